Source: an optimization exercise on an open RTL-to-GDS flow (aim: a short achievable clock period and few clock cycles per item). Production flows keep margins and buffers that such runs may drop.
RTL that was checked went through simulation tests only; none was proved equivalent to the original.
The runs stand in the order in which they began. Some may have run side by side, so a run need not build on the results above it, and the first need not be the original design.
Some runs may be left out. An edit can pass the tests and still lose a function that they never use.
Only the layout flow was run in runs 4 and 5; the RTL was not checked for function there.

==> design.v <==
module ppm_core (
    input  wire        clk,
    input  wire        rst,
    input  wire        start,
    input  wire        mode,
    input  wire [15:0] len,
    output wire        ready,
    input  wire        in_valid,
    input  wire [7:0]  in_data,
    output wire        in_ready,
    output reg         out_we,
    output reg  [18:0] out_addr,
    output reg  [7:0]  out_data,
    output wire        tbl_clr,
    output wire [11:0] tbl_raddr,
    output wire        tbl_we,
    output wire [11:0] tbl_waddr,
    output wire [7:0]  tbl_wdata,
    input  wire [7:0]  tbl_rdata,
    output wire        done,
    output wire [18:0] out_len,
    output wire [1:0]  stop
);
    localparam [63:0] MIXER = 64'hFF51AFD7ED558CCD;
    localparam [1:0] STOP_ENC_END = 2'd1;
    localparam [1:0] STOP_NO_CTRL = 2'd2;
    localparam [1:0] STOP_NO_LIT  = 2'd3;
    localparam [3:0] S_IDLE   = 4'd0;
    localparam [3:0] S_E_CLR  = 4'd1;
    localparam [3:0] S_E_GET  = 4'd2;
    localparam [3:0] S_E_CMP  = 4'd3;
    localparam [3:0] S_E_FLAG = 4'd4;
    localparam [3:0] S_D_CLR  = 4'd5;
    localparam [3:0] S_D_CTRL = 4'd6;
    localparam [3:0] S_D_SLOT = 4'd7;
    localparam [3:0] S_D_HIT  = 4'd8;
    localparam [3:0] S_D_LIT  = 4'd9;
    localparam [3:0] S_DONE   = 4'd10;
    reg [3:0]  state;
    reg [15:0] in_len;      
    reg [15:0] in_pos;      
    reg [18:0] o_len;       
    reg [23:0] ctx;         
    reg [11:0] key;         
    reg [7:0]  cur;         
    reg [7:0]  flags;       
    reg [2:0]  bitpos;      
    reg [18:0] flagpos;     
    reg [1:0]  stop_r;
    wire [63:0] prod = {40'd0, ctx} * MIXER;
    wire [11:0] hkey = prod[63:52];
    wire [7:0]  slot_bit = 8'h80 >> bitpos;
    wire        in_end   = (in_pos == in_len);
    assign ready     = (state == S_IDLE);
    assign done      = (state == S_DONE);
    assign out_len   = o_len;
    assign stop      = stop_r;
    assign tbl_clr   = (state == S_E_CLR) || (state == S_D_CLR);
    assign tbl_raddr = hkey;
    assign tbl_we    = ((state == S_E_CMP) && (tbl_rdata != cur)) || (state == S_D_LIT);
    assign tbl_waddr = key;
    assign tbl_wdata = cur;
    assign in_ready  = ((state == S_E_GET) && !in_end) ||
                       ((state == S_D_CTRL) && !in_end) ||
                       ((state == S_D_SLOT) && ((flags & slot_bit) == 8'h00) && !in_end);
    always @(posedge clk) begin
        out_we <= 1'b0;
        if (rst) begin
            state  <= S_IDLE;
            stop_r <= 2'd0;
            o_len  <= 19'd0;
            ctx    <= 24'd0;
        end else begin
            case (state)
            S_IDLE: begin
                if (start) begin
                    in_len  <= len;
                    in_pos  <= 16'd0;
                    ctx     <= 24'd0;
                    flags   <= 8'h00;
                    bitpos  <= 3'd0;
                    flagpos <= 19'd0;
                    if (mode) begin
                        o_len <= 19'd0;
                        state <= S_D_CLR;
                    end else begin
                        o_len <= 19'd1;      
                        state <= S_E_CLR;
                    end
                end
            end
            S_E_CLR: state <= S_E_GET;    
            S_E_GET: begin
                if (in_end) begin
                    out_we   <= 1'b1;
                    out_addr <= flagpos;
                    out_data <= flags;
                    stop_r   <= STOP_ENC_END;
                    state    <= S_DONE;
                end else if (in_valid) begin
                    cur    <= in_data;
                    key    <= hkey;       
                    in_pos <= in_pos + 16'd1;
                    state  <= S_E_CMP;
                end
            end
            S_E_CMP: begin
                if (tbl_rdata == cur) begin
                    flags <= flags | slot_bit;
                end else begin
                    out_we    <= 1'b1;
                    out_addr  <= o_len;
                    out_data  <= cur;
                    o_len     <= o_len + 19'd1;
                end
                ctx    <= {ctx[15:0], cur};
                bitpos <= bitpos + 3'd1;
                state  <= (bitpos == 3'd7) ? S_E_FLAG : S_E_GET;
            end
            S_E_FLAG: begin
                out_we   <= 1'b1;
                out_addr <= flagpos;
                out_data <= flags;
                flagpos  <= o_len;
                o_len    <= o_len + 19'd1;
                flags    <= 8'h00;
                state    <= S_E_GET;
            end
            S_D_CLR: state <= S_D_CTRL;
            S_D_CTRL: begin
                if (in_end) begin
                    stop_r <= STOP_NO_CTRL;
                    state  <= S_DONE;
                end else if (in_valid) begin
                    flags  <= in_data;
                    bitpos <= 3'd0;
                    in_pos <= in_pos + 16'd1;
                    state  <= S_D_SLOT;
                end
            end
            S_D_SLOT: begin
                key <= hkey;              
                if ((flags & slot_bit) != 8'h00) begin
                    state <= S_D_HIT;
                end else if (in_end) begin
                    stop_r <= STOP_NO_LIT;
                    state  <= S_DONE;
                end else if (in_valid) begin
                    cur    <= in_data;
                    in_pos <= in_pos + 16'd1;
                    state  <= S_D_LIT;
                end
            end
            S_D_HIT: begin
                out_we   <= 1'b1;
                out_addr <= o_len;
                out_data <= tbl_rdata;
                o_len    <= o_len + 19'd1;
                ctx      <= {ctx[15:0], tbl_rdata};
                bitpos   <= bitpos + 3'd1;
                state    <= (bitpos == 3'd7) ? S_D_CTRL : S_D_SLOT;
            end
            S_D_LIT: begin
                out_we    <= 1'b1;
                out_addr  <= o_len;
                out_data  <= cur;
                o_len     <= o_len + 19'd1;
                ctx       <= {ctx[15:0], cur};
                bitpos    <= bitpos + 3'd1;
                state     <= (bitpos == 3'd7) ? S_D_CTRL : S_D_SLOT;
            end
            S_DONE: state <= S_IDLE;
            default: state <= S_IDLE;
            endcase
        end
    end
endmodule
==> run.sh <==
#!/bin/bash
# synth_recipe.tcl (not shown) runs the flow's synth.tcl, then flattens the netlist and writes it again
# the make line also repeats each setting of config.mk as NAME=value (left out here)
make -C /OpenROAD-flow-scripts/flow DESIGN_CONFIG=/design/flow/config.mk WORK_HOME=/design/flow/orfs CLKGATE_MAP_FILE= SYNTH_SCRIPT=/design/flow/synth_recipe.tcl finish
==> config.mk <==
export PLATFORM = sky130hd
export DESIGN_NAME = ppm_core
export DESIGN_NICKNAME = ppm_core
export VERILOG_FILES = /design/flow/design.v
export SDC_FILE = /design/flow/constraint.sdc
export NUM_CORES = 4
export LEC_CHECK = 0
export CAP_MARGIN = 20
export CORE_MARGIN = 2
export CORE_UTILIZATION = 40
export PLACE_DENSITY = 0.6
export SLEW_MARGIN = 20
==> constraint.sdc <==
create_clock -name core_clock -period 15.0 [get_ports {clk}]
set_input_delay 3.0000 -clock core_clock [delete_from_list [all_inputs] [get_ports {clk}]]
set_output_delay 3.0000 -clock core_clock [all_outputs]
set_load 0.01 [all_outputs]
==> results.py, run 1 <==
metrics = {
    "yosys": {
        "synth_most_common_cell": "inv_1",
        "synth_compound_area_share_pct": 6.194,
        "synth-seq-cells": 159,
        "syn_inst": 2373,
        "synth_top_area_cell": "fa_1",
        "muxShareOfSynthArea_pct": 0.1642,
        "yosysUniqueCellTypes": 57,
        "synth_simple_gate_area_share_pct": 7.918,
        "netlist_top_cells_area": "fa_1 41%, ha_1 13%, edfxtp_1 13%, inv_1 11%, dfxtp_1 4.1%",
        "avgSynthCellArea_um2": 10.28,
        "synthAdderAreaFrac_pct": 54.55,
        "yosysWarnings": 1,
        "synth_top_area_share_pct": 41.05,
        "synth_edf_count": 109,
        "synth-seq-area-share_pct": 17.53,
        "synthTopCellsByCount": "688 x inv_1, 500 x fa_1, 263 x ha_1",
        "synth_comb_area_leader": "adder cells",
        "syn_nets": 3173,
        "synth_xor_area_share_pct": 2.622,
        "ys.flop_type": "edfxtp_1",
        "synthArstFlopShare_pct": 0,
        "netlist_area_mm2": 0.02438,
    },
    "cts": {
        "clk_latency_ns": 0.48,
        "cts_buffers": 17,
        "clockBufferDepth": 2,
        "htree_levels": 4,
        "cts_tree": "done",
        "cts-root-buf": "clkbuf_16",
        "clk_pin_slew_ns": 0.07,
        "hold_buffers": 0,
        "cts_sinks": 159,
        "cts.repair.resized": 0,
        "cts_setup_buffers": 0,
    },
    "die": {
        "start_util_pct": 40.40,
        "pin_count": 123,
        "core-area_mm2": 0.06036,
        "dieArea_mm2": 0.06295,
        "row_count": 90,
        "die_y_um": 250.9,
        "die_w_um": 250.9,
    },
    "placed_design": {
        "place_area_mm2": 0.02663,
        "dp_hpwl_mm": 67.68,
        "globalplace.congestion": 0.9970,
        "io_buffers": 122,
        "dp_cells": 3265,
    },
    "setup_path": {
        "arrival_ns": 9.31,
        "crit_fanout": 11,
        "cp-start-kind": "flip-flop",
        "cp-end-kind": "output pin",
        "critPathKind": "flip-flop to output pin",
        "cp.required_ns": 12.00,
    },
    "worst_hold_path": {
        "hold_class": "flip-flop to flip-flop",
    },
    "cells_and_area": {
        "finalCoreUtilization_pct": 45.11,
        "n_antenna_cell": 0,
        "area_delta_synth_final_pct": 11.67,
        "num-nets-final": 3302,
        "instances_no_fill": 3297,
        "final_cell_area_mm2": 0.02723,
        "drive_gt1_share_pct": 2.624,
    },
    "global_routing": {
        "grt_pass1_wl_mm": 117.1,
        "grt_max_degree": 39,
        "antenna_found_initial": 1,
        "grt_pass1_vias": 18410,
        "grt.overflow.total": 0,
        "grt_util_all_layers_pct": 25.61,
    },
    "timing": {
        "fin_tns_setup_ns": 0,
        "maxClockFrequency_mhz": 81.23,
        "skew_ns": 0.02112,
        "hold_viol_final": 0,
        "maxSlewViolCount": 0,
        "period_needed_ns": 12.31,
        "finalCritPeriodShare_pct": 82.07,
        "slew_headroom_pct": 25.51,
        "worstMarginPinSlew_ns": 1.106,
        "setup_viol": 0,
        "rsz0062_at_grt": "false",
    },
    "detailed_routing": {
        "dr_total_vias": 16800,
        "avgViaCountPerCell": 5.095,
        "drtIter0Drc": 1009,
        "drtAntennaViolNets": 0,
        "dr.pass1.iters": 5,
        "wirelength_mm": 77.54,
        "wl_per_cell_um": 23.52,
        "route.detailed.drc": 0,
    },
    "flow_run": {
        "drv_cap": 0,
    },
    "run_status": {
        "status": "no timing/DRC/antenna violations",
    },
}
## final timing paths
check                         startpoint                endpoint  slack, ns  cells after the start
hold reg to reg   stop_r[1]$_SDFFE_PP0P_  stop_r[1]$_SDFFE_PP0P_       0.47                      2
setup / recovery     ctx[4]$_SDFFE_PP0P_           tbl_raddr[11]       2.69                     24
setup reg to reg     ctx[4]$_SDFFE_PP0P_       key[10]$_DFFE_PP_       6.56                     23
hold / removal    stop_r[1]$_SDFFE_PP0P_  stop_r[1]$_SDFFE_PP0P_       0.47                      2
## area by class of cell
| class | count | area, um^2 |
|---|---|---|
| fillers | 5762 | 33130 |
| multi-input cells | 1499 | 17470 |
| flip-flops and latches | 159 | 4274 |
| inverters | 688 | 2582 |
| repair buffers | 137 | 1334 |
| well taps | 782 | 978.4 |
| clock buffers | 19 | 442.9 |
| clock inverters | 13 | 150.1 |
## layer usage
layer / up-vias / global-route usage [%] / wire length, um
li1: 7539 / - / -
met1: 8583 / 33.76 / 33070
met2: 539 / 41.02 / 35560
met3: 135 / 4.649 / 4756
met4: 2 / 12.30 / 4137
met5: - / 0 / 9
## critical path, cell delays in order (launching register included)
cell	delay [ns]
dfxtp_1	0.81
ha_1	0.52
inv_1	0.24
fa_1	0.54
inv_1	0.07
fa_1	0.53
inv_1	0.05
fa_1	0.49
inv_1	0.07
fa_1	0.50
fa_1	0.49
inv_1	0.05
fa_1	0.48
inv_1	0.04
ha_1	0.30
a21oi_1	0.22
o21ai_0	0.21
nor3_1	0.32
o21ai_0	0.14
o21ai_0	0.89
a21oi_1	0.36
o31ai_1	0.48
nand2_1	0.12
o211ai_1	0.28
clkdlybuf4s50_1	0.60
## cells in the final DEF, fill, tap and decap left out, types with 4 or more instances in the layout
cell type	count
o21a_1	9
buf_4	15
o21bai_1	4
fa_1	500
o21ai_0	58
o211ai_1	7
inv_6	5
xor2_1	42
clkdlybuf4s50_1	122
and2_1	24
a22oi_1	10
xnor2_1	31
a211oi_1	10
clkbuf_16	17
or3_1	15
nor4_1	7
a21o_1	24
or2_2	9
nor3_1	21
nand3_1	40
and3_1	12
dfxtp_1	50
edfxtp_1	109
ha_1	263
nand2_1	175
nand4_1	16
a21oi_1	88
inv_1	688
nor2_1	74
a221oi_1	5
nor2b_1	8
mux2i_1	4
## sequential cells by signal, summed over array words and instances, names as in the netlist
name and cells:
ctx 24, flagpos 19, o_len 19, out_addr 19
in_len 16, in_pos 16, key 12, cur 8
flags 8, out_data 8, state 4, bitpos 3
stop_r 2, out_we 1
## logic make-up after synthesis
kind of cell | Yosys count
fa+ha+maj | 763
buf+inv | 715
simple gates | 414
compound gates | 245
flops | 159
xor+xnor | 73
mux | 4
## metrics by stage
stage | hold WS, ns | setup WS (ns)
floorplan | 0.4823 | 5.541
global placement | 0.4596 | 3.271
detailed placement | 0.4611 | 3.311
CTS | 0.4710 | 2.766
global route | 0.4901 | 2.224
finish | 0.4687 | 2.689
Testbench counts, summed over its fixed seeds: cycles 89,810, bytes 34,146.
Power of run 1 is not shown: the default activity estimate is doubtful for this run.
==> inputs of run 2 (changes only) <==
==> design.v (replaced) <==
module ppm_core (
    input  wire        clk,
    input  wire        rst,
    input  wire        start,
    input  wire        mode,
    input  wire [15:0] len,
    output wire        ready,
    input  wire        in_valid,
    input  wire [7:0]  in_data,
    output wire        in_ready,
    output reg         out_we,
    output reg  [18:0] out_addr,
    output reg  [7:0]  out_data,
    output wire        tbl_clr,
    output wire [11:0] tbl_raddr,
    output wire        tbl_we,
    output wire [11:0] tbl_waddr,
    output wire [7:0]  tbl_wdata,
    input  wire [7:0]  tbl_rdata,
    output wire        done,
    output wire [18:0] out_len,
    output wire [1:0]  stop
);
    localparam [63:0] MIXER = 64'hFF51AFD7ED558CCD;
    localparam [1:0] STOP_ENC_END = 2'd1;
    localparam [1:0] STOP_NO_CTRL = 2'd2;
    localparam [1:0] STOP_NO_LIT  = 2'd3;
    reg        ready_r;
    reg        done_r;
    reg        run;         
    reg        mode_r;
    reg [15:0] rem;         
    reg        in_ready_r;
    reg [1:0]  stop_r;
    reg [18:0] o_len;
    assign ready    = ready_r;
    assign done     = done_r;
    assign in_ready = in_ready_r;
    assign out_len  = o_len;
    assign stop     = stop_r;
    assign tbl_clr  = ready_r;      
    reg [7:0] fq0, fq1, fq2, fq3;
    reg [1:0] rp, wp;
    reg [2:0] cnt;
    wire [7:0] head  = (rp == 2'd0) ? fq0 : (rp == 2'd1) ? fq1 : (rp == 2'd2) ? fq2 : fq3;
    wire [1:0] rp1   = rp + 2'd1;
    wire [7:0] head1 = (rp1 == 2'd0) ? fq0 : (rp1 == 2'd1) ? fq1 : (rp1 == 2'd2) ? fq2 : fq3;
    wire       push  = in_valid && in_ready_r;
    reg [23:0] ctx;
    reg [63:0] xh;          
    wire [63:0] p0 = {56'd0, ctx[7:0]} * MIXER;
    wire [63:0] hsum = p0 + xh;
    wire [11:0] hkey = hsum[63:52];
    wire [63:0] p1 = {48'd0, ctx[7:0], 8'd0} * MIXER;
    wire [63:0] p2 = {40'd0, ctx[15:8], 16'd0} * MIXER;
    wire [63:0] xh_next = p1 + p2;
    reg [2:0] kbit;         
    reg [7:0] ctrl;         
    reg       ctrl_v;
    reg [1:0] wait_c;       
    reg       ended;        
    reg        r_v, r_hit, r_last, r_end;
    reg [11:0] key_r;
    reg [7:0]  rb;
    reg        we_r;
    assign tbl_raddr = key_r;
    assign tbl_waddr = key_r;
    assign tbl_wdata = rb;
    assign tbl_we    = we_r;
    reg        d_v, d_hit, d_last, d_end;
    reg [7:0]  d_b;
    reg        e_v, e_last, e_end;
    reg [7:0]  e_b, e_rd;
    reg [7:0]  flags;
    reg [2:0]  ebit;
    reg        dirty;       
    reg [18:0] flagpos;
    reg        pz_v;        
    reg [18:0] pz_addr;
    reg        fin;         
    reg        iss;         
    reg        iss_hit;     
    reg [7:0]  iss_b;       
    reg [1:0]  pop;
    reg        ld_ctrl;
    reg        iss_last;
    reg        end_now;
    reg        end_tok;
    reg [1:0]  end_code;
    wire       dbit     = ctrl[3'd7 - kbit];
    always @* begin
        iss = 1'b0; iss_hit = 1'b0; iss_b = head; pop = 2'd0; ld_ctrl = 1'b0;
        iss_last = 1'b0; end_now = 1'b0; end_tok = 1'b0; end_code = STOP_NO_CTRL;
        if (run && !ended) begin
            if (!mode_r) begin
                if (cnt != 3'd0) begin
                    if (!(pz_v && kbit == 3'd7)) begin
                        iss = 1'b1; pop = 2'd1;
                        iss_last = (rem == 16'd0) && (cnt == 3'd1);
                    end
                end else if (rem == 16'd0) begin
                    end_tok = 1'b1;           
                end
            end else begin
                if (!ctrl_v) begin
                    if (cnt != 3'd0) begin
                        ld_ctrl = 1'b1; pop = 2'd1;
                        if (wait_c == 2'd0) begin
                            if (head[7]) begin
                                iss = 1'b1; iss_hit = 1'b1;
                            end else if (cnt >= 3'd2) begin
                                iss = 1'b1; iss_b = head1; pop = 2'd2;
                            end
                        end
                    end else if (rem == 16'd0) begin
                        end_now = 1'b1; end_code = STOP_NO_CTRL;
                    end
                end else begin
                    if (dbit) begin
                        if (wait_c == 2'd0) begin
                            iss = 1'b1; iss_hit = 1'b1;
                        end
                    end else if (cnt != 3'd0) begin
                        if (wait_c == 2'd0) begin
                            iss = 1'b1; pop = 2'd1;
                        end
                    end else if (rem == 16'd0) begin
                        end_now = 1'b1; end_code = STOP_NO_LIT;
                    end
                end
            end
        end
    end
    wire       e_hit   = (e_rd == e_b);
    wire [7:0] e_mask  = 8'h80 >> ebit;
    wire [7:0] e_flags = e_hit ? (flags | e_mask) : flags;
    wire       e_dirty = e_hit ? 1'b0 : dirty;
    wire [18:0] o_len1 = o_len + 19'd1;
    wire [18:0] o_len2 = o_len + 19'd2;
    wire [2:0] cnt_next = cnt + {2'd0, push} - {1'b0, pop};
    wire [15:0] rem_next = rem - {15'd0, push};
    always @(posedge clk) begin
        done_r <= 1'b0;
        out_we <= 1'b0;
        we_r   <= 1'b0;
        if (rst) begin
            ready_r    <= 1'b1;
            run        <= 1'b0;
            in_ready_r <= 1'b0;
            r_v <= 1'b0; r_end <= 1'b0; r_last <= 1'b0;
            d_v <= 1'b0; d_end <= 1'b0; d_last <= 1'b0;
            e_v <= 1'b0; e_end <= 1'b0; e_last <= 1'b0;
            fin <= 1'b0;
            pz_v <= 1'b0;
            cnt <= 3'd0;
            stop_r <= 2'd0;
            o_len <= 19'd0;
        end else if (ready_r) begin
            r_v <= 1'b0; r_end <= 1'b0; r_last <= 1'b0;
            d_v <= 1'b0; d_end <= 1'b0; d_last <= 1'b0;
            e_v <= 1'b0; e_end <= 1'b0; e_last <= 1'b0;
            if (start) begin
                ready_r    <= 1'b0;
                run        <= 1'b1;
                mode_r     <= mode;
                rem        <= len;
                in_ready_r <= (len != 16'd0);
                cnt <= 3'd0; rp <= 2'd0; wp <= 2'd0;
                ctx <= 24'd0; xh <= 64'd0;
                kbit <= 3'd0; ctrl_v <= 1'b0; wait_c <= 2'd0; ended <= 1'b0;
                flags <= 8'd0; ebit <= 3'd0; dirty <= 1'b1; flagpos <= 19'd0;
                pz_v <= 1'b0; fin <= 1'b0;
                o_len <= mode ? 19'd0 : 19'd1;
            end
        end else begin
            if (push) begin
                case (wp)
                2'd0: fq0 <= in_data;
                2'd1: fq1 <= in_data;
                2'd2: fq2 <= in_data;
                default: fq3 <= in_data;
                endcase
                wp <= wp + 2'd1;
            end
            rp  <= rp + pop;
            cnt <= cnt_next;
            rem <= rem_next;
            in_ready_r <= (rem_next != 16'd0) && (cnt_next < 3'd4);
            if (wait_c != 2'd0) wait_c <= wait_c - 2'd1;
            if (ld_ctrl) begin
                ctrl <= head; ctrl_v <= 1'b1;
            end
            r_v    <= iss;
            r_hit  <= iss_hit;
            r_last <= iss_last;
            r_end  <= end_tok;
            we_r   <= iss && !iss_hit;
            if (iss) begin
                key_r <= hkey;
                xh    <= xh_next;
                rb    <= iss_b;
                if (!iss_hit) ctx <= {ctx[15:0], iss_b};
                else wait_c <= 2'd2;
                kbit  <= kbit + 3'd1;
                if (kbit == 3'd7) ctrl_v <= 1'b0;
                if (iss_last) ended <= 1'b1;
            end
            if (end_tok) ended <= 1'b1;
            if (end_now) begin
                ended  <= 1'b1;
                stop_r <= end_code;
            end
            d_v    <= r_v;
            d_hit  <= r_hit;
            d_b    <= rb;
            d_last <= r_last;
            d_end  <= r_end;
            if (mode_r) begin
                if (d_v) begin
                    out_we   <= 1'b1;
                    out_addr <= o_len;
                    out_data <= d_hit ? tbl_rdata : d_b;
                    o_len    <= o_len1;
                    if (d_hit) ctx <= {ctx[15:0], tbl_rdata};
                end
                if ((end_now || ended) && !r_v) begin
                    done_r  <= 1'b1;
                    ready_r <= 1'b1;
                    run     <= 1'b0;
                end
            end
            e_v    <= d_v && !mode_r;
            e_b    <= d_b;
            e_rd   <= tbl_rdata;
            e_last <= d_last;
            e_end  <= d_end;
            if (!mode_r) begin
                if (e_v) begin
                    out_we <= 1'b1;
                    if (e_hit) begin
                        out_addr <= flagpos;
                        out_data <= e_flags;
                    end else begin
                        out_addr <= o_len;
                        out_data <= e_b;
                    end
                    if (ebit == 3'd7) begin
                        if (e_dirty) begin
                            pz_v    <= 1'b1;
                            pz_addr <= flagpos;
                        end
                        flagpos <= e_hit ? o_len : o_len1;
                        o_len   <= e_hit ? o_len1 : o_len2;
                        flags   <= 8'd0;
                        dirty   <= 1'b1;
                    end else begin
                        flags <= e_flags;
                        dirty <= e_dirty;
                        if (!e_hit) o_len <= o_len1;
                    end
                    ebit <= ebit + 3'd1;
                    if (e_last) begin
                        if (pz_v || e_dirty || ebit == 3'd7) fin <= 1'b1;
                        else begin
                            done_r  <= 1'b1;
                            ready_r <= 1'b1;
                            run     <= 1'b0;
                            stop_r  <= STOP_ENC_END;
                        end
                    end
                end else if (e_end || fin) begin
                    out_we <= 1'b1;
                    if (pz_v) begin
                        out_addr <= pz_addr;
                        out_data <= 8'd0;
                        pz_v     <= 1'b0;
                    end else begin
                        out_addr <= flagpos;
                        out_data <= 8'd0;
                    end
                    if (!pz_v || !dirty) begin
                        fin     <= 1'b0;
                        done_r  <= 1'b1;
                        ready_r <= 1'b1;
                        run     <= 1'b0;
                        stop_r  <= STOP_ENC_END;
                    end else begin
                        fin <= 1'b1;
                    end
                end else if (pz_v) begin
                    out_we   <= 1'b1;
                    out_addr <= pz_addr;
                    out_data <= 8'd0;
                    pz_v     <= 1'b0;
                end
            end
        end
    end
endmodule
==> results.py, run 2 <==
metrics = {
    "yosys": {
        "syn_nets": 4401,
        "synth_top_area_share_pct": 22.65,
        "netlist_top_cells_area": "edfxtp_1 23%, fa_1 20%, ha_1 14%, inv_1 5.7%, a21oi_1 3.3%",
        "synth_top_area_cell": "edfxtp_1",
        "synth_edf_count": 263,
        "ys.flop_type": "edfxtp_1",
        "synth-seq-area-share_pct": 25.01,
        "synthTopCellsByCount": "528 x inv_1, 397 x ha_1, 340 x fa_1",
        "synth-seq-cells": 304,
        "netlist_area_mm2": 0.03486,
        "yosysWarnings": 1,
        "syn_inst": 3627,
        "synthArstFlopShare_pct": 0,
        "avgSynthCellArea_um2": 9.612,
        "synth_most_common_cell": "inv_1",
        "yosysUniqueCellTypes": 83,
    },
    "die": {
        "die_y_um": 299.2,
        "dieArea_mm2": 0.08953,
        "start_util_pct": 40.25,
        "core-area_mm2": 0.08662,
        "pin_count": 123,
        "die_w_um": 299.2,
        "row_count": 108,
    },
    "worst_hold_path": {
        "hold_class": "flip-flop to flip-flop",
    },
    "global_routing": {
        "grt_util_all_layers_pct": 21.86,
        "grt_max_degree": 76,
        "grt.overflow.total": 0,
        "antenna_found_initial": 0,
        "grt_pass1_wl_mm": 153.5,
        "grt_pass1_vias": 26190,
    },
    "detailed_routing": {
        "drtIter0Drc": 2152,
        "dr.pass1.iters": 6,
        "wirelength_mm": 98.10,
        "drtAntennaViolNets": 0,
        "dr_total_vias": 26340,
        "route.detailed.drc": 0,
        "avgViaCountPerCell": 5.416,
        "wl_per_cell_um": 20.17,
    },
    "setup_path": {
        "cp_slowest_cell": "edfxtp_1",
        "cp.required_ns": 15.43,
        "cpLargestDelayFamily": "adder cells",
        "max_stage_delay_ns": 0.80,
        "arrival_ns": 8.96,
        "critPathKind": "flip-flop to flip-flop",
        "crit_fanout": 12,
        "crit_buf_inv": 2,
        "cp-start-kind": "flip-flop",
        "crit_top_cell": "a21o_1",
        "cp-end-kind": "flip-flop",
    },
    "cells_and_area": {
        "regMostFlops": "xh",
        "area_delta_synth_final_pct": 10.28,
        "num-nets-final": 4454,
        "drive_gt1_share_pct": 4.207,
        "n_fill_cell": 8339,
        "final_common_cell": "inv_1",
        "layout_common_cells": "526 x inv_1, 397 x ha_1, 340 x fa_1",
        "n_antenna_cell": 0,
        "largest_reg_flops": 56,
    },
    "timing": {
        "maxClockFrequency_mhz": 117.3,
        "hold_viol_final": 0,
        "finalCritPeriodShare_pct": 56.84,
        "period_needed_ns": 8.526,
        "worstMarginPinSlew_ns": 1.034,
        "rsz0062_at_grt": "false",
        "maxSlewViolCount": 0,
        "fin_tns_setup_ns": 0,
        "skew_ns": 0.02180,
        "slew_headroom_pct": 31.04,
        "setup_viol": 0,
    },
    "placed_design": {
        "io_buffers": 122,
        "dp_hpwl_mm": 78.85,
        "globalplace.congestion": 0.9505,
    },
    "flow_run": {
        "drv_cap": 0,
    },
    "cts": {
        "clk_latency_ns": 0.58,
        "cts_tree": "done",
        "cts_buffers": 37,
        "htree_levels": 2,
        "cts.repair.resized": 0,
        "clockBufferDepth": 3,
        "cts_sinks": 304,
        "clk_pin_slew_ns": 0.06,
        "cts-root-buf": "clkbuf_16",
        "hold_buffers": 0,
        "cts_setup_buffers": 0,
    },
    "run_status": {
        "status": "no timing/DRC/antenna violations",
    },
}
## run 2: cell types whose count changed after synthesis, moves of 40 or more
cell,delta
a21o_1,+99
a21oi_1,+139
clkbuf_1,+84
edfxtp_1,+154
fa_1,-160
ha_1,+134
inv_1,-160
mux2i_1,+40
nand2_1,+88
nor2_1,+157
o21ai_0,+118
xnor2_1,+88
## run 2: logic make-up (layout without fill, tap and decap cells)
family | after synthesis | in the layout | share of synthesized area (%)
adder cells (fa/ha/maj) | 737 | 737 | 33.77
multiplexers | 73 | 73 | 2.781
XOR/XNOR | 186 | 186 | 4.673
AO/OA/AOI/OAI | 814 | 814 | 15.07
buffers and inverters | 668 | 749 | 7.357
flip-flops | 304 | 304 | 25.01
AND/OR/NAND/NOR | 845 | 845 | 11.33
## run 2: cell type report
cell class                 instances  area, um^2  area share [%]
multi-input combinational       2655       23600           61.38
sequential                       304        8722           22.69
inverter                         528        1982           5.155
timing repair buffer             154        1461           3.801
tap                             1155        1445           3.759
clock buffer                      46        1011           2.630
clock inverter                    21       226.5          0.5891
## run 2: worst paths after layout
path / endpoint / slack, ns / depth (start not counted) / start
worst max-delay path: xh[63]$_SDFFCE_PP0P_ / 6.47 / 28 / ctx[6]$_SDFFCE_PP0P_
worst min-delay path: e_end$_SDFF_PN0_ / 0.43 / 1 / d_end$_SDFF_PN0_
worst max register to register: xh[63]$_SDFFCE_PP0P_ / 6.47 / 28 / ctx[6]$_SDFFCE_PP0P_
worst min register to register: e_end$_SDFF_PN0_ / 0.43 / 1 / d_end$_SDFF_PN0_
## run 2: through the flow
stage	hold slack (ns)	setup slack, ns	util (%)	cells	area, um^2
floorplan	0.4003	6.239	-	3627	34860
global placement	0.4020	6.704	42.95	4796	37200
detailed placement	0.4156	6.675	42.96	4796	37210
CTS	0.4305	6.640	44.38	4863	38440
global route	0.4384	6.025	44.38	4863	38440
finish	0.4299	6.474	44.38	4863	38440
## run 2: routing by layer
metal  part of all wire [%]  track usage (%)  vias to the layer above
met3                    4.3            2.029                      123
li1                       -                -                    12630
met2                     47            35.61                      657
met4                    2.4            5.452                        0
met5                      0                0                        -
met1                     47            31.34                    12930
Testbench counts for the RTL of run 2, summed over its fixed seeds: cycles 64,731, bytes 34,146.
Power of run 2 is not shown: default switching activity piles up to over one toggle a cycle in this logic, so the estimate is an artifact.
==> inputs of run 3 (changes only) <==
--- a/config.mk
+++ b/config.mk
@@ -5,6 +5,7 @@
 export SDC_FILE = /design/flow/constraint.sdc
 export NUM_CORES = 4
 export LEC_CHECK = 0
+export ABC_CLOCK_PERIOD_IN_PS = 3000
 export CAP_MARGIN = 20
 export CORE_MARGIN = 2
 export CORE_UTILIZATION = 40
==> results.py, run 3 <==
metrics = {
    "setup_path": {
        "max_stage_delay_ns": 0.80,
        "critPathKind": "flip-flop to flip-flop",
        "crit_top_cell": "a21o_1",
        "crit_fanout": 12,
        "cp-start-kind": "flip-flop",
        "cp-end-kind": "flip-flop",
        "cp_slowest_cell": "edfxtp_1",
        "cp.required_ns": 15.43,
        "arrival_ns": 8.96,
    },
    "timing": {
        "hold_viol_final": 0,
        "maxClockFrequency_mhz": 117.3,
        "slew_headroom_pct": 31.04,
        "finalCritPeriodShare_pct": 56.84,
        "setup_viol": 0,
        "rsz0062_at_grt": "false",
        "worstMarginPinSlew_ns": 1.034,
        "period_needed_ns": 8.526,
        "maxSlewViolCount": 0,
        "skew_ns": 0.02180,
        "fin_tns_setup_ns": 0,
    },
    "cts": {
        "cts-root-buf": "clkbuf_16",
        "clk_pin_slew_ns": 0.06,
        "cts_buffers": 37,
        "cts_sinks": 304,
        "cts_setup_buffers": 0,
        "clk_latency_ns": 0.58,
        "htree_levels": 2,
        "clockBufferDepth": 3,
        "hold_buffers": 0,
        "cts_tree": "done",
        "cts.repair.resized": 0,
    },
    "cells_and_area": {
        "final_cell_area_mm2": 0.03844,
        "largest_reg_flops": 56,
        "final_common_cell": "inv_1",
        "drive_gt1_share_pct": 4.207,
        "regMostFlops": "xh",
        "area_delta_synth_final_pct": 10.28,
        "finalCoreUtilization_pct": 44.38,
        "num-nets-final": 4454,
        "n_fill_cell": 8339,
        "n_antenna_cell": 0,
        "layout_common_cells": "526 x inv_1, 397 x ha_1, 340 x fa_1",
    },
    "yosys": {
        "netlist_top_cells_area": "edfxtp_1 23%, fa_1 20%, ha_1 14%, inv_1 5.7%, a21oi_1 3.3%",
        "synth-seq-area-share_pct": 25.01,
        "synth_edf_count": 263,
        "yosysWarnings": 1,
        "ys.flop_type": "edfxtp_1",
        "synth_most_common_cell": "inv_1",
        "avgSynthCellArea_um2": 9.612,
        "synth_top_area_cell": "edfxtp_1",
        "yosysUniqueCellTypes": 83,
        "synthArstFlopShare_pct": 0,
        "synth_top_area_share_pct": 22.65,
        "syn_inst": 3627,
        "synth-seq-cells": 304,
        "netlist_area_mm2": 0.03486,
        "synthTopCellsByCount": "528 x inv_1, 397 x ha_1, 340 x fa_1",
        "syn_nets": 4401,
    },
    "global_routing": {
        "grt_max_degree": 76,
        "grt_util_all_layers_pct": 21.86,
        "grt.overflow.total": 0,
        "grt_pass1_wl_mm": 153.5,
        "antenna_found_initial": 0,
        "grt_pass1_vias": 26190,
    },
    "detailed_routing": {
        "route.detailed.drc": 0,
        "avgViaCountPerCell": 5.416,
        "dr_total_vias": 26340,
        "drtAntennaViolNets": 0,
        "drtIter0Drc": 2152,
        "wl_per_cell_um": 20.17,
        "wirelength_mm": 98.10,
        "dr.pass1.iters": 6,
    },
    "worst_hold_path": {
        "hold_class": "flip-flop to flip-flop",
    },
    "die": {
        "die_y_um": 299.2,
        "pin_count": 123,
        "row_count": 108,
        "die_w_um": 299.2,
        "dieArea_mm2": 0.08953,
        "start_util_pct": 40.25,
        "core-area_mm2": 0.08662,
    },
    "placed_design": {
        "io_buffers": 122,
        "place_area_mm2": 0.03721,
        "globalplace.congestion": 0.9505,
        "dp_hpwl_mm": 78.85,
    },
    "run_status": {
        "status": "no timing/DRC/antenna violations",
    },
    "flow_run": {
        "drv_cap": 0,
    },
}
==> run 3: cell counts after synthesis <==
Identical to the previous run, type by type.
==> run 3: worst paths after layout <==
check	slack, ns	to	depth (start not counted)	start
worst max-delay path	6.47	xh[63]$_SDFFCE_PP0P_	28	ctx[6]$_SDFFCE_PP0P_
worst min-delay path	0.43	e_end$_SDFF_PN0_	1	d_end$_SDFF_PN0_
worst max register to register	6.47	xh[63]$_SDFFCE_PP0P_	28	ctx[6]$_SDFFCE_PP0P_
worst min register to register	0.43	e_end$_SDFF_PN0_	1	d_end$_SDFF_PN0_
==> run 3: worst max-delay path: cells and delay by family, from the launching register on <==
family,cells,cell delay (ns)
xor gates and xnor gates,1,0.19
and+or+nand+nor,3,0.76
adders and majority gates,6,3.14
buffers and inverters,2,0.37
AOI/OAI and AO/OA,16,3.11
DFF,1,0.80
==> run 3: final cells by class <==
cell class	instances	area [um^2]	share of cell area, %
Clock inverter	21	226.5	0.5891
Multi-Input combinational cell	2655	23600	61.38
Timing Repair Buffer	154	1461	3.801
Clock buffer	46	1011	2.630
Inverter	528	1982	5.155
Sequential cell	304	8722	22.69
Tap cell	1155	1445	3.759
==> run 3: logic make-up (layout without fill, tap and decap cells) <==
| family | after synthesis | count (layout) | synth area share (%) |
|---|---|---|---|
| fa+ha+maj | 737 | 737 | 33.77 |
| simple gates | 845 | 845 | 11.33 |
| flops | 304 | 304 | 25.01 |
| compound gates | 814 | 814 | 15.07 |
| buf+inv | 668 | 749 | 7.357 |
| mux | 73 | 73 | 2.781 |
| xor+xnor | 186 | 186 | 4.673 |
==> run 3: metrics by stage <==
step | setup WS (ns) | hold slack (ns) | cells
2_1_floorplan | 6.239 | 0.4003 | 3627
3_3_place_gp | 6.704 | 0.4020 | 4796
3_5_place_dp | 6.675 | 0.4156 | 4796
4_1_cts | 6.640 | 0.4305 | 4863
5_1_grt | 6.025 | 0.4384 | 4863
6_report | 6.474 | 0.4299 | 4863
==> run 3: metal layers <==
layer	up-vias	track usage (%)	wire [um]
met1	12930	31.34	45810
met3	123	2.029	4267
met2	657	35.61	45680
met4	0	5.452	2347
met5	-	0	0
li1	12630	-	-
Power of run 3 is left out for the same reason.
==> inputs of run 4 (changes only) <==
--- a/design.v
+++ b/design.v
@@ -25,6 +25,182 @@
     localparam [1:0] STOP_ENC_END = 2'd1;
     localparam [1:0] STOP_NO_CTRL = 2'd2;
     localparam [1:0] STOP_NO_LIT  = 2'd3;
+    localparam [1023:0] PLT = {
+        16'hfffe,
+        16'hfffe,
+        16'hfffe,
+        16'hfffe,
+        16'h0ffe,
+        16'hf03e,
+        16'h71c6,
+        16'hb6da,
+        16'h9b6c,
+        16'hd25a,
+        16'h64cc,
+        16'h56aa,
+        16'h83e0,
+        16'h7318,
+        16'h4ad4,
+        16'he38e,
+        16'h6c92,
+        16'ha5a4,
+        16'h3332,
+        16'h5554,
+        16'hfffe,
+        16'hfffe,
+        16'h1ffe,
+        16'he07e,
+        16'he38e,
+        16'h6c92,
+        16'ha5a4,
+        16'h3332,
+        16'h5554,
+        16'hfffe,
+        16'hfffe,
+        16'h3ffe,
+        16'hc07e,
+        16'hc78e,
+        16'hd9b2,
+        16'h4ad4,
+        16'he38e,
+        16'h2492,
+        16'h4924,
+        16'h2492,
+        16'h4924,
+        16'h2492,
+        16'h4924,
+        16'h2492,
+        16'h6924,
+        16'h4d92,
+        16'h94b4,
+        16'hce66,
+        16'h56aa,
+        16'h83e0,
+        16'h6318,
+        16'h5294,
+        16'h18c6,
+        16'h294a,
+        16'h6318,
+        16'h5294,
+        16'h18c6,
+        16'h294a,
+        16'h6318,
+        16'h5294,
+        16'h39c6,
+        16'h5a5a,
+        16'hcccc,
+        16'haaaa
+    };
+    function [63:0] plmul;
+        input [3:0] n;
+        integer j;
+        begin
+            for (j = 0; j < 64; j = j + 1)
+                plmul[j] = PLT[16 * j + n];
+        end
+    endfunction
+    localparam [1023:0] PHT = {
+        16'h0ffe,
+        16'hf03e,
+        16'h71c6,
+        16'hb6da,
+        16'h9b6c,
+        16'hd25a,
+        16'h64cc,
+        16'h56aa,
+        16'h83e0,
+        16'h7318,
+        16'h4ad4,
+        16'he38e,
+        16'h6c92,
+        16'ha5a4,
+        16'h3332,
+        16'h5554,
+        16'hfffe,
+        16'hfffe,
+        16'h1ffe,
+        16'he07e,
+        16'he38e,
+        16'h6c92,
+        16'ha5a4,
+        16'h3332,
+        16'h5554,
+        16'hfffe,
+        16'hfffe,
+        16'h3ffe,
+        16'hc07e,
+        16'hc78e,
+        16'hd9b2,
+        16'h4ad4,
+        16'he38e,
+        16'h2492,
+        16'h4924,
+        16'h2492,
+        16'h4924,
+        16'h2492,
+        16'h4924,
+        16'h2492,
+        16'h6924,
+        16'h4d92,
+        16'h94b4,
+        16'hce66,
+        16'h56aa,
+        16'h83e0,
+        16'h6318,
+        16'h5294,
+        16'h18c6,
+        16'h294a,
+        16'h6318,
+        16'h5294,
+        16'h18c6,
+        16'h294a,
+        16'h6318,
+        16'h5294,
+        16'h39c6,
+        16'h5a5a,
+        16'hcccc,
+        16'haaaa,
+        16'h0000,
+        16'h0000,
+        16'h0000,
+        16'h0000
+    };
+    function [63:0] phmul;
+        input [3:0] n;
+        integer j;
+        begin
+            for (j = 0; j < 64; j = j + 1)
+                phmul[j] = PHT[16 * j + n];
+        end
+    endfunction
+    function [63:0] ksadd;
+        input [63:0] a;
+        input [63:0] b;
+        reg   [63:0] g, p, gn, pn;
+        integer i, d;
+        begin
+            g = a & b;
+            p = a ^ b;
+            for (d = 1; d < 64; d = d * 2) begin
+                gn = g; pn = p;
+                for (i = d; i < 64; i = i + 1) begin
+                    gn[i] = g[i] | (p[i] & g[i - d]);
+                    pn[i] = p[i] & p[i - d];
+                end
+                g = gn; p = pn;
+            end
+            ksadd = a ^ b ^ {g[62:0], 1'b0};
+        end
+    endfunction
+    function [63:0] add3;
+        input [63:0] a;
+        input [63:0] b;
+        input [63:0] c;
+        begin
+            add3 = ksadd(a ^ b ^ c, {((a & b) | (a & c) | (b & c)), 1'b0});
+        end
+    endfunction
+    reg        rst_q;       
     reg        ready_r;
     reg        done_r;
     reg        run;         
@@ -46,14 +222,14 @@
     wire [1:0] rp1   = rp + 2'd1;
     wire [7:0] head1 = (rp1 == 2'd0) ? fq0 : (rp1 == 2'd1) ? fq1 : (rp1 == 2'd2) ? fq2 : fq3;
     wire       push  = in_valid && in_ready_r;
-    reg [23:0] ctx;
+    reg [63:0] pl, ph;      
     reg [63:0] xh;          
-    wire [63:0] p0 = {56'd0, ctx[7:0]} * MIXER;
-    wire [63:0] hsum = p0 + xh;
-    wire [11:0] hkey = hsum[63:52];
-    wire [63:0] p1 = {48'd0, ctx[7:0], 8'd0} * MIXER;
-    wire [63:0] p2 = {40'd0, ctx[15:8], 16'd0} * MIXER;
-    wire [63:0] xh_next = p1 + p2;
+    reg [63:0] zh;          
+    wire [63:0] hsum    = add3(pl, ph, xh);
+    wire [11:0] hkey    = hsum[63:52];
+    wire [63:0] xh_next = add3({pl[55:0], 8'd0}, {ph[55:0], 8'd0}, zh);
+    wire [63:0] pfull   = ksadd(pl, ph);
+    wire [63:0] zh_next = {pfull[47:0], 16'd0};
     reg [2:0] kbit;         
     reg [7:0] ctrl;         
     reg       ctrl_v;
@@ -140,11 +316,12 @@
     wire [2:0] cnt_next = cnt + {2'd0, push} - {1'b0, pop};
     wire [15:0] rem_next = rem - {15'd0, push};
     always @(posedge clk) begin
+        rst_q  <= rst;
         done_r <= 1'b0;
         out_we <= 1'b0;
         we_r   <= 1'b0;
-        if (rst) begin
-            ready_r    <= 1'b1;
+        if (rst_q) begin
+            ready_r    <= 1'b0;
             run        <= 1'b0;
             in_ready_r <= 1'b0;
             r_v <= 1'b0; r_end <= 1'b0; r_last <= 1'b0;
@@ -155,22 +332,23 @@
             cnt <= 3'd0;
             stop_r <= 2'd0;
             o_len <= 19'd0;
-        end else if (ready_r) begin
+        end else if (!run) begin
             r_v <= 1'b0; r_end <= 1'b0; r_last <= 1'b0;
             d_v <= 1'b0; d_end <= 1'b0; d_last <= 1'b0;
             e_v <= 1'b0; e_end <= 1'b0; e_last <= 1'b0;
-            if (start) begin
+            cnt <= 3'd0; rp <= 2'd0; wp <= 2'd0;
+            pl <= 64'd0; ph <= 64'd0; xh <= 64'd0; zh <= 64'd0;
+            kbit <= 3'd0; ctrl_v <= 1'b0; wait_c <= 2'd0; ended <= 1'b0;
+            flags <= 8'd0; ebit <= 3'd0; dirty <= 1'b1; flagpos <= 19'd0;
+            pz_v <= 1'b0; fin <= 1'b0;
+            o_len <= {18'd0, ~mode};    
+            mode_r <= mode;
+            rem    <= len;
+            ready_r <= 1'b1;
+            if (ready_r && start) begin
                 ready_r    <= 1'b0;
                 run        <= 1'b1;
-                mode_r     <= mode;
-                rem        <= len;
                 in_ready_r <= (len != 16'd0);
-                cnt <= 3'd0; rp <= 2'd0; wp <= 2'd0;
-                ctx <= 24'd0; xh <= 64'd0;
-                kbit <= 3'd0; ctrl_v <= 1'b0; wait_c <= 2'd0; ended <= 1'b0;
-                flags <= 8'd0; ebit <= 3'd0; dirty <= 1'b1; flagpos <= 19'd0;
-                pz_v <= 1'b0; fin <= 1'b0;
-                o_len <= mode ? 19'd0 : 19'd1;
             end
         end else begin
             if (push) begin
@@ -198,9 +376,14 @@
             if (iss) begin
                 key_r <= hkey;
                 xh    <= xh_next;
+                zh    <= zh_next;
                 rb    <= iss_b;
-                if (!iss_hit) ctx <= {ctx[15:0], iss_b};
-                else wait_c <= 2'd2;
+                if (!iss_hit) begin
+                    pl <= plmul(iss_b[3:0]);
+                    ph <= phmul(iss_b[7:4]);
+                end else begin
+                    wait_c <= 2'd2;
+                end
                 kbit  <= kbit + 3'd1;
                 if (kbit == 3'd7) ctrl_v <= 1'b0;
                 if (iss_last) ended <= 1'b1;
@@ -221,7 +404,10 @@
                     out_addr <= o_len;
                     out_data <= d_hit ? tbl_rdata : d_b;
                     o_len    <= o_len1;
-                    if (d_hit) ctx <= {ctx[15:0], tbl_rdata};
+                    if (d_hit) begin
+                        pl <= plmul(tbl_rdata[3:0]);
+                        ph <= phmul(tbl_rdata[7:4]);
+                    end
                 end
                 if ((end_now || ended) && !r_v) begin
                     done_r  <= 1'b1;
==> flow/run.sh (new file) <==
#!/bin/bash
# The standard layout, with timing repair asked to leave a larger setup margin
# at the design's own clock period and constraints.
set -euo pipefail
bash standard.sh SETUP_SLACK_MARGIN=11 finish > make_finish.log 2>&1
==> standard.sh (new file) <==
#!/bin/bash
# synth_recipe.tcl (not shown) runs the flow's synth.tcl, then flattens the netlist and writes it again
# the make line also repeats each setting of config.mk as NAME=value (left out here)
make -C /OpenROAD-flow-scripts/flow DESIGN_CONFIG=/design/flow/config.mk WORK_HOME=/design/flow/orfs CLKGATE_MAP_FILE= SYNTH_SCRIPT=/design/flow/synth_recipe.tcl "${@:-finish}"
==> config.mk (replaced) <==
export PLATFORM = sky130hd
export DESIGN_NAME = ppm_core
export DESIGN_NICKNAME = ppm_core
export VERILOG_FILES = /design/flow/design.v
export SDC_FILE = /design/flow/constraint.sdc
export NUM_CORES = 4
export LEC_CHECK = 0
export CAP_MARGIN = 20
export CORE_MARGIN = 2
export CORE_UTILIZATION = 35
export PLACE_DENSITY = 0.55
export SLEW_MARGIN = 20
removed: run.sh
==> results.py, run 4 <==
metrics = {
    "run_status": {
        "status": "no timing/DRC/antenna violations",
    },
    "placed_design": {
        "globalplace.congestion": 0.9005,
        "io_buffers": 122,
        "pre_cts_slack_ns": 9.063,
        "dp_hpwl_mm": 80.99,
    },
    "timing": {
        "worstMarginPinSlew_ns": 1.209,
        "hold_viol_final": 0,
        "fin_tns_setup_ns": 0,
        "setup_ws_ns": 10.68,
        "period_needed_ns": 4.322,
        "maxClockFrequency_mhz": 231.4,
        "rsz0062_at_grt": "true",
        "maxSlewViolCount": 0,
        "setup_viol": 0,
        "finalCritPeriodShare_pct": 28.81,
        "skew_ns": 0.02234,
        "slew_headroom_pct": 19.09,
    },
    "global_routing": {
        "grt_util_all_layers_pct": 23.52,
        "grt.overflow.total": 0,
        "grt_pass1_wl_mm": 176.1,
        "grt_pass1_vias": 27030,
        "antenna_found_initial": 2,
        "grt_max_degree": 76,
    },
    "setup_path": {
        "critical_path_cell_count": 1,
        "crit_buf_inv": 1,
        "arrival_ns": 1.32,
        "critPathLaunch": "rb[3]$_DFFE_PP_",
        "cp-end-kind": "output pin",
        "cp_slowest_cell": "edfxtp_1",
        "crit_end": "tbl_wdata[3]",
        "regToRegEndpoint": "xh[62]$_SDFFCE_PN0P_",
        "cp-start-kind": "flip-flop",
        "r2r_slack_ns": 11.03,
        "r2r_start": "ph[8]$_SDFFCE_PN0N_",
        "critPathKind": "flip-flop to output pin",
        "crit_fanout": 2,
        "cp.required_ns": 12.00,
        "worstPathCellList": "buf_2",
        "rr_worst_depth": 13,
        "max_stage_delay_ns": 0.49,
        "cpLargestDelayFamily": "flip-flops",
    },
    "detailed_routing": {
        "drtAntennaViolNets": 0,
        "dr_total_vias": 29060,
        "route.detailed.drc": 0,
        "avgViaCountPerCell": 5.811,
        "wl_per_cell_um": 23.82,
        "drtIter0Drc": 3264,
        "wirelength_mm": 119.1,
        "dr.pass1.iters": 5,
    },
    "cells_and_area": {
        "layout_common_cells": "421 x edfxtp_1, 340 x a21oi_1, 339 x nand2_1",
        "finalCoreUtilization_pct": 43.17,
        "n_fill_cell": 9075,
        "final_common_cell": "edfxtp_1",
        "multiInputGateArea_mm2": 0.02041,
        "reg_top3": "ph: 64 flops, pl: 64 flops, xh: 54 flops",
        "drive_gt1_share_pct": 20.52,
        "area_delta_synth_final_pct": 22.56,
        "seq_area_mm2": 0.01357,
        "num-nets-final": 4046,
    },
    "die": {
        "die_w_um": 313.0,
        "core-area_mm2": 0.09487,
        "die_y_um": 313.0,
        "dieArea_mm2": 0.09795,
        "start_util_pct": 35.22,
        "pin_count": 123,
        "row_count": 113,
    },
    "yosys": {
        "synthTopCellsByCount": "421 x edfxtp_1, 377 x a21oi_1, 366 x nor2_1",
        "syn_nets": 3826,
        "yosysUniqueCellTypes": 86,
        "syn_inst": 3471,
        "avgSynthCellArea_um2": 9.626,
        "yosysWarnings": 1,
        "synth_top_area_share_pct": 37.84,
        "ys.flop_type": "edfxtp_1",
        "synth_most_common_cell": "edfxtp_1",
        "synthArstFlopShare_pct": 0,
        "synth-seq-cells": 463,
        "netlist_area_mm2": 0.03341,
        "synth_top_area_cell": "edfxtp_1",
        "netlist_top_cells_area": "edfxtp_1 38%, ha_1 7.8%, fa_1 6.5%, a21oi_1 5.6%, nor2_1 4.1%",
        "synth-seq-area-share_pct": 40.35,
        "synth_edf_count": 421,
    },
    "cts": {
        "clk_pin_slew_ns": 0.06,
        "cts_sinks": 463,
        "htree_levels": 2,
        "clk_latency_ns": 0.64,
        "cts_buffers": 54,
        "clockBufferDepth": 3,
        "cts_tree": "done",
        "hold_buffers": 0,
        "cts-root-buf": "clkbuf_16",
    },
    "worst_hold_path": {
        "hold_class": "flip-flop to flip-flop",
        "hold_path.startpoint": "r_hit$_DFFE_PP_",
    },
    "flow_run": {
        "drv_cap": 0,
    },
}
## run 4: cell types whose count changed in the layout (fill, tap and decap cells not counted), moves of 33 or more
cell             change
buf_2               +51
buf_4              +200
a21oi_1            +112
buf_6               +52
inv_1              -472
nand2_1             +76
ha_1               -231
o21ai_0             -40
nor2_1             +108
clkdlybuf4s50_1     -95
fa_1               -236
edfxtp_1           +158
a211oi_1            +33
o21ai_1             +38
## run 4: worst reg2reg max path: cells and delay by family, from the launching register on
family | cells | cell delay (ns)
adder cells (fa/ha/maj) | 2 | 0.82
buffers and inverters | 2 | 0.25
multiplexers | 1 | 0.17
flip-flops | 1 | 0.55
AO/OA/AOI/OAI | 8 | 1.92
## run 4: through the flow
stage,std cells,hold slack [ns],area (um^2)
2_1_floorplan,3471,0.4003,34300
3_3_place_gp,4678,0.4031,36140
3_5_place_dp,4678,0.4054,36140
4_1_cts,4921,0.4189,39620
5_1_grt,4999,0.4296,40950
6_report,5000,0.4197,40950
## run 4: worst min path at each step
stage | to | slack, ns | cells after the start
finish | d_hit$_DFFE_PP_ | 0.42 | 0
global route | d_hit$_DFFE_PP_ | 0.43 | 0
CTS | d_hit$_DFFE_PP_ | 0.42 | 0
detailed placement | d_hit$_DFFE_PP_ | 0.41 | 0
global placement | d_hit$_DFFE_PP_ | 0.40 | 0
floorplan | d_hit$_DFFE_PP_ | 0.40 | 0
## run 4: what timing repair did
item	4_1_cts	5_1_grt
resized for setup	617	155
gates cloned	5	2
setup endpoints to repair	272	304
pin swaps	51	60
setup buffers	140	75
## run 4: metal layers
layer / up-vias / global-route usage (%) / share of wire [%]
met3: 175 / 3.044 / 7.2
met4: 0 / 7.036 / 3.0
met5: - / 0 / 0
met1: 14450 / 34.47 / 45
li1: 13280 / - / -
met2: 1151 / 36.16 / 44
## run 4: area by class of cell
class                   instances  share of cell area (%)
repair buffers                380                   7.858
clock buffers                  63                   3.434
multi-input cells            2716                   49.83
inverters                      76                  0.8525
diodes                          2                 0.01222
flip-flops and latches        463                   33.14
clock inverters                35                   1.008
well taps                    1265                   3.865
## run 4: cell families after synthesis
family	Yosys count	share of synthesized area [%]
xor+xnor	169	4.452
mux	67	2.138
buf+inv	297	3.610
fa+ha+maj	318	14.36
flops	463	40.35
compound gates	1079	20.48
simple gates	1078	14.61
Power of run 4 is not shown: the default activity estimate is doubtful for this run.
==> inputs of run 5 (changes only) <==
--- a/config.mk
+++ b/config.mk
@@ -7,6 +7,6 @@
 export LEC_CHECK = 0
 export CAP_MARGIN = 20
 export CORE_MARGIN = 2
-export CORE_UTILIZATION = 35
-export PLACE_DENSITY = 0.55
+export CORE_UTILIZATION = 25
+export PLACE_DENSITY = 0.45
 export SLEW_MARGIN = 20
==> results.py, run 5 <==
metrics = {
    "setup_path": {
        "crit_buf_inv": 1,
        "cp-start-kind": "flip-flop",
        "worstPathCellList": "buf_2",
        "cp-end-kind": "output pin",
        "max_stage_delay_ns": 0.54,
        "arrival_ns": 1.41,
        "crit_fanout": 2,
        "critPathKind": "flip-flop to output pin",
        "cp_slowest_cell": "edfxtp_1",
        "cp.required_ns": 12.00,
        "cpLargestDelayFamily": "flip-flops",
    },
    "timing": {
        "rsz0062_at_grt": "true",
        "period_needed_ns": 4.406,
        "skew_ns": 0.03793,
        "maxClockFrequency_mhz": 227.0,
        "hold_viol_final": 0,
        "fin_tns_setup_ns": 0,
        "setup_ws_ns": 10.59,
        "setup_viol": 0,
        "finalCritPeriodShare_pct": 29.37,
        "maxSlewViolCount": 0,
        "worstMarginPinSlew_ns": 0.9941,
        "slew_headroom_pct": 33.48,
    },
    "yosys": {
        "netlist_top_cells_area": "edfxtp_1 38%, ha_1 7.8%, fa_1 6.5%, a21oi_1 5.6%, nor2_1 4.1%",
        "synth-seq-cells": 463,
        "yosysUniqueCellTypes": 86,
        "synth_edf_count": 421,
        "synth-seq-area-share_pct": 40.35,
        "synth_top_area_cell": "edfxtp_1",
        "synthTopCellsByCount": "421 x edfxtp_1, 377 x a21oi_1, 366 x nor2_1",
        "synth_most_common_cell": "edfxtp_1",
        "netlist_area_mm2": 0.03341,
        "syn_inst": 3471,
        "yosysWarnings": 1,
        "synth_top_area_share_pct": 37.84,
        "ys.flop_type": "edfxtp_1",
        "syn_nets": 3826,
        "avgSynthCellArea_um2": 9.626,
        "synthArstFlopShare_pct": 0,
    },
    "cts": {
        "clk_pin_slew_ns": 0.06,
        "clockBufferDepth": 3,
        "cts_tree": "done",
        "htree_levels": 2,
        "hold_buffers": 0,
        "clk_latency_ns": 0.68,
        "cts-root-buf": "clkbuf_16",
        "cts_sinks": 463,
        "cts_buffers": 57,
    },
    "global_routing": {
        "grt_pass1_wl_mm": 186.3,
        "grt_busiest_layer": "met2",
        "gr-usage-met2_pct": 27.79,
        "antenna_found_initial": 0,
        "grt_max_degree": 83,
        "grt_util_all_layers_pct": 18.07,
        "grt.met1_usage_pct": 26.60,
        "grt_pass1_vias": 27410,
        "use_met3_pct": 2.286,
        "grt.overflow.total": 0,
    },
    "placed_design": {
        "dp_hpwl_mm": 87.87,
        "pre_cts_slack_ns": 8.948,
        "globalplace.congestion": 0.8679,
        "io_buffers": 122,
    },
    "cells_and_area": {
        "reg_top3": "ph: 64 flops, pl: 64 flops, xh: 54 flops",
        "layout_common_cells": "421 x edfxtp_1, 339 x nor2_1, 337 x nand2_1",
        "num-nets-final": 4066,
        "n_fill_cell": 13830,
        "final_common_cell": "edfxtp_1",
        "area_delta_synth_final_pct": 26.56,
        "drive_gt1_share_pct": 21.87,
    },
    "die": {
        "die_w_um": 369.6,
        "start_util_pct": 25.10,
        "dieArea_mm2": 0.1366,
        "die_y_um": 369.6,
        "pin_count": 123,
        "core-area_mm2": 0.1331,
        "row_count": 134,
    },
    "flow_run": {
        "drv_cap": 0,
    },
    "detailed_routing": {
        "drtAntennaViolNets": 0,
        "route.detailed.drc": 0,
        "dr_total_vias": 28710,
        "wirelength_mm": 128.2,
        "drtIter0Drc": 2645,
        "dr.pass1.iters": 6,
        "wl_per_cell_um": 23.19,
        "avgViaCountPerCell": 5.194,
    },
    "worst_hold_path": {
        "hold_class": "flip-flop to flip-flop",
    },
    "run_status": {
        "status": "no timing/DRC/antenna violations",
    },
}
-- run 5: cell counts after synthesis --
Identical to the previous run, type by type.
-- run 5: cell families after synthesis --
logic type      share of synthesized area (%)
xor+xnor                                4.452
mux                                     2.138
compound gates                          20.48
buf+inv                                 3.610
flops                                   40.35
simple gates                            14.61
fa+ha+maj                               14.36
-- run 5: metrics by stage --
step	cells	cell area (um^2)	util [%]	hold slack, ns
floorplan	3471	34300	-	0.4003
global placement	5183	36800	27.64	0.4067
detailed placement	5184	36820	27.66	0.4061
CTS	5457	40950	30.76	0.4205
global route	5526	42290	31.77	0.4270
finish	5527	42290	31.77	0.4221
-- run 5: per-layer routing --
metal	vias to the layer above	part of all wire [%]	wire, um
met5	-	0	0
met4	0	2.7	3492
met3	157	5.7	7336
met2	858	44	56290
met1	14370	48	61060
li1	13320	-	-
-- run 5: worst paths after layout --
check | slack, ns | from | depth (start not counted) | to
max | 10.59 | rb[7]$_DFFE_PP_ | 1 | tbl_wdata[7]
min | 0.42 | r_hit$_DFFE_PP_ | 0 | d_hit$_DFFE_PP_
max reg2reg | 11.08 | ph[13]$_SDFFCE_PN0N_ | 16 | xh[63]$_SDFFCE_PN0P_
min reg2reg | 0.42 | r_hit$_DFFE_PP_ | 0 | d_hit$_DFFE_PP_
-- run 5: timing repair --
item | CTS | global route
cloned | 6 | 3
setup endpoints to repair | 324 | 235
resized for setup | 665 | 165
setup buffers | 161 | 66
endpoints found under the hold margin | 0 | 0
pin swaps | 55 | 81
-- run 5: cell type report --
class	count	area, um^2	share of cell area [%]
Sequential cell	463	13580	32.11
Timing Repair Buffer	398	3505	8.287
Tap cell	1768	2212	5.231
Clock inverter	23	266.5	0.6302
Multi-Input combinational cell	2715	20730	49.01
Inverter	76	352.8	0.8343
Clock buffer	83	1645	3.891
Antenna cell	1	2.502	0.005917
Power of run 5 is not shown: the default activity estimate is doubtful for this run.
==> inputs of run 6 (changes only) <==
--- a/design.v
+++ b/design.v
@@ -251,8 +251,10 @@
     reg [2:0]  ebit;
     reg        dirty;       
     reg [18:0] flagpos;
-    reg        pz_v;        
-    reg [18:0] pz_addr;
+    reg [26:0] cq0, cq1, cq2, cq3;
+    reg [1:0]  cq_h, cq_t;
+    reg [2:0]  cq_n;
+    wire [26:0] cq_head = (cq_h == 2'd0) ? cq0 : (cq_h == 2'd1) ? cq1 : (cq_h == 2'd2) ? cq2 : cq3;
     reg        fin;         
     reg        iss;         
     reg        iss_hit;     
@@ -270,7 +272,7 @@
         if (run && !ended) begin
             if (!mode_r) begin
                 if (cnt != 3'd0) begin
-                    if (!(pz_v && kbit == 3'd7)) begin
+                    if (!(cq_n == 3'd4 && kbit == 3'd7)) begin
                         iss = 1'b1; pop = 2'd1;
                         iss_last = (rem == 16'd0) && (cnt == 3'd1);
                     end
@@ -310,7 +312,10 @@
     wire       e_hit   = (e_rd == e_b);
     wire [7:0] e_mask  = 8'h80 >> ebit;
     wire [7:0] e_flags = e_hit ? (flags | e_mask) : flags;
-    wire       e_dirty = e_hit ? 1'b0 : dirty;
+    wire       e_qdeq  = e_hit && (cq_n != 3'd0);           
+    wire       e_dirty = e_hit ? e_qdeq : dirty;              
+    wire       e_qenq  = (ebit == 3'd7) && e_dirty;
+    wire [2:0] e_qn    = cq_n + {2'd0, e_qenq} - {2'd0, e_qdeq};
     wire [18:0] o_len1 = o_len + 19'd1;
     wire [18:0] o_len2 = o_len + 19'd2;
     wire [2:0] cnt_next = cnt + {2'd0, push} - {1'b0, pop};
@@ -328,7 +333,7 @@
             d_v <= 1'b0; d_end <= 1'b0; d_last <= 1'b0;
             e_v <= 1'b0; e_end <= 1'b0; e_last <= 1'b0;
             fin <= 1'b0;
-            pz_v <= 1'b0;
+            cq_n <= 3'd0;
             cnt <= 3'd0;
             stop_r <= 2'd0;
             o_len <= 19'd0;
@@ -340,7 +345,7 @@
             pl <= 64'd0; ph <= 64'd0; xh <= 64'd0; zh <= 64'd0;
             kbit <= 3'd0; ctrl_v <= 1'b0; wait_c <= 2'd0; ended <= 1'b0;
             flags <= 8'd0; ebit <= 3'd0; dirty <= 1'b1; flagpos <= 19'd0;
-            pz_v <= 1'b0; fin <= 1'b0;
+            cq_n <= 3'd0; cq_h <= 2'd0; cq_t <= 2'd0; fin <= 1'b0;
             o_len <= {18'd0, ~mode};    
             mode_r <= mode;
             rem    <= len;
@@ -423,18 +428,28 @@
             if (!mode_r) begin
                 if (e_v) begin
                     out_we <= 1'b1;
-                    if (e_hit) begin
-                        out_addr <= flagpos;
-                        out_data <= e_flags;
-                    end else begin
+                    if (!e_hit) begin
                         out_addr <= o_len;
                         out_data <= e_b;
+                    end else if (e_qdeq) begin
+                        out_addr <= cq_head[26:8];
+                        out_data <= cq_head[7:0];
+                    end else begin
+                        out_addr <= flagpos;
+                        out_data <= e_flags;
+                    end
+                    if (e_qdeq) cq_h <= cq_h + 2'd1;
+                    if (e_qenq) begin
+                        case (cq_t)
+                        2'd0: cq0 <= {flagpos, e_flags};
+                        2'd1: cq1 <= {flagpos, e_flags};
+                        2'd2: cq2 <= {flagpos, e_flags};
+                        default: cq3 <= {flagpos, e_flags};
+                        endcase
+                        cq_t <= cq_t + 2'd1;
                     end
+                    cq_n <= e_qn;
                     if (ebit == 3'd7) begin
-                        if (e_dirty) begin
-                            pz_v    <= 1'b1;
-                            pz_addr <= flagpos;
-                        end
                         flagpos <= e_hit ? o_len : o_len1;
                         o_len   <= e_hit ? o_len1 : o_len2;
                         flags   <= 8'd0;
@@ -446,7 +461,7 @@
                     end
                     ebit <= ebit + 3'd1;
                     if (e_last) begin
-                        if (pz_v || e_dirty || ebit == 3'd7) fin <= 1'b1;
+                        if (e_qn != 3'd0 || e_dirty || ebit == 3'd7) fin <= 1'b1;
                         else begin
                             done_r  <= 1'b1;
                             ready_r <= 1'b1;
@@ -454,30 +469,37 @@
                             stop_r  <= STOP_ENC_END;
                         end
                     end
-                end else if (e_end || fin) begin
-                    out_we <= 1'b1;
-                    if (pz_v) begin
-                        out_addr <= pz_addr;
-                        out_data <= 8'd0;
-                        pz_v     <= 1'b0;
-                    end else begin
-                        out_addr <= flagpos;
-                        out_data <= 8'd0;
-                    end
-                    if (!pz_v || !dirty) begin
+                end else if (cq_n != 3'd0) begin
+                    out_we   <= 1'b1;
+                    out_addr <= cq_head[26:8];
+                    out_data <= cq_head[7:0];
+                    cq_h     <= cq_h + 2'd1;
+                    cq_n     <= cq_n - 3'd1;
+                    if (fin && cq_n == 3'd1 && !dirty) begin
                         fin     <= 1'b0;
                         done_r  <= 1'b1;
                         ready_r <= 1'b1;
                         run     <= 1'b0;
                         stop_r  <= STOP_ENC_END;
-                    end else begin
-                        fin <= 1'b1;
                     end
-                end else if (pz_v) begin
+                end else if (dirty) begin
                     out_we   <= 1'b1;
-                    out_addr <= pz_addr;
-                    out_data <= 8'd0;
-                    pz_v     <= 1'b0;
+                    out_addr <= flagpos;
+                    out_data <= flags;
+                    dirty    <= 1'b0;
+                    if (e_end || fin) begin
+                        fin     <= 1'b0;
+                        done_r  <= 1'b1;
+                        ready_r <= 1'b1;
+                        run     <= 1'b0;
+                        stop_r  <= STOP_ENC_END;
+                    end
+                end else if (e_end || fin) begin
+                    fin     <= 1'b0;
+                    done_r  <= 1'b1;
+                    ready_r <= 1'b1;
+                    run     <= 1'b0;
+                    stop_r  <= STOP_ENC_END;
                 end
             end
         end
--- a/config.mk
+++ b/config.mk
@@ -7,6 +7,6 @@
 export LEC_CHECK = 0
 export CAP_MARGIN = 20
 export CORE_MARGIN = 2
-export CORE_UTILIZATION = 25
-export PLACE_DENSITY = 0.45
+export CORE_UTILIZATION = 35
+export PLACE_DENSITY = 0.55
 export SLEW_MARGIN = 20
==> results.py, run 6 <==
metrics = {
    "setup_path": {
        "worstPathCellList": "buf_2",
        "cpLargestDelayFamily": "flip-flops",
        "crit_buf_inv": 1,
        "cp-end-kind": "output pin",
        "cp.required_ns": 12.00,
        "cp-start-kind": "flip-flop",
        "crit_fanout": 2,
        "cp_slowest_cell": "edfxtp_1",
        "max_stage_delay_ns": 0.54,
        "arrival_ns": 1.39,
        "critPathKind": "flip-flop to output pin",
    },
    "detailed_routing": {
        "route.detailed.drc": 0,
        "route.met2.wl_mm": 58.58,
        "drtIter0Drc": 2965,
        "top_layer": "met5",
        "drtAntennaViolNets": 0,
        "route.layer.met1.wl_mm": 55.23,
        "avgViaCountPerCell": 5.703,
        "wl_met3_mm": 8.763,
        "dr_total_vias": 31220,
        "wl_per_cell_um": 23.10,
        "dr.pass1.iters": 5,
        "wirelength_mm": 126.5,
    },
    "die": {
        "pin_count": 123,
        "dieArea_mm2": 0.1106,
        "core-area_mm2": 0.1071,
        "die_w_um": 332.5,
        "row_count": 120,
        "start_util_pct": 35.29,
        "die_y_um": 332.5,
    },
    "cells_and_area": {
        "instances_no_fill": 5474,
        "n_antenna_cell": 0,
        "seq_area_mm2": 0.01640,
        "num-nets-final": 4384,
        "multiInputGateArea_mm2": 0.02183,
        "area_delta_synth_final_pct": 21.59,
        "final_common_cell": "edfxtp_1",
        "n_fill_cell": 10170,
        "finalCoreUtilization_pct": 42.91,
        "reg_top3": "ph: 64 flops, pl: 64 flops, xh: 54 flops",
        "drive_gt1_share_pct": 20.22,
        "layout_common_cells": "514 x edfxtp_1, 408 x a21oi_1, 372 x nand2_1",
    },
    "placed_design": {
        "dp_cells": 5128,
        "io_buffers": 122,
        "globalplace.congestion": 0.8969,
        "dp_hpwl_mm": 85.87,
        "pre_cts_slack_ns": 9.251,
    },
    "timing": {
        "period_needed_ns": 4.388,
        "fin_tns_setup_ns": 0,
        "maxClockFrequency_mhz": 227.9,
        "slew_headroom_pct": 30.44,
        "skew_ns": 0.05454,
        "maxSlewViolCount": 0,
        "worstMarginPinSlew_ns": 1.043,
        "setup_ws_ns": 10.61,
        "hold_viol_final": 0,
        "rsz0062_at_grt": "true",
        "setup_viol": 0,
        "finalCritPeriodShare_pct": 29.25,
    },
    "yosys": {
        "netlist_top_cells_area": "edfxtp_1 41%, ha_1 7.3%, a21oi_1 5.9%, fa_1 5.8%, nand2_1 3.9%",
        "synth-seq-cells": 558,
        "synth_top_area_cell": "edfxtp_1",
        "synthTopCellsByCount": "514 x edfxtp_1, 442 x a21oi_1, 393 x nand2_1",
        "avgSynthCellArea_um2": 9.979,
        "ys.flop_type": "edfxtp_1",
        "yosysWarnings": 1,
        "syn_nets": 4154,
        "synth_edf_count": 514,
        "netlist_area_mm2": 0.03778,
        "syn_inst": 3786,
        "yosysUniqueCellTypes": 95,
        "synth_top_area_share_pct": 40.85,
        "synth-seq-area-share_pct": 43.19,
        "synth_most_common_cell": "edfxtp_1",
        "synthArstFlopShare_pct": 0,
    },
    "global_routing": {
        "grt_pass1_vias": 29570,
        "antenna_found_initial": 4,
        "grt.overflow.total": 0,
        "grt_util_all_layers_pct": 22.28,
        "grt_pass1_wl_mm": 190.1,
        "grt_max_degree": 72,
    },
    "run_status": {
        "status": "no timing/DRC/antenna violations",
    },
    "cts": {
        "cts_buffers": 68,
        "cts_tree": "done",
        "clk_pin_slew_ns": 0.06,
        "htree_levels": 3,
        "clockBufferDepth": 3,
        "cts_sinks": 558,
        "hold_buffers": 0,
        "cts-root-buf": "clkbuf_16",
        "clk_latency_ns": 0.64,
    },
    "worst_hold_path": {
        "hold_class": "flip-flop to flip-flop",
    },
    "flow_run": {
        "drv_cap": 0,
    },
}
run 6: cell count changes in the layout (fill, tap and decap cells not counted), sizes merged, moves of 21 or more:
cell,delta
nand2,+39
o211ai,+38
a31oi,-21
mux2i,+25
a211oi,-33
a21oi,+61
a21o,-25
edfxtp,+93
run 6: cell families after synthesis:
| group | synth area share [%] |
|---|---|
| multiplexers | 3.918 |
| adder cells (fa/ha/maj) | 13.17 |
| flip-flops | 43.19 |
| AO/OA/AOI/OAI | 18.88 |
| AND/OR/NAND/NOR | 13.55 |
| buffers and inverters | 3.577 |
| XOR/XNOR | 3.709 |
run 6: worst paths after layout:
| path | from | to | slack, ns | cells after the start |
|---|---|---|---|---|
| worst min-delay path | r_hit$_DFFE_PP_ | d_hit$_DFFE_PP_ | 0.42 | 0 |
| worst max-delay path | rb[0]$_DFFE_PP_ | tbl_wdata[0] | 10.61 | 1 |
| worst min register to register | r_hit$_DFFE_PP_ | d_hit$_DFFE_PP_ | 0.42 | 0 |
| worst max register to register | e_rd[2]$_DFFE_PP_ | ready_r$_SDFF_PP0_ | 10.96 | 19 |
run 6: repair_timing:
item	in CTS	in global routing
endpoints found under the setup margin	341	232
pin swaps	58	77
setup buffers	139	78
gates resized for setup	577	159
gates cloned	3	1
run 6: layer usage:
| metal | track usage [%] | vias up |
|---|---|---|
| li1 | - | 14470 |
| met1 | 30.73 | 15400 |
| met4 | 6.963 | 6 |
| met3 | 3.720 | 193 |
| met5 | 0 | - |
| met2 | 35.69 | 1147 |
run 6: layout make-up:
class | count | share of cell area [%]
clock inverter | 31 | 0.8662
timing repair buffer | 393 | 7.115
sequential | 558 | 35.71
inverter | 83 | 0.8199
clock buffer | 94 | 4.135
tap | 1403 | 3.822
multi-input combinational | 2912 | 47.53
run 6: per-stage QoR:
step | area [um^2] | hold WS [ns]
2_1_floorplan | 38550 | 0.4003
3_3_place_gp | 40690 | 0.4036
3_5_place_dp | 40690 | 0.4045
4_1_cts | 44570 | 0.4183
5_1_grt | 45940 | 0.4415
6_report | 45940 | 0.4186
Testbench counts for the RTL of run 6, summed over its fixed seeds: cycles 63,716, bytes 34,146.
Power of run 6 is not shown: the default activity estimate is doubtful for this run.
==> inputs of run 7 (changes only) <==
--- a/design.v
+++ b/design.v
@@ -216,11 +216,10 @@
     assign stop     = stop_r;
     assign tbl_clr  = ready_r;      
     reg [7:0] fq0, fq1, fq2, fq3;
-    reg [1:0] rp, wp;
     reg [2:0] cnt;
-    wire [7:0] head  = (rp == 2'd0) ? fq0 : (rp == 2'd1) ? fq1 : (rp == 2'd2) ? fq2 : fq3;
-    wire [1:0] rp1   = rp + 2'd1;
-    wire [7:0] head1 = (rp1 == 2'd0) ? fq0 : (rp1 == 2'd1) ? fq1 : (rp1 == 2'd2) ? fq2 : fq3;
+    wire [7:0] head  = fq0;
+    wire [7:0] head1 = fq1;
+    wire [7:0] head2 = fq2;
     wire       push  = in_valid && in_ready_r;
     reg [63:0] pl, ph;      
     reg [63:0] xh;          
@@ -230,20 +229,32 @@
     wire [63:0] xh_next = add3({pl[55:0], 8'd0}, {ph[55:0], 8'd0}, zh);
     wire [63:0] pfull   = ksadd(pl, ph);
     wire [63:0] zh_next = {pfull[47:0], 16'd0};
+    reg  [63:0] hp;
+    reg         hp_v;
+    wire [63:0] hp1 = ksadd(plmul(head1[3:0]), phmul(head1[7:4]));
+    wire [63:0] hp2 = ksadd(plmul(head2[3:0]), phmul(head2[7:4]));
+    reg  [63:0] xn;
+    reg         xn_v;
+    wire [63:0] hsum2    = ksadd(hp, xn);
+    wire [11:0] hkey2    = hsum2[63:52];
+    wire [63:0] xh_pair  = add3({hp[55:0], 8'd0}, {pl[47:0], 16'd0}, {ph[47:0], 16'd0});
+    wire [63:0] zh_pair  = {hp[47:0], 16'd0};
     reg [2:0] kbit;         
     reg [7:0] ctrl;         
     reg       ctrl_v;
     reg [1:0] wait_c;       
     reg       ended;        
-    reg        r_v, r_hit, r_last, r_end;
-    reg [11:0] key_r;
+    reg        r_v, r_hit, r_lit, r_pair, r_last, r_end;
+    reg [11:0] key_r;       
+    reg [11:0] wkey_r;      
     reg [7:0]  rb;
     reg        we_r;
     assign tbl_raddr = key_r;
-    assign tbl_waddr = key_r;
+    assign tbl_waddr = wkey_r;
     assign tbl_wdata = rb;
     assign tbl_we    = we_r;
     reg        d_v, d_hit, d_last, d_end;
+    reg        d_fwd;       
     reg [7:0]  d_b;
     reg        e_v, e_last, e_end;
     reg [7:0]  e_b, e_rd;
@@ -258,6 +269,7 @@
     reg        fin;         
     reg        iss;         
     reg        iss_hit;     
+    reg        iss_pair;    
     reg [7:0]  iss_b;       
     reg [1:0]  pop;
     reg        ld_ctrl;
@@ -266,8 +278,9 @@
     reg        end_tok;
     reg [1:0]  end_code;
     wire       dbit     = ctrl[3'd7 - kbit];
+    wire       nbit     = ctrl[3'd6 - kbit];      
     always @* begin
-        iss = 1'b0; iss_hit = 1'b0; iss_b = head; pop = 2'd0; ld_ctrl = 1'b0;
+        iss = 1'b0; iss_hit = 1'b0; iss_pair = 1'b0; iss_b = head; pop = 2'd0; ld_ctrl = 1'b0;
         iss_last = 1'b0; end_now = 1'b0; end_tok = 1'b0; end_code = STOP_NO_CTRL;
         if (run && !ended) begin
             if (!mode_r) begin
@@ -301,6 +314,7 @@
                     end else if (cnt != 3'd0) begin
                         if (wait_c == 2'd0) begin
                             iss = 1'b1; pop = 2'd1;
+                            iss_pair = hp_v && xn_v && (kbit != 3'd7) && nbit;
                         end
                     end else if (rem == 16'd0) begin
                         end_now = 1'b1; end_code = STOP_NO_LIT;
@@ -320,6 +334,9 @@
     wire [18:0] o_len2 = o_len + 19'd2;
     wire [2:0] cnt_next = cnt + {2'd0, push} - {1'b0, pop};
     wire [15:0] rem_next = rem - {15'd0, push};
+    wire [2:0] cnt_np   = cnt - {1'b0, pop};
+    wire       rdy_np   = (rem != 16'd0) && (cnt_np != 3'd4);
+    wire       rdy_p    = (rem != 16'd1) && (cnt_np < 3'd3);
     always @(posedge clk) begin
         rst_q  <= rst;
         done_r <= 1'b0;
@@ -329,7 +346,7 @@
             ready_r    <= 1'b0;
             run        <= 1'b0;
             in_ready_r <= 1'b0;
-            r_v <= 1'b0; r_end <= 1'b0; r_last <= 1'b0;
+            r_v <= 1'b0; r_end <= 1'b0; r_last <= 1'b0; r_lit <= 1'b0;
             d_v <= 1'b0; d_end <= 1'b0; d_last <= 1'b0;
             e_v <= 1'b0; e_end <= 1'b0; e_last <= 1'b0;
             fin <= 1'b0;
@@ -338,10 +355,10 @@
             stop_r <= 2'd0;
             o_len <= 19'd0;
         end else if (!run) begin
-            r_v <= 1'b0; r_end <= 1'b0; r_last <= 1'b0;
+            r_v <= 1'b0; r_end <= 1'b0; r_last <= 1'b0; r_lit <= 1'b0;
             d_v <= 1'b0; d_end <= 1'b0; d_last <= 1'b0;
             e_v <= 1'b0; e_end <= 1'b0; e_last <= 1'b0;
-            cnt <= 3'd0; rp <= 2'd0; wp <= 2'd0;
+            cnt <= 3'd0; hp_v <= 1'b0; xn_v <= 1'b0;
             pl <= 64'd0; ph <= 64'd0; xh <= 64'd0; zh <= 64'd0;
             kbit <= 3'd0; ctrl_v <= 1'b0; wait_c <= 2'd0; ended <= 1'b0;
             flags <= 8'd0; ebit <= 3'd0; dirty <= 1'b1; flagpos <= 19'd0;
@@ -356,41 +373,55 @@
                 in_ready_r <= (len != 16'd0);
             end
         end else begin
+            if (pop == 2'd1) begin
+                fq0 <= fq1; fq1 <= fq2; fq2 <= fq3;
+            end else if (pop == 2'd2) begin
+                fq0 <= fq2; fq1 <= fq3;
+            end
             if (push) begin
-                case (wp)
+                case (cnt_np[1:0])
                 2'd0: fq0 <= in_data;
                 2'd1: fq1 <= in_data;
                 2'd2: fq2 <= in_data;
                 default: fq3 <= in_data;
                 endcase
-                wp <= wp + 2'd1;
             end
-            rp  <= rp + pop;
             cnt <= cnt_next;
+            if (pop == 2'd1) begin
+                hp   <= hp1;
+                hp_v <= (cnt >= 3'd2);
+            end else if (pop == 2'd2) begin
+                hp   <= hp2;
+                hp_v <= (cnt >= 3'd3);
+            end
             rem <= rem_next;
-            in_ready_r <= (rem_next != 16'd0) && (cnt_next < 3'd4);
+            in_ready_r <= push ? rdy_p : rdy_np;
             if (wait_c != 2'd0) wait_c <= wait_c - 2'd1;
             if (ld_ctrl) begin
                 ctrl <= head; ctrl_v <= 1'b1;
             end
-            r_v    <= iss;
-            r_hit  <= iss_hit;
+            r_v    <= iss && (iss_hit || iss_pair || !mode_r);
+            r_hit  <= iss_hit || iss_pair;
+            r_lit  <= iss && !iss_hit && mode_r;
+            r_pair <= iss_pair;
             r_last <= iss_last;
             r_end  <= end_tok;
             we_r   <= iss && !iss_hit;
             if (iss) begin
-                key_r <= hkey;
-                xh    <= xh_next;
-                zh    <= zh_next;
-                rb    <= iss_b;
+                key_r  <= iss_pair ? hkey2 : hkey;
+                wkey_r <= hkey;
+                xh     <= iss_pair ? xh_pair : xh_next;
+                zh     <= iss_pair ? zh_pair : zh_next;
+                rb     <= iss_b;
                 if (!iss_hit) begin
                     pl <= plmul(iss_b[3:0]);
                     ph <= phmul(iss_b[7:4]);
-                end else begin
-                    wait_c <= 2'd2;
                 end
-                kbit  <= kbit + 3'd1;
-                if (kbit == 3'd7) ctrl_v <= 1'b0;
+                if (iss_hit || iss_pair) wait_c <= 2'd2;
+                xn   <= xh_pair;
+                xn_v <= !iss_hit && !iss_pair && hp_v && (ctrl_v || !mode_r);
+                kbit  <= kbit + (iss_pair ? 3'd2 : 3'd1);
+                if (kbit == 3'd7 || (iss_pair && kbit == 3'd6)) ctrl_v <= 1'b0;
                 if (iss_last) ended <= 1'b1;
             end
             if (end_tok) ended <= 1'b1;
@@ -400,19 +431,23 @@
             end
             d_v    <= r_v;
             d_hit  <= r_hit;
+            d_fwd  <= r_pair && (key_r == wkey_r);
             d_b    <= rb;
             d_last <= r_last;
             d_end  <= r_end;
             if (mode_r) begin
-                if (d_v) begin
+                if (r_lit) begin
                     out_we   <= 1'b1;
                     out_addr <= o_len;
-                    out_data <= d_hit ? tbl_rdata : d_b;
+                    out_data <= rb;
                     o_len    <= o_len1;
-                    if (d_hit) begin
-                        pl <= plmul(tbl_rdata[3:0]);
-                        ph <= phmul(tbl_rdata[7:4]);
-                    end
+                end else if (d_v) begin
+                    out_we   <= 1'b1;
+                    out_addr <= o_len;
+                    out_data <= d_fwd ? d_b : tbl_rdata;
+                    o_len    <= o_len1;
+                    pl <= plmul(d_fwd ? d_b[3:0] : tbl_rdata[3:0]);
+                    ph <= phmul(d_fwd ? d_b[7:4] : tbl_rdata[7:4]);
                 end
                 if ((end_now || ended) && !r_v) begin
                     done_r  <= 1'b1;
==> results.py, run 7 <==
metrics = {
    "cts": {
        "clockBufferDepth": 3,
        "cts_tree": "done",
        "clk_pin_slew_ns": 0.07,
        "clk_latency_ns": 0.75,
        "cts_sinks": 689,
        "cts_buffers": 86,
        "htree_levels": 3,
        "cts-root-buf": "clkbuf_16",
    },
    "detailed_routing": {
        "wl_per_cell_um": 25.74,
        "dr.pass1.iters": 8,
        "drtAntennaViolNets": 0,
        "wirelength_mm": 240.1,
        "route.detailed.drc": 0,
        "drtIter0Drc": 5802,
        "dr_total_vias": 55320,
        "avgViaCountPerCell": 5.930,
    },
    "timing": {
        "slew_headroom_pct": 18.08,
        "setup_viol": 0,
        "fin_tns_setup_ns": 0,
        "hold_viol_final": 0,
        "maxSlewViolCount": 0,
        "maxClockFrequency_mhz": 223.7,
        "rsz0062_at_grt": "true",
        "worstMarginPinSlew_ns": 1.228,
        "period_needed_ns": 4.470,
        "finalCritPeriodShare_pct": 29.80,
        "skew_ns": 0.08854,
    },
    "cells_and_area": {
        "layout_common_cells": "693 x a21oi_1, 676 x nand2_1, 644 x edfxtp_1",
        "drive_gt1_share_pct": 24.03,
        "area_delta_synth_final_pct": 27.95,
        "n_fill_cell": 15850,
        "num-nets-final": 7707,
        "reg_top3": "hp: 64 flops, ph: 64 flops, pl: 64 flops",
        "multiInputGateArea_mm2": 0.04166,
        "final_common_cell": "a21oi_1",
        "seq_area_mm2": 0.02033,
    },
    "die": {
        "pin_count": 123,
        "dieArea_mm2": 0.1710,
        "core-area_mm2": 0.1668,
        "die_y_um": 413.5,
        "die_w_um": 413.5,
        "row_count": 150,
        "start_util_pct": 35.18,
    },
    "global_routing": {
        "grt_pass1_vias": 52390,
        "grt_pass1_wl_mm": 349.0,
        "grt_util_all_layers_pct": 27.16,
        "antenna_found_initial": 7,
        "grt_max_degree": 100,
        "grt.overflow.total": 0,
    },
    "yosys": {
        "syn_nets": 7262,
        "synth_comb_area_leader": "compound AO/OA/AOI/OAI gates",
        "synthTopCellsByCount": "819 x a21oi_1, 725 x nand2_1, 644 x edfxtp_1",
        "muxShareOfSynthArea_pct": 2.633,
        "yosysWarnings": 1,
        "synth-seq-cells": 689,
        "synth_edf_count": 644,
        "netlist_top_cells_area": "edfxtp_1 33%, ha_1 9.7%, a21oi_1 7.0%, fa_1 5.5%, o21ai_0 4.7%",
        "yosysUniqueCellTypes": 108,
        "synth_xor_area_share_pct": 5.103,
        "synth-seq-area-share_pct": 34.48,
        "synth_compound_area_share_pct": 23.43,
        "synthArstFlopShare_pct": 0,
        "netlist_area_mm2": 0.05869,
        "synth_simple_gate_area_share_pct": 15.40,
        "synth_top_area_cell": "edfxtp_1",
        "synth_most_common_cell": "a21oi_1",
        "ys.flop_type": "edfxtp_1",
        "synth_top_area_share_pct": 32.95,
        "syn_inst": 6607,
        "avgSynthCellArea_um2": 8.884,
        "synthAdderAreaFrac_pct": 15.25,
    },
    "placed_design": {
        "globalplace.congestion": 0.9655,
        "io_buffers": 122,
        "dp_hpwl_mm": 173.5,
    },
    "setup_path": {
        "cpLargestDelayFamily": "compound AO/OA/AOI/OAI gates",
        "max_stage_delay_ns": 0.55,
        "r2r_start": "ph[9]$_SDFFCE_PN0N_",
        "critPathKind": "flip-flop to flip-flop",
        "arrival_ns": 4.92,
        "worstPathCellList": "buf_6, inv_2, fa_2, inv_2, ha_4, buf_4, buf_6, a21oi_4, o21ai_4, o21a_4, o211ai_4, a211oi_4, buf_6, o211ai_4, nand4_1, and3_1, or3_1, a32o_2",
        "crit_fanout": 4,
        "crit_top_cell": "buf_6",
        "crit_buf_inv": 6,
        "cp.required_ns": 15.45,
        "cp-end-kind": "flip-flop",
        "r2r_slack_ns": 10.53,
        "cp-start-kind": "flip-flop",
        "cp_slowest_cell": "edfxtp_1",
        "critPathLaunch": "ph[9]$_SDFFCE_PN0N_",
    },
    "worst_hold_path": {
        "hold_path.startpoint": "r_end$_SDFF_PN0_",
        "hold_class": "flip-flop to flip-flop",
    },
    "flow_run": {
        "drv_cap": 0,
    },
    "run_status": {
        "status": "no timing/DRC/antenna violations",
    },
}
[run 7: changes by cell type after synthesis, sizes merged, moves of 127 or more]
| cell | delta |
|---|---|
| a21o | +169 |
| a21oi | +384 |
| clkbuf | +127 |
| edfxtp | +130 |
| ha | +235 |
| nand2 | +332 |
| nor2 | +230 |
| o21ai | +360 |
[run 7: final timing paths]
check,cells after the start,endpoint
max,18,xh[58]$_SDFFCE_PN0P_
min,1,d_end$_SDFF_PN0_
max reg2reg,18,xh[58]$_SDFFCE_PN0P_
min reg2reg,1,d_end$_SDFF_PN0_
[run 7: cell type report]
class                           count  area share [%]
Inverter                          171           1.050
Sequential cell                   689           27.07
Tap cell                         2204           3.672
Antenna cell                        2        0.006665
Clock inverter                     58           1.106
Timing Repair inverter              3         0.01999
Timing Repair Buffer              729           8.627
Clock buffer                      101           2.967
Multi-Input combinational cell   5372           55.48
[run 7: cell families (layout without fill, tap and decap cells)]
kind of cell,after synthesis,after routing
buf+inv,549,1062
other cells,0,2
simple gates,2015,2017
compound gates,2248,2248
xor+xnor,342,342
flops,689,689
mux,146,147
fa+ha+maj,618,618
[run 7: through the flow]
stage	util [%]	instances	hold WS [ns]	cell area [um^2]	setup slack (ns)
finish	45.01	9329	0.4611	75100	10.53
global route	45.01	9328	0.4856	75090	10.39
CTS	43.26	9186	0.4622	72170	10.54
detailed placement	37.59	8631	0.4496	62720	9.492
global placement	37.59	8631	0.4399	62720	9.480
floorplan	-	6607	0.4029	59740	10.38
[run 7: worst register-to-register path: cells and delay by family (launching register included)]
family / cells / cell delay, ns
adders and majority gates: 2 / 0.79
buffers and inverters: 6 / 0.64
and+or+nand+nor: 3 / 0.65
DFF: 1 / 0.55
AOI/OAI and AO/OA: 7 / 1.54
[run 7: repair_timing]
item / 4_1_cts / 5_1_grt
setup buffers: 386 / 137
endpoints found under the setup margin: 522 / 347
cloned: 10 / 3
pin swaps: 267 / 198
resized for setup: 1165 / 384
hold buffers: 0 / 0
[run 7: metal layers]
layer | track usage [%] | wire length [um]
met1 | 37.76 | 105000
met2 | 42.46 | 107000
met3 | 3.714 | 17360
met4 | 10.92 | 10740
met5 | 0 | 20
Testbench counts for the RTL of run 7, summed over its fixed seeds: cycles 62,499, bytes 34,146.
Power of run 7 is not shown: the default activity estimate is doubtful for this run.
==> inputs of run 8 (changes only) <==
--- a/config.mk
+++ b/config.mk
@@ -7,6 +7,6 @@
 export LEC_CHECK = 0
 export CAP_MARGIN = 20
 export CORE_MARGIN = 2
-export CORE_UTILIZATION = 35
-export PLACE_DENSITY = 0.55
+export CORE_UTILIZATION = 50
+export PLACE_DENSITY = 0.65
 export SLEW_MARGIN = 20
==> results.py, run 8 <==
metrics = {
    "yosys": {
        "synth_top_area_cell": "edfxtp_1",
        "synth_top_area_share_pct": 32.95,
        "netlist_top_cells_area": "edfxtp_1 33%, ha_1 9.7%, a21oi_1 7.0%, fa_1 5.5%, o21ai_0 4.7%",
        "yosysUniqueCellTypes": 108,
        "synth_most_common_cell": "a21oi_1",
        "synth-seq-area-share_pct": 34.48,
        "synthArstFlopShare_pct": 0,
        "synth-seq-cells": 689,
        "synth_edf_count": 644,
        "ys.flop_type": "edfxtp_1",
        "syn_nets": 7262,
        "synthTopCellsByCount": "819 x a21oi_1, 725 x nand2_1, 644 x edfxtp_1",
        "syn_inst": 6607,
        "yosysWarnings": 1,
        "netlist_area_mm2": 0.05869,
        "avgSynthCellArea_um2": 8.884,
    },
    "timing": {
        "hold_viol_final": 0,
        "slew_headroom_pct": 26.69,
        "finalCritPeriodShare_pct": 31.55,
        "rsz0062_at_grt": "true",
        "maxClockFrequency_mhz": 211.3,
        "setup_viol": 0,
        "maxSlewViolCount": 0,
        "worstMarginPinSlew_ns": 1.094,
        "fin_tns_setup_ns": 0,
        "period_needed_ns": 4.732,
        "skew_ns": 0.05783,
    },
    "global_routing": {
        "antenna_found_initial": 11,
        "grt_pass1_vias": 52900,
        "grt.overflow.total": 0,
        "grt_max_degree": 103,
        "grt_util_all_layers_pct": 37.24,
        "grt_pass1_wl_mm": 339.2,
    },
    "detailed_routing": {
        "dr.pass1.iters": 7,
        "dr_total_vias": 56600,
        "avgViaCountPerCell": 6.534,
        "route.detailed.drc": 0,
        "drtAntennaViolNets": 0,
        "drtIter0Drc": 7014,
        "wl_per_cell_um": 27.16,
        "wirelength_mm": 235.2,
    },
    "cells_and_area": {
        "multiInputGateArea_mm2": 0.04130,
        "area_delta_synth_final_pct": 25.41,
        "n_fill_cell": 9595,
        "seq_area_mm2": 0.02033,
        "final_common_cell": "a21oi_1",
        "drive_gt1_share_pct": 23.55,
        "reg_top3": "hp: 64 flops, ph: 64 flops, pl: 64 flops",
        "layout_common_cells": "711 x a21oi_1, 677 x nand2_1, 644 x edfxtp_1",
        "n_antenna_cell": 0,
        "num-nets-final": 7726,
    },
    "cts": {
        "clockBufferDepth": 3,
        "clk_latency_ns": 0.71,
        "clk_pin_slew_ns": 0.07,
        "cts_sinks": 689,
        "cts_buffers": 83,
        "cts-root-buf": "clkbuf_16",
        "cts_tree": "done",
        "hold_buffers": 0,
        "htree_levels": 3,
    },
    "setup_path": {
        "cp-start-kind": "flip-flop",
        "crit_fanout": 7,
        "arrival_ns": 5.18,
        "r2r_slack_ns": 10.27,
        "critPathKind": "flip-flop to flip-flop",
        "cp.required_ns": 15.45,
        "cp-end-kind": "flip-flop",
    },
    "placed_design": {
        "globalplace.congestion": 1.014,
        "io_buffers": 122,
        "dp_hpwl_mm": 164.0,
    },
    "die": {
        "die_y_um": 346.6,
        "die_w_um": 346.6,
        "dieArea_mm2": 0.1201,
        "core-area_mm2": 0.1164,
        "pin_count": 123,
        "start_util_pct": 50.44,
        "row_count": 125,
    },
    "run_status": {
        "status": "no timing/DRC/antenna violations",
    },
    "flow_run": {
        "drv_cap": 0,
    },
    "worst_hold_path": {
        "hold_class": "flip-flop to flip-flop",
    },
}
run 8: cell counts after synthesis:
No cell type changed its count.
run 8: final timing paths:
| check | cells past startpoint | start | to |
|---|---|---|---|
| setup reg to reg | 19 | fq2[4]$_DFFE_PP_ | hp[62]$_DFFE_PP_ |
| setup / recovery | 19 | fq2[4]$_DFFE_PP_ | hp[62]$_DFFE_PP_ |
| hold reg to reg | 0 | hp[4]$_DFFE_PP_ | xn[12]$_DFFE_PP_ |
| hold / removal | 0 | hp[4]$_DFFE_PP_ | xn[12]$_DFFE_PP_ |
run 8: final cells by class:
class,count,area share [%]
Clock buffer,105,2.963
Sequential cell,689,27.62
Clock inverter,47,0.7173
Timing Repair inverter,3,0.02040
Tap cell,1524,2.591
Multi-Input combinational cell,5372,56.11
Inverter,171,1.066
Timing Repair Buffer,751,8.916
run 8: routing by layer:
| metal | up-vias | part of all wire [%] | GRT usage (%) |
|---|---|---|---|
| li1 | 25250 | - | - |
| met1 | 27530 | 39 | 49.53 |
| met2 | 3142 | 44 | 57.92 |
| met3 | 665 | 11 | 7.190 |
| met4 | 8 | 6.5 | 19.06 |
| met5 | - | 0.022 | 0 |
run 8: cells by family (layout without fill, tap and decap cells):
kind of cell,Yosys count,count (layout),share of synthesized area [%]
muxes,146,148,2.633
DFF,689,689,34.48
and+or+nand+nor,2015,2016,15.40
buffers and inverters,549,1077,3.705
AOI/OAI and AO/OA,2248,2248,23.43
adders and majority gates,618,618,15.25
xor gates and xnor gates,342,342,5.103
run 8: critical path, cell delays in order (launching register included):
cell and delay, ns:
edfxtp_1 0.53, inv_2 0.19, ha_4 0.24, buf_4 0.14, nand2_4 0.08, a21oi_4 0.06
buf_4 0.15, a21oi_2 0.22, ha_4 0.28, a21oi_4 0.17, o21ai_2 0.08, a221oi_2 0.31
o21a_1 0.25, a21oi_2 0.08, a211o_1 0.35, a2111oi_4 0.39, a211oi_2 0.13, a221oi_2 0.40
xor2_2 0.34, o21ai_2 0.09
run 8: stage by stage:
step | instances | hold WS, ns | cell area, um^2 | utilization, % | worst slack (ns)
finish | 8662 | 0.4310 | 73610 | 63.26 | 10.27
detailed placement | 7942 | 0.4375 | 61790 | 53.10 | 9.534
global route | 8662 | 0.4537 | 73610 | 63.26 | 10.16
CTS | 8480 | 0.4297 | 70160 | 60.29 | 10.46
global placement | 7942 | 0.4297 | 61790 | 53.10 | 9.551
floorplan | 6607 | 0.4029 | 59740 | - | 10.38
run 8: repair_timing:
item	in CTS	in global routing
pin swaps	196	206
gates cloned	9	3
setup endpoints to repair	480	394
setup buffers	377	178
gates resized for setup	1002	469
Power of run 8 is not shown: the default activity estimate is doubtful for this run.
==> inputs of run 9 (changes only) <==
--- a/design.v
+++ b/design.v
@@ -216,10 +216,11 @@
     assign stop     = stop_r;
     assign tbl_clr  = ready_r;      
     reg [7:0] fq0, fq1, fq2, fq3;
+    reg [1:0] rp, wp;
     reg [2:0] cnt;
-    wire [7:0] head  = fq0;
-    wire [7:0] head1 = fq1;
-    wire [7:0] head2 = fq2;
+    wire [7:0] head  = (rp == 2'd0) ? fq0 : (rp == 2'd1) ? fq1 : (rp == 2'd2) ? fq2 : fq3;
+    wire [1:0] rp1   = rp + 2'd1;
+    wire [7:0] head1 = (rp1 == 2'd0) ? fq0 : (rp1 == 2'd1) ? fq1 : (rp1 == 2'd2) ? fq2 : fq3;
     wire       push  = in_valid && in_ready_r;
     reg [63:0] pl, ph;      
     reg [63:0] xh;          
@@ -229,32 +230,21 @@
     wire [63:0] xh_next = add3({pl[55:0], 8'd0}, {ph[55:0], 8'd0}, zh);
     wire [63:0] pfull   = ksadd(pl, ph);
     wire [63:0] zh_next = {pfull[47:0], 16'd0};
-    reg  [63:0] hp;
-    reg         hp_v;
-    wire [63:0] hp1 = ksadd(plmul(head1[3:0]), phmul(head1[7:4]));
-    wire [63:0] hp2 = ksadd(plmul(head2[3:0]), phmul(head2[7:4]));
-    reg  [63:0] xn;
-    reg         xn_v;
-    wire [63:0] hsum2    = ksadd(hp, xn);
-    wire [11:0] hkey2    = hsum2[63:52];
-    wire [63:0] xh_pair  = add3({hp[55:0], 8'd0}, {pl[47:0], 16'd0}, {ph[47:0], 16'd0});
-    wire [63:0] zh_pair  = {hp[47:0], 16'd0};
     reg [2:0] kbit;         
     reg [7:0] ctrl;         
     reg       ctrl_v;
     reg [1:0] wait_c;       
     reg       ended;        
-    reg        r_v, r_hit, r_lit, r_pair, r_last, r_end;
-    reg [11:0] key_r;       
-    reg [11:0] wkey_r;      
+    reg        r_v, r_hit, r_last, r_end;
+    reg [11:0] key_r;
     reg [7:0]  rb;
     reg        we_r;
     assign tbl_raddr = key_r;
-    assign tbl_waddr = wkey_r;
-    assign tbl_wdata = rb;
+    assign tbl_waddr = key_r;
+    reg [7:0]  wdat_r;
+    assign tbl_wdata = wdat_r;
     assign tbl_we    = we_r;
     reg        d_v, d_hit, d_last, d_end;
-    reg        d_fwd;       
     reg [7:0]  d_b;
     reg        e_v, e_last, e_end;
     reg [7:0]  e_b, e_rd;
@@ -269,7 +259,6 @@
     reg        fin;         
     reg        iss;         
     reg        iss_hit;     
-    reg        iss_pair;    
     reg [7:0]  iss_b;       
     reg [1:0]  pop;
     reg        ld_ctrl;
@@ -278,9 +267,8 @@
     reg        end_tok;
     reg [1:0]  end_code;
     wire       dbit     = ctrl[3'd7 - kbit];
-    wire       nbit     = ctrl[3'd6 - kbit];      
     always @* begin
-        iss = 1'b0; iss_hit = 1'b0; iss_pair = 1'b0; iss_b = head; pop = 2'd0; ld_ctrl = 1'b0;
+        iss = 1'b0; iss_hit = 1'b0; iss_b = head; pop = 2'd0; ld_ctrl = 1'b0;
         iss_last = 1'b0; end_now = 1'b0; end_tok = 1'b0; end_code = STOP_NO_CTRL;
         if (run && !ended) begin
             if (!mode_r) begin
@@ -314,7 +302,6 @@
                     end else if (cnt != 3'd0) begin
                         if (wait_c == 2'd0) begin
                             iss = 1'b1; pop = 2'd1;
-                            iss_pair = hp_v && xn_v && (kbit != 3'd7) && nbit;
                         end
                     end else if (rem == 16'd0) begin
                         end_now = 1'b1; end_code = STOP_NO_LIT;
@@ -334,19 +321,20 @@
     wire [18:0] o_len2 = o_len + 19'd2;
     wire [2:0] cnt_next = cnt + {2'd0, push} - {1'b0, pop};
     wire [15:0] rem_next = rem - {15'd0, push};
-    wire [2:0] cnt_np   = cnt - {1'b0, pop};
-    wire       rdy_np   = (rem != 16'd0) && (cnt_np != 3'd4);
-    wire       rdy_p    = (rem != 16'd1) && (cnt_np < 3'd3);
     always @(posedge clk) begin
         rst_q  <= rst;
         done_r <= 1'b0;
         out_we <= 1'b0;
         we_r   <= 1'b0;
+        key_r    <= hkey;
+        wdat_r   <= iss_b;
+        out_addr <= o_len;
+        out_data <= d_b;
         if (rst_q) begin
             ready_r    <= 1'b0;
             run        <= 1'b0;
             in_ready_r <= 1'b0;
-            r_v <= 1'b0; r_end <= 1'b0; r_last <= 1'b0; r_lit <= 1'b0;
+            r_v <= 1'b0; r_end <= 1'b0; r_last <= 1'b0;
             d_v <= 1'b0; d_end <= 1'b0; d_last <= 1'b0;
             e_v <= 1'b0; e_end <= 1'b0; e_last <= 1'b0;
             fin <= 1'b0;
@@ -355,10 +343,10 @@
             stop_r <= 2'd0;
             o_len <= 19'd0;
         end else if (!run) begin
-            r_v <= 1'b0; r_end <= 1'b0; r_last <= 1'b0; r_lit <= 1'b0;
+            r_v <= 1'b0; r_end <= 1'b0; r_last <= 1'b0;
             d_v <= 1'b0; d_end <= 1'b0; d_last <= 1'b0;
             e_v <= 1'b0; e_end <= 1'b0; e_last <= 1'b0;
-            cnt <= 3'd0; hp_v <= 1'b0; xn_v <= 1'b0;
+            cnt <= 3'd0; rp <= 2'd0; wp <= 2'd0;
             pl <= 64'd0; ph <= 64'd0; xh <= 64'd0; zh <= 64'd0;
             kbit <= 3'd0; ctrl_v <= 1'b0; wait_c <= 2'd0; ended <= 1'b0;
             flags <= 8'd0; ebit <= 3'd0; dirty <= 1'b1; flagpos <= 19'd0;
@@ -373,55 +361,40 @@
                 in_ready_r <= (len != 16'd0);
             end
         end else begin
-            if (pop == 2'd1) begin
-                fq0 <= fq1; fq1 <= fq2; fq2 <= fq3;
-            end else if (pop == 2'd2) begin
-                fq0 <= fq2; fq1 <= fq3;
-            end
             if (push) begin
-                case (cnt_np[1:0])
+                case (wp)
                 2'd0: fq0 <= in_data;
                 2'd1: fq1 <= in_data;
                 2'd2: fq2 <= in_data;
                 default: fq3 <= in_data;
                 endcase
+                wp <= wp + 2'd1;
             end
+            rp  <= rp + pop;
             cnt <= cnt_next;
-            if (pop == 2'd1) begin
-                hp   <= hp1;
-                hp_v <= (cnt >= 3'd2);
-            end else if (pop == 2'd2) begin
-                hp   <= hp2;
-                hp_v <= (cnt >= 3'd3);
-            end
             rem <= rem_next;
-            in_ready_r <= push ? rdy_p : rdy_np;
+            in_ready_r <= (rem_next != 16'd0) && (cnt_next < 3'd4);
             if (wait_c != 2'd0) wait_c <= wait_c - 2'd1;
             if (ld_ctrl) begin
                 ctrl <= head; ctrl_v <= 1'b1;
             end
-            r_v    <= iss && (iss_hit || iss_pair || !mode_r);
-            r_hit  <= iss_hit || iss_pair;
-            r_lit  <= iss && !iss_hit && mode_r;
-            r_pair <= iss_pair;
+            r_v    <= iss;
+            r_hit  <= iss_hit;
             r_last <= iss_last;
             r_end  <= end_tok;
             we_r   <= iss && !iss_hit;
             if (iss) begin
-                key_r  <= iss_pair ? hkey2 : hkey;
-                wkey_r <= hkey;
-                xh     <= iss_pair ? xh_pair : xh_next;
-                zh     <= iss_pair ? zh_pair : zh_next;
-                rb     <= iss_b;
+                xh    <= xh_next;
+                zh    <= zh_next;
+                rb    <= iss_b;
                 if (!iss_hit) begin
                     pl <= plmul(iss_b[3:0]);
                     ph <= phmul(iss_b[7:4]);
+                end else begin
+                    wait_c <= 2'd2;
                 end
-                if (iss_hit || iss_pair) wait_c <= 2'd2;
-                xn   <= xh_pair;
-                xn_v <= !iss_hit && !iss_pair && hp_v && (ctrl_v || !mode_r);
-                kbit  <= kbit + (iss_pair ? 3'd2 : 3'd1);
-                if (kbit == 3'd7 || (iss_pair && kbit == 3'd6)) ctrl_v <= 1'b0;
+                kbit  <= kbit + 3'd1;
+                if (kbit == 3'd7) ctrl_v <= 1'b0;
                 if (iss_last) ended <= 1'b1;
             end
             if (end_tok) ended <= 1'b1;
@@ -431,23 +404,19 @@
             end
             d_v    <= r_v;
             d_hit  <= r_hit;
-            d_fwd  <= r_pair && (key_r == wkey_r);
             d_b    <= rb;
             d_last <= r_last;
             d_end  <= r_end;
             if (mode_r) begin
-                if (r_lit) begin
+                if (d_v) begin
                     out_we   <= 1'b1;
                     out_addr <= o_len;
-                    out_data <= rb;
+                    out_data <= d_hit ? tbl_rdata : d_b;
                     o_len    <= o_len1;
-                end else if (d_v) begin
-                    out_we   <= 1'b1;
-                    out_addr <= o_len;
-                    out_data <= d_fwd ? d_b : tbl_rdata;
-                    o_len    <= o_len1;
-                    pl <= plmul(d_fwd ? d_b[3:0] : tbl_rdata[3:0]);
-                    ph <= phmul(d_fwd ? d_b[7:4] : tbl_rdata[7:4]);
+                    if (d_hit) begin
+                        pl <= plmul(tbl_rdata[3:0]);
+                        ph <= phmul(tbl_rdata[7:4]);
+                    end
                 end
                 if ((end_now || ended) && !r_v) begin
                     done_r  <= 1'b1;
--- a/config.mk
+++ b/config.mk
@@ -7,6 +7,6 @@
 export LEC_CHECK = 0
 export CAP_MARGIN = 20
 export CORE_MARGIN = 2
-export CORE_UTILIZATION = 50
-export PLACE_DENSITY = 0.65
+export CORE_UTILIZATION = 35
+export PLACE_DENSITY = 0.55
 export SLEW_MARGIN = 20
==> results.py, run 9 <==
metrics = {
    "timing": {
        "slew_headroom_pct": 31.77,
        "fin_tns_setup_ns": 0,
        "worstMarginPinSlew_ns": 1.023,
        "setup_viol": 0,
        "maxClockFrequency_mhz": 237.2,
        "skew_ns": 0.04098,
        "whs_ns": 0.4157,
        "period_needed_ns": 4.216,
        "setup_ws_ns": 10.78,
        "rsz0062_at_grt": "true",
        "finalCritPeriodShare_pct": 28.11,
        "hold_viol_final": 0,
        "maxSlewViolCount": 0,
    },
    "setup_path": {
        "arrival_ns": 4.73,
        "crit_fanout": 4,
        "r2r_slack_ns": 11.04,
        "cp.required_ns": 15.52,
        "cp-start-kind": "input port",
        "critPathKind": "input port to flip-flop",
        "cp-end-kind": "flip-flop",
    },
    "run_status": {
        "status": "no timing/DRC/antenna violations",
    },
    "die": {
        "die_w_um": 328.3,
        "core-area_mm2": 0.1039,
        "row_count": 118,
        "dieArea_mm2": 0.1078,
        "die_y_um": 328.3,
        "pin_count": 123,
        "start_util_pct": 35.42,
    },
    "global_routing": {
        "grt.overflow.total": 0,
        "grt_util_all_layers_pct": 22.66,
        "grt_max_degree": 95,
        "antenna_found_initial": 3,
        "grt_pass1_wl_mm": 185.2,
        "grt_pass1_vias": 28500,
    },
    "cells_and_area": {
        "multiInputGateArea_mm2": 0.02149,
        "area_delta_synth_final_pct": 25.35,
        "layout_common_cells": "475 x edfxtp_1, 365 x nor2_1, 314 x a21oi_1",
        "n_fill_cell": 9870,
        "reg_top3": "ph: 64 flops, pl: 64 flops, xh: 54 flops",
        "final_common_cell": "edfxtp_1",
        "seq_area_mm2": 0.01624,
        "num-nets-final": 4314,
        "drive_gt1_share_pct": 23.33,
        "final_cell_area_mm2": 0.04615,
    },
    "detailed_routing": {
        "wl_per_cell_um": 23.63,
        "drtAntennaViolNets": 0,
        "dr_total_vias": 30400,
        "wirelength_mm": 127.3,
        "dr.pass1.iters": 5,
        "avgViaCountPerCell": 5.644,
        "drtIter0Drc": 2771,
        "route.detailed.drc": 0,
    },
    "placed_design": {
        "globalplace.congestion": 0.9153,
        "dp_hpwl_mm": 85.91,
        "io_buffers": 122,
        "place_area_mm2": 0.03997,
        "pre_cts_slack_ns": 8.994,
    },
    "cts": {
        "hold_buffers": 0,
        "clockBufferDepth": 3,
        "cts-root-buf": "clkbuf_16",
        "clk_latency_ns": 0.66,
        "cts_buffers": 69,
        "cts_sinks": 566,
        "cts_tree": "done",
        "htree_levels": 3,
        "clk_pin_slew_ns": 0.06,
    },
    "yosys": {
        "synth_top_area_cell": "edfxtp_1",
        "synth_most_common_cell": "edfxtp_1",
        "synth-seq-cells": 566,
        "synthTopCellsByCount": "475 x edfxtp_1, 392 x nor2_1, 355 x a21oi_1",
        "avgSynthCellArea_um2": 10.05,
        "synth_edf_count": 475,
        "synth-seq-area-share_pct": 43.70,
        "synth_top_area_share_pct": 38.75,
        "yosysWarnings": 1,
        "ys.flop_type": "edfxtp_1",
        "syn_inst": 3663,
        "syn_nets": 4031,
        "netlist_area_mm2": 0.03681,
        "yosysUniqueCellTypes": 81,
        "synthArstFlopShare_pct": 0,
        "netlist_top_cells_area": "edfxtp_1 39%, ha_1 7.5%, fa_1 6.0%, dfxtp_1 4.9%, a21oi_1 4.8%",
    },
    "worst_hold_path": {
        "hold_class": "flip-flop to flip-flop",
    },
    "flow_run": {
        "drv_cap": 0,
    },
}
run 9: cell types whose count changed in the layout (fill, tap and decap cells not counted), moves of 135 or more:
cell	previous run	this run
a21o_1	253	118
a21oi_1	711	314
buf_4	501	254
edfxtp_1	644	475
ha_1	343	174
nand2_1	677	269
nor2_1	564	365
o21ai_0	364	143
run 9: what timing repair did:
action | 4_1_cts | 5_1_grt
gates cloned | 1 | 5
setup endpoints to repair | 362 | 216
pin swaps | 64 | 100
setup buffers | 142 | 98
resized for setup | 697 | 199
endpoints found under the hold margin | 0 | 0
run 9: per-stage QoR:
stage / cells / utilization [%]
floorplan: 3663 / -
global placement: 5009 / 38.46
detailed placement: 5009 / 38.46
CTS: 5280 / 42.67
global route: 5383 / 44.39
finish: 5387 / 44.40
run 9: kinds of logic (layout without fill, tap and decap cells):
group / count (synthesis) / in the layout / synth area share (%)
buffers and inverters: 303 / 642 / 3.338
muxes: 86 / 86 / 2.988
DFF: 566 / 566 / 43.70
adders and majority gates: 331 / 331 / 13.49
AOI/OAI and AO/OA: 1107 / 1107 / 18.96
and+or+nand+nor: 1132 / 1133 / 14.25
other: 0 / 4 / 0
xor gates and xnor gates: 138 / 138 / 3.283
run 9: metal layers:
layer  up-vias  GRT usage (%)  wire (um)
met4         2          8.219       4729
li1      14140              -          -
met2      1002          35.79      58570
met3       191          3.027       7817
met5         -              0         13
met1     15070          31.77      56150
run 9: cell type report:
cell class	count	area share, %
clock inverters	50	1.410
inverters	96	0.9192
diodes	4	0.02169
clock buffers	78	3.880
well taps	1380	3.742
repair buffers	418	8.267
multi-input cells	2795	46.56
flip-flops and latches	566	35.20
run 9: path summary, 6_finish.rpt:
| path | startpoint | endpoint | cells after the start |
|---|---|---|---|
| setup / recovery | tbl_rdata[4] | ph[9]$_SDFFCE_PN0N_ | 9 |
| hold / removal | rb[7]$_DFFE_PP_ | d_b[7]$_DFFE_PP_ | 0 |
| setup reg to reg | ph[15]$_SDFFCE_PN0N_ | xh[62]$_SDFFCE_PN0P_ | 14 |
| hold reg to reg | rb[7]$_DFFE_PP_ | d_b[7]$_DFFE_PP_ | 0 |
run 9: critical path, stage by stage:
cell        delay [ns]
buf_6             0.07
buf_8             0.13
clkinvlp_4        0.16
ha_4              0.35
nand2b_4          0.15
o21ai_2           0.06
mux2_4            0.29
a221oi_4          0.33
o21a_1            0.19
Testbench counts for the RTL of run 9, summed over its fixed seeds: cycles 63,716, bytes 34,146.
Power of run 9 is not shown: the default activity estimate is doubtful for this run.
==> inputs of run 10 (changes only) <==
--- a/config.mk
+++ b/config.mk
@@ -8,5 +8,7 @@
 export CAP_MARGIN = 20
 export CORE_MARGIN = 2
 export CORE_UTILIZATION = 35
+export CTS_CLUSTER_DIAMETER = 90
+export CTS_CLUSTER_SIZE = 20
 export PLACE_DENSITY = 0.55
 export SLEW_MARGIN = 20
==> results.py, run 10 <==
metrics = {
    "die": {
        "die_w_um": 328.3,
        "dieArea_mm2": 0.1078,
        "start_util_pct": 35.42,
        "pin_count": 123,
        "core-area_mm2": 0.1039,
        "die_y_um": 328.3,
        "row_count": 118,
    },
    "setup_path": {
        "arrival_ns": 4.74,
        "cp.required_ns": 15.51,
        "critPathLaunch": "tbl_rdata[4]",
        "cp-start-kind": "input port",
        "critPathKind": "input port to flip-flop",
        "r2r_start": "rp[0]$_SDFFCE_PN0N_",
        "crit_fanout": 5,
        "cp-end-kind": "flip-flop",
        "r2r_slack_ns": 11.03,
    },
    "cts": {
        "clk_latency_ns": 0.64,
        "cts_tree": "done",
        "cts_buffers": 37,
        "cts_sinks": 566,
        "htree_levels": 2,
        "cts-root-buf": "clkbuf_16",
        "clk_pin_slew_ns": 0.09,
        "clockBufferDepth": 3,
    },
    "cells_and_area": {
        "reg_top3": "ph: 64 flops, pl: 64 flops, xh: 54 flops",
        "final_common_cell": "edfxtp_1",
        "layout_common_cells": "475 x edfxtp_1, 366 x nor2_1, 313 x a21oi_1",
        "num-nets-final": 4284,
        "drive_gt1_share_pct": 22.44,
        "area_delta_synth_final_pct": 22.24,
    },
    "global_routing": {
        "grt_pass1_wl_mm": 184.0,
        "grt_util_all_layers_pct": 22.47,
        "grt.overflow.total": 0,
        "grt_pass1_vias": 28200,
        "antenna_found_initial": 3,
        "grt_max_degree": 95,
    },
    "yosys": {
        "ys.flop_type": "edfxtp_1",
        "avgSynthCellArea_um2": 10.05,
        "netlist_area_mm2": 0.03681,
        "syn_nets": 4031,
        "synth_top_area_cell": "edfxtp_1",
        "synth_most_common_cell": "edfxtp_1",
        "yosysUniqueCellTypes": 81,
        "synth_top_area_share_pct": 38.75,
        "synthTopCellsByCount": "475 x edfxtp_1, 392 x nor2_1, 355 x a21oi_1",
        "synth-seq-area-share_pct": 43.70,
        "netlist_top_cells_area": "edfxtp_1 39%, ha_1 7.5%, fa_1 6.0%, dfxtp_1 4.9%, a21oi_1 4.8%",
        "syn_inst": 3663,
        "synth-seq-cells": 566,
        "synthArstFlopShare_pct": 0,
        "synth_edf_count": 475,
        "yosysWarnings": 1,
    },
    "worst_hold_path": {
        "hold_class": "flip-flop to flip-flop",
        "hold_path.startpoint": "rb[7]$_DFFE_PP_",
    },
    "detailed_routing": {
        "drtIter0Drc": 2785,
        "dr_total_vias": 30280,
        "avgViaCountPerCell": 5.686,
        "route.detailed.drc": 0,
        "dr.pass1.iters": 7,
        "wirelength_mm": 126.7,
        "wl_per_cell_um": 23.79,
        "drtAntennaViolNets": 0,
    },
    "timing": {
        "fin_tns_setup_ns": 0,
        "skew_ns": 0.03445,
        "finalCritPeriodShare_pct": 28.22,
        "setup_viol": 0,
        "maxSlewViolCount": 0,
        "period_needed_ns": 4.232,
        "slew_headroom_pct": 30.17,
        "rsz0062_at_grt": "true",
        "hold_viol_final": 0,
        "maxClockFrequency_mhz": 236.3,
        "worstMarginPinSlew_ns": 1.047,
    },
    "placed_design": {
        "io_buffers": 122,
        "dp_hpwl_mm": 85.91,
        "globalplace.congestion": 0.9153,
    },
    "run_status": {
        "status": "no timing/DRC/antenna violations",
    },
    "flow_run": {
        "drv_cap": 0,
    },
}
[run 10: worst max-delay path, stage by stage]
cell and delay (ns):
buf_6 0.07, buf_8 0.12, clkinvlp_4 0.17, ha_4 0.38
nand2b_4 0.16, o21ai_2 0.05, mux2_4 0.29, a221oi_4 0.31
o21a_1 0.16
[run 10: cells by family (layout without fill, tap and decap cells)]
group / Yosys count / in the layout / share of synthesized area [%]
fa+ha+maj: 331 / 331 / 13.49
compound gates: 1107 / 1107 / 18.96
mux: 86 / 86 / 2.988
flops: 566 / 566 / 43.70
simple gates: 1132 / 1133 / 14.25
buf+inv: 303 / 583 / 3.338
other cells: 0 / 1 / 0
xor+xnor: 138 / 138 / 3.283
[run 10: repair_timing]
item | CTS | global route
gates cloned | 1 | 4
pin swaps | 74 | 97
hold buffers | 0 | 0
setup buffers | 151 | 92
gates resized for setup | 701 | 211
setup endpoints to repair | 363 | 228
[run 10: per-stage QoR]
stage / std cells / utilization [%] / instance area, um^2 / setup WS, ns / hold slack, ns
3_5_place_dp: 5009 / 38.46 / 39970 / 8.994 / 0.4061
4_1_cts: 5228 / 41.58 / 43220 / 10.81 / 0.4275
2_1_floorplan: 3663 / - / 37730 / 10.42 / 0.4003
5_1_grt: 5324 / 43.29 / 45000 / 10.72 / 0.4355
6_report: 5325 / 43.29 / 45000 / 10.77 / 0.4263
3_3_place_gp: 5009 / 38.46 / 39970 / 9.043 / 0.4015
[run 10: area by class of cell]
class	count	area, um^2
clock buffer	57	1052
inverter	96	420.4
sequential	566	16240
timing repair buffer	420	3859
antenna	1	2.502
clock inverter	10	146.4
tap	1380	1727
multi-input combinational	2795	21550
fill	10000	58940
[run 10: routing by layer]
layer / vias to the layer above / GRT usage (%) / routed length, um
li1: 14070 / - / -
met1: 15000 / 31.87 / 55750
met2: 1007 / 35.70 / 58430
met3: 203 / 2.491 / 7645
met4: 2 / 7.554 / 4827
met5: - / 0 / 13
[run 10: worst paths after layout]
kind	end	depth (start not counted)
worst min-delay path	d_b[7]$_DFFE_PP_	0
worst min register to register	d_b[7]$_DFFE_PP_	0
worst max-delay path	ph[13]$_SDFFCE_PN0N_	9
worst max register to register	ph[58]$_SDFFCE_PN0N_	15
Power of run 10 is not shown: the default activity estimate is doubtful for this run.
==> inputs of run 11 (changes only) <==
--- a/config.mk
+++ b/config.mk
@@ -7,8 +7,6 @@
 export LEC_CHECK = 0
 export CAP_MARGIN = 20
 export CORE_MARGIN = 2
-export CORE_UTILIZATION = 35
-export CTS_CLUSTER_DIAMETER = 90
-export CTS_CLUSTER_SIZE = 20
-export PLACE_DENSITY = 0.55
+export CORE_UTILIZATION = 45
+export PLACE_DENSITY = 0.65
 export SLEW_MARGIN = 20
==> results.py, run 11 <==
metrics = {
    "cts": {
        "cts-root-buf": "clkbuf_16",
        "cts_buffers": 67,
        "cts_tree": "done",
        "clk_pin_slew_ns": 0.07,
        "cts_sinks": 566,
        "clockBufferDepth": 3,
        "clk_latency_ns": 0.63,
        "htree_levels": 3,
        "hold_buffers": 0,
    },
    "cells_and_area": {
        "layout_common_cells": "475 x edfxtp_1, 367 x nor2_1, 313 x a21oi_1",
        "drive_gt1_share_pct": 21.92,
        "area_delta_synth_final_pct": 22.81,
        "final_common_cell": "edfxtp_1",
        "reg_top3": "ph: 64 flops, pl: 64 flops, xh: 54 flops",
        "n_fill_cell": 6885,
        "num-nets-final": 4251,
    },
    "die": {
        "die_y_um": 290.0,
        "row_count": 104,
        "start_util_pct": 45.56,
        "pin_count": 123,
        "die_w_um": 290.0,
        "core-area_mm2": 0.08081,
        "dieArea_mm2": 0.08411,
    },
    "yosys": {
        "synthArstFlopShare_pct": 0,
        "yosysWarnings": 1,
        "synth_edf_count": 475,
        "netlist_top_cells_area": "edfxtp_1 39%, ha_1 7.5%, fa_1 6.0%, dfxtp_1 4.9%, a21oi_1 4.8%",
        "synthTopCellsByCount": "475 x edfxtp_1, 392 x nor2_1, 355 x a21oi_1",
        "yosysUniqueCellTypes": 81,
        "syn_nets": 4031,
        "synth_top_area_cell": "edfxtp_1",
        "netlist_area_mm2": 0.03681,
        "synth-seq-area-share_pct": 43.70,
        "syn_inst": 3663,
        "avgSynthCellArea_um2": 10.05,
        "synth_top_area_share_pct": 38.75,
        "ys.flop_type": "edfxtp_1",
        "synth_most_common_cell": "edfxtp_1",
        "synth-seq-cells": 566,
    },
    "detailed_routing": {
        "dr_total_vias": 30800,
        "wirelength_mm": 120.5,
        "route.detailed.drc": 0,
        "drtAntennaViolNets": 0,
        "avgViaCountPerCell": 6.162,
        "drtIter0Drc": 3044,
        "wl_per_cell_um": 24.10,
        "dr.pass1.iters": 6,
    },
    "global_routing": {
        "grt_pass1_wl_mm": 178.3,
        "antenna_found_initial": 4,
        "grt_pass1_vias": 28270,
        "grt_util_all_layers_pct": 27.40,
        "grt.overflow.total": 0,
        "grt_max_degree": 86,
    },
    "timing": {
        "worstMarginPinSlew_ns": 1.089,
        "maxClockFrequency_mhz": 236.0,
        "maxSlewViolCount": 0,
        "period_needed_ns": 4.238,
        "setup_viol": 0,
        "finalCritPeriodShare_pct": 28.25,
        "rsz0062_at_grt": "true",
        "slew_headroom_pct": 27.13,
        "hold_viol_final": 0,
        "skew_ns": 0.02175,
        "fin_tns_setup_ns": 0,
    },
    "setup_path": {
        "critPathKind": "input port to flip-flop",
        "crit_fanout": 4,
        "r2r_start": "pl[32]$_SDFFCE_PN0N_",
        "regToRegEndpoint": "xh[62]$_SDFFCE_PN0P_",
        "cp-end-kind": "flip-flop",
        "cp-start-kind": "input port",
        "arrival_ns": 4.58,
        "crit_buf_inv": 4,
        "crit_top_cell": "buf_6",
        "worstPathCellList": "buf_6, buf_8, clkinvlp_4, ha_4, and2_4, buf_6, o21a_1, o21ai_2, nor2b_4, o22ai_1",
        "max_stage_delay_ns": 0.30,
        "cpLargestDelayFamily": "compound AO/OA/AOI/OAI gates",
        "rr_worst_depth": 14,
        "r2r_slack_ns": 10.99,
        "cp.required_ns": 15.34,
        "cp_slowest_cell": "ha_4",
    },
    "placed_design": {
        "io_buffers": 122,
        "globalplace.congestion": 0.9770,
        "dp_hpwl_mm": 80.74,
    },
    "worst_hold_path": {
        "hold_class": "flip-flop to flip-flop",
        "holdPathStages": 0,
        "hold_path.startpoint": "rb[3]$_DFFE_PP_",
        "hold_end": "d_b[3]$_DFFE_PP_",
    },
    "flow_run": {
        "drv_cap": 0,
    },
    "run_status": {
        "status": "no timing/DRC/antenna violations",
    },
}
-- run 11: cell counts after synthesis --
No cell type changed its count.
-- run 11: layout make-up --
cell class	instances	area [um^2]	area share [%]
diodes	1	2.502	0.005535
clock buffers	82	1774	3.924
clock inverters	41	560.5	1.240
inverters	96	432.9	0.9576
multi-input cells	2795	21520	47.61
flip-flops and latches	566	16220	35.88
well taps	1060	1326	2.934
repair buffers	357	3368	7.450
-- run 11: cells by family after synthesis --
kind of cell / Yosys count / synth area share (%)
flip-flops: 566 / 43.70
AND/OR/NAND/NOR: 1132 / 14.25
AO/OA/AOI/OAI: 1107 / 18.96
multiplexers: 86 / 2.988
buffers and inverters: 303 / 3.338
XOR/XNOR: 138 / 3.283
adder cells (fa/ha/maj): 331 / 13.49
-- run 11: per-layer routing --
metal  vias to the layer above  part of all wire, %  track usage [%]
met5                         -                0.011                0
li1                      14020                    -                -
met4                         2                  4.3            9.845
met1                     15090                   42            38.88
met3                       260                  8.5            4.611
met2                      1422                   45            42.29
-- run 11: what timing repair did --
item	in CTS	in global routing
pin swaps	62	78
endpoints found under the setup margin	288	226
cloned	4	2
resized for setup	676	205
setup buffers	130	60
-- run 11: worst max-delay path by stage --
stage                            start                 endpoint  slack, ns  depth (start not counted)
after detailed placement  tbl_rdata[1]     pl[24]$_SDFFCE_PN0N_       9.20                         10
after global placement    tbl_rdata[1]     pl[26]$_SDFFCE_PN0N_       9.22                          9
after global routing      tbl_rdata[0]      pl[5]$_SDFFCE_PN0N_      10.73                         10
after CTS                 tbl_rdata[0]     pl[22]$_SDFFCE_PN0N_      10.81                         10
after floorplan               in_valid  in_ready_r$_SDFFE_PP0P_      10.42                         13
final                     tbl_rdata[0]      pl[5]$_SDFFCE_PN0N_      10.76                         10
-- run 11: worst reg2reg max path: cells and delay by family (launching register included) --
family          cells  cell delay, ns
flops               1            0.41
fa+ha+maj           2            0.86
simple gates        3            0.76
compound gates      6            1.23
buf+inv             2            0.39
mux                 1            0.12
-- run 11: metrics by stage --
step	worst slack, ns	hold slack (ns)	area, um^2	cells	util [%]
after global routing	10.73	0.4251	45210	4998	55.95
after global placement	9.219	0.4036	39490	4678	48.87
after CTS	10.81	0.4164	43780	4935	54.17
after detailed placement	9.198	0.4045	39490	4678	48.87
after floorplan	10.42	0.4003	37730	3663	-
final	10.76	0.4180	45210	4998	55.95
Power of run 11 is not shown: the default activity estimate is doubtful for this run.
==> inputs of run 12 (changes only) <==
--- a/design.v
+++ b/design.v
@@ -173,6 +173,28 @@
                 phmul[j] = PHT[16 * j + n];
         end
     endfunction
+    function [63:0] plmul_oh;
+        input [3:0] n;
+        reg   [15:0] oh;
+        integer j, k;
+        begin
+            for (k = 0; k < 16; k = k + 1)
+                oh[k] = (n == k);
+            for (j = 0; j < 64; j = j + 1)
+                plmul_oh[j] = |(oh & PLT[16 * j +: 16]);
+        end
+    endfunction
+    function [63:0] phmul_oh;
+        input [3:0] n;
+        reg   [15:0] oh;
+        integer j, k;
+        begin
+            for (k = 0; k < 16; k = k + 1)
+                oh[k] = (n == k);
+            for (j = 0; j < 64; j = j + 1)
+                phmul_oh[j] = |(oh & PHT[16 * j +: 16]);
+        end
+    endfunction
     function [63:0] ksadd;
         input [63:0] a;
         input [63:0] b;
@@ -414,8 +436,8 @@
                     out_data <= d_hit ? tbl_rdata : d_b;
                     o_len    <= o_len1;
                     if (d_hit) begin
-                        pl <= plmul(tbl_rdata[3:0]);
-                        ph <= phmul(tbl_rdata[7:4]);
+                        pl <= plmul_oh(tbl_rdata[3:0]);
+                        ph <= phmul_oh(tbl_rdata[7:4]);
                     end
                 end
                 if ((end_now || ended) && !r_v) begin
--- a/config.mk
+++ b/config.mk
@@ -7,6 +7,6 @@
 export LEC_CHECK = 0
 export CAP_MARGIN = 20
 export CORE_MARGIN = 2
-export CORE_UTILIZATION = 45
-export PLACE_DENSITY = 0.65
+export CORE_UTILIZATION = 35
+export PLACE_DENSITY = 0.55
 export SLEW_MARGIN = 20
==> results.py, run 12 <==
metrics = {
    "run_status": {
        "status": "no timing/DRC/antenna violations",
    },
    "yosys": {
        "synthTopCellsByCount": "475 x edfxtp_1, 438 x nor2_1, 342 x a21oi_1",
        "synth_top_area_cell": "edfxtp_1",
        "syn_nets": 4181,
        "yosysWarnings": 1,
        "syn_inst": 3829,
        "synth_top_area_share_pct": 37.76,
        "synth-seq-area-share_pct": 42.59,
        "avgSynthCellArea_um2": 9.865,
        "synth-seq-cells": 566,
        "yosysUniqueCellTypes": 104,
        "netlist_area_mm2": 0.03777,
        "synth_edf_count": 475,
        "synth_most_common_cell": "edfxtp_1",
        "netlist_top_cells_area": "edfxtp_1 38%, ha_1 6.8%, fa_1 5.8%, dfxtp_1 4.8%, a21oi_1 4.5%",
        "ys.flop_type": "edfxtp_1",
        "synthArstFlopShare_pct": 0,
    },
    "setup_path": {
        "critPathLaunch": "o_len[11]$_SDFF_PN0_",
        "cp.required_ns": 12.00,
        "worstPathCellList": "buf_6",
        "cp-start-kind": "flip-flop",
        "arrival_ns": 1.14,
        "cp-end-kind": "output pin",
        "crit_fanout": 2,
        "cpLargestDelayFamily": "flip-flops",
        "crit_buf_inv": 1,
        "cp_slowest_cell": "dfxtp_4",
        "max_stage_delay_ns": 0.36,
        "critPathKind": "flip-flop to output pin",
        "r2r_start": "pl[11]$_SDFFCE_PN0N_",
    },
    "timing": {
        "period_needed_ns": 4.136,
        "worstMarginPinSlew_ns": 1.073,
        "maxClockFrequency_mhz": 241.8,
        "slew_headroom_pct": 28.42,
        "skew_ns": 0.02122,
        "finalCritPeriodShare_pct": 27.58,
        "maxSlewViolCount": 0,
        "fin_tns_setup_ns": 0,
        "hold_viol_final": 0,
        "setup_viol": 0,
        "rsz0062_at_grt": "true",
    },
    "detailed_routing": {
        "dr.pass1.iters": 9,
        "wl_per_cell_um": 23.79,
        "drtIter0Drc": 3214,
        "route.detailed.drc": 0,
        "dr_total_vias": 31500,
        "avgViaCountPerCell": 5.785,
        "drtAntennaViolNets": 0,
        "wirelength_mm": 129.6,
    },
    "flow_run": {
        "drv_cap": 0,
    },
    "global_routing": {
        "grt_max_degree": 82,
        "antenna_found_initial": 2,
        "grt_util_all_layers_pct": 22.64,
        "grt.overflow.total": 0,
        "grt_pass1_wl_mm": 192.3,
        "grt_pass1_vias": 29720,
    },
    "cells_and_area": {
        "drive_gt1_share_pct": 19.19,
        "num-nets-final": 4341,
        "n_antenna_cell": 0,
        "reg_top3": "ph: 64 flops, pl: 64 flops, xh: 54 flops",
        "final_common_cell": "edfxtp_1",
        "area_delta_synth_final_pct": 20.42,
        "layout_common_cells": "475 x edfxtp_1, 417 x nor2_1, 314 x nand2_1, 314 x a21oi_1, 180 x ha_1",
    },
    "die": {
        "die_w_um": 332.5,
        "start_util_pct": 35.28,
        "die_y_um": 332.5,
        "dieArea_mm2": 0.1106,
        "core-area_mm2": 0.1071,
        "row_count": 120,
        "pin_count": 123,
    },
    "worst_hold_path": {
        "hold_path.startpoint": "rb[1]$_DFFE_PP_",
        "hold_class": "flip-flop to flip-flop",
    },
    "cts": {
        "cts_buffers": 69,
        "clockBufferDepth": 3,
        "clk_latency_ns": 0.65,
        "clk_pin_slew_ns": 0.06,
        "htree_levels": 3,
        "cts_tree": "done",
        "cts_sinks": 566,
        "cts-root-buf": "clkbuf_16",
    },
    "placed_design": {
        "io_buffers": 122,
        "globalplace.congestion": 0.9113,
        "dp_hpwl_mm": 89.30,
    },
}
-- run 12: cell count changes in the layout (fill, tap and decap cells not counted), moves of 13 or more --
cell	before	now
nor2_1	367	417
nand2_1	267	314
buf_4	196	161
nand3_1	62	94
xnor2_1	65	91
buf_6	103	79
a21o_1	118	99
ha_4	30	11
o22ai_1	31	46
o211ai_1	40	53
o21ai_0	142	155
-- run 12: final timing paths --
check / to / slack [ns] / depth (start not counted)
max: out_len[11] / 10.86 / 1
max reg2reg: xh[56]$_SDFFCE_PN0P_ / 11.03 / 11
min: d_b[1]$_DFFE_PP_ / 0.42 / 0
min reg2reg: d_b[1]$_DFFE_PP_ / 0.42 / 0
-- run 12: timing repair --
item,4_1_cts,5_1_grt
resized for setup,622,137
gates cloned,8,7
hold buffers,0,0
endpoints found under the setup margin,336,248
pin swaps,27,46
setup buffers,73,64
-- run 12: per-layer routing --
layer  global-route usage, %  part of all wire (%)  vias up
li1                        -                     -    14530
met3                   3.387                   6.9      213
met5                       0                     0        -
met4                   6.567                   3.3        0
met2                   36.06                    46     1232
met1                   31.80                    44    15530
-- run 12: layout make-up --
cell class	instances	area, um^2
fillers	10320	61570
multi-input cells	2939	21750
flip-flops and latches	566	16210
repair buffers	316	3109
clock buffers	89	1872
well taps	1403	1755
inverters	96	421.7
clock inverters	36	355.3
repair inverters	1	7.507
-- run 12: logic make-up (layout without fill, tap and decap cells) --
logic type | Yosys count | after routing | synth area share (%)
AND/OR/NAND/NOR | 1241 | 1242 | 15.13
AO/OA/AOI/OAI | 1138 | 1141 | 19.49
flip-flops | 566 | 566 | 42.59
buffers and inverters | 328 | 538 | 3.664
adder cells (fa/ha/maj) | 316 | 316 | 12.65
XOR/XNOR | 162 | 162 | 3.756
multiplexers | 78 | 78 | 2.723
-- run 12: through the flow --
stage                     cells  worst slack, ns  util [%]  cell area (um^2)  hold WS (ns)
after floorplan            3829            10.43         -             38680        0.4003
after global placement     5168            9.354     37.92             40590        0.4019
after detailed placement   5168            9.325     37.92             40590        0.4063
after CTS                  5374            10.82     41.30             44210        0.4187
after global routing       5446            10.82     42.49             45480        0.4229
final                      5446            10.86     42.49             45480        0.4200
Testbench counts for the RTL of run 12, summed over its fixed seeds: cycles 63,716, bytes 34,146.
Power of run 12 is not shown: the default activity estimate is doubtful for this run.

-- static timing again, ports no longer ideal --
No port has a modelled driver above. Below, the same layouts with a new extraction and two added sets of constraints. Step 1 assumes that a clkbuf_16 drives the clock port and a buf_2 every other input. Step 2 moves the port delays by t, midway between the first and last clock arrival at a register: inputs arrive t later, outputs are due t later. That takes back most of the time a late clock gives input paths. a / b / c = ideal / step 1 / step 2; a / b = the first two.
run | t, ns | slack for setup (ns) | worst data-port slew with drivers (ns)
run 1 | 0.524 | 2.689 / 2.629 / 3.153 | 0.04
run 2 | 0.627 | 6.474 / 6.474 / 6.474 | 0.07
run 3 | 0.627 | 6.474 / 6.474 / 6.474 | 0.07
run 4 | 0.697 | 10.678 / 10.615 / 10.199 | 0.13
run 5 | 0.740 | 10.594 / 10.515 / 10.169 | 0.19
run 6 | 0.689 | 10.612 / 10.542 / 10.181 | 0.14
run 7 | 0.798 | 10.530 / 10.505 / 10.196 | 0.09
run 8 | 0.747 | 10.268 / 10.268 / 10.221 | 0.08
run 9 | 0.708 | 10.784 / 10.725 / 10.018 | 0.12
run 10 | 0.692 | 10.768 / 10.720 / 10.028 | 0.11
run 11 | 0.690 | 10.762 / 10.786 / 10.096 | 0.14
run 12 | 0.710 | 10.864 / 10.797 / 10.223 | 0.17
After both steps setup and hold are still met in every run listed. The setup slack of run 9, which loses most, moves by -0.059 ns with the drivers and by -0.766 ns with both steps.
